This design comes from an exercise in tuning for small area, a short achievable clock period and few clock cycles on the open sky130 flow, not from production work. Only simulation tests tie the RTL to the original design; equivalence was not proved. Runs are listed by start time; runs that overlapped did not see each other's results, and the first one shown may already differ from the original design. The series may have gaps, and a smaller design here may also do less where the tests do not look.

==> flow/run.sh <==
#!/bin/bash
# The standard layout, with the port buffers made of the smallest buffer
# cell instead of the delay buffer that buffer_ports picks by default.
set -e
export BUFFER_PORTS_ARGS="-buffer_cell sky130_fd_sc_hd__buf_1"
bash standard.sh > standard.log 2>&1
==> standard.sh <==
#!/bin/bash
# synth_recipe.tcl (not shown) runs the flow's synth.tcl, then flattens the netlist and writes it again
# the make line also repeats each setting of config.mk as NAME=value (left out here)
make -C /OpenROAD-flow-scripts/flow DESIGN_CONFIG=/design/flow/config.mk WORK_HOME=/design/flow/orfs CLKGATE_MAP_FILE= SYNTH_SCRIPT=/design/flow/synth_recipe.tcl "${@:-finish}"
==> config.mk <==
export PLATFORM = sky130hd
export DESIGN_NAME = pxe_core
export DESIGN_NICKNAME = pxe_core
export VERILOG_FILES = /design/flow/design.v
export SDC_FILE = /design/flow/constraint.sdc
export NUM_CORES = 4
export LEC_CHECK = 0
export CAP_MARGIN = 20
export CORE_MARGIN = 2
export CORE_UTILIZATION = 40
export SETUP_SLACK_MARGIN = 4.0
export SLEW_MARGIN = 20
==> constraint.sdc <==
create_clock -name core_clock -period 9.0 [get_ports {clk}]
set_input_delay 1.8000 -clock core_clock [delete_from_list [all_inputs] [get_ports {clk}]]
set_output_delay 1.8000 -clock core_clock [all_outputs]
set_load 0.01 [all_outputs]
==> design.v <==
module pxe_core (
    input  wire        clk,
    input  wire        rst,
    input  wire        cmd_valid,
    output wire        cmd_ready,
    input  wire [4:0]  cmd_op,
    input  wire [31:0] cmd_key,
    input  wire [15:0] cmd_height,
    input  wire [15:0] cmd_width,
    input  wire        in_valid,
    output wire        in_ready,
    input  wire [23:0] in_data,
    output wire        out_valid,
    input  wire        out_ready,
    output wire [23:0] out_data,
    output wire        mem_ren_a,
    output wire [9:0]  mem_raddr_a,
    input  wire [31:0] mem_rdata_a,
    output wire        mem_ren_b,
    output wire [9:0]  mem_raddr_b,
    input  wire [31:0] mem_rdata_b,
    output wire        mem_we,
    output wire [9:0]  mem_waddr,
    output wire [31:0] mem_wdata
);
    localparam [1:0] S_IDLE   = 2'd0,
                     S_RESEED = 2'd1,    
                     S_DRAW   = 2'd2,
                     S_MATH   = 2'd3;
    localparam [1:0] P_J1  = 2'd0,    
                     P_J2  = 2'd1,    
                     P_SMP = 2'd2;    
    reg [1:0]  state;
    reg        shuf;        
    reg        dec;
    reg [31:0] x;           
    reg [9:0]  cnt;         
    reg [9:0]  ra;          
    reg        msb;         
    reg        blk1;        
    reg        regen;       
    reg        d_valid;     
    reg        w_valid;     
    reg [7:0]  w8;          
    reg [15:0] wid, col, row;    
    reg [1:0]  phase;
    reg [1:0]  cp0, cp1, cp2;    
    reg [1:0]  bsel;        
    reg [23:0] out_reg;
    reg        out_v;
    wire [31:0] x_mix = x ^ {30'd0, x[31:30]};
    wire [31:0] x_inv = ~x_mix;
    wire cs_s1 = 1'b1 ^ cnt[0] ^ x_mix[0];
    wire cs_c2 = (1'b1 & cnt[0]) | (1'b1 & x_mix[0]) | (cnt[0] & x_mix[0]);
    wire cs_s3 = cnt[1] ^ x_mix[1];
    wire cs_c4 = cnt[1] & x_mix[1];
    wire cs_s5 = cnt[2] ^ x_mix[2] ^ x_mix[0];
    wire cs_c6 = (cnt[2] & x_mix[2]) | (cnt[2] & x_mix[0]) | (x_mix[2] & x_mix[0]);
    wire cs_s7 = cnt[3] ^ x_mix[3] ^ x_mix[1];
    wire cs_c8 = (cnt[3] & x_mix[3]) | (cnt[3] & x_mix[1]) | (x_mix[3] & x_mix[1]);
    wire cs_s9 = cnt[4] ^ x_mix[4] ^ x_mix[2];
    wire cs_c10 = (cnt[4] & x_mix[4]) | (cnt[4] & x_mix[2]) | (x_mix[4] & x_mix[2]);
    wire cs_s11 = 1'b1 ^ cnt[5] ^ x_mix[5];
    wire cs_c12 = (1'b1 & cnt[5]) | (1'b1 & x_mix[5]) | (cnt[5] & x_mix[5]);
    wire cs_s13 = x_mix[3] ^ x_inv[0];
    wire cs_c14 = x_mix[3] & x_inv[0];
    wire cs_s15 = cnt[6] ^ x_mix[6] ^ x_mix[4];
    wire cs_c16 = (cnt[6] & x_mix[6]) | (cnt[6] & x_mix[4]) | (x_mix[6] & x_mix[4]);
    wire cs_s17 = 1'b1 ^ cnt[7] ^ x_mix[7];
    wire cs_c18 = (1'b1 & cnt[7]) | (1'b1 & x_mix[7]) | (cnt[7] & x_mix[7]);
    wire cs_s19 = x_mix[5] ^ x_inv[2] ^ x_inv[0];
    wire cs_c20 = (x_mix[5] & x_inv[2]) | (x_mix[5] & x_inv[0]) | (x_inv[2] & x_inv[0]);
    wire cs_s21 = cnt[8] ^ x_mix[8] ^ x_mix[6];
    wire cs_c22 = (cnt[8] & x_mix[8]) | (cnt[8] & x_mix[6]) | (x_mix[8] & x_mix[6]);
    wire cs_s23 = x_inv[3] ^ x_inv[1];
    wire cs_c24 = x_inv[3] & x_inv[1];
    wire cs_s25 = cnt[9] ^ x_mix[9] ^ x_mix[7];
    wire cs_c26 = (cnt[9] & x_mix[9]) | (cnt[9] & x_mix[7]) | (x_mix[9] & x_mix[7]);
    wire cs_s27 = x_mix[0] ^ x_inv[4] ^ x_inv[2];
    wire cs_c28 = (x_mix[0] & x_inv[4]) | (x_mix[0] & x_inv[2]) | (x_inv[4] & x_inv[2]);
    wire cs_s29 = x_mix[10] ^ x_mix[8] ^ x_mix[1];
    wire cs_c30 = (x_mix[10] & x_mix[8]) | (x_mix[10] & x_mix[1]) | (x_mix[8] & x_mix[1]);
    wire cs_s31 = x_inv[5] ^ x_inv[3];
    wire cs_c32 = x_inv[5] & x_inv[3];
    wire cs_s33 = x_mix[11] ^ x_mix[9] ^ x_mix[2];
    wire cs_c34 = (x_mix[11] & x_mix[9]) | (x_mix[11] & x_mix[2]) | (x_mix[9] & x_mix[2]);
    wire cs_s35 = x_mix[0] ^ x_inv[6] ^ x_inv[4];
    wire cs_c36 = (x_mix[0] & x_inv[6]) | (x_mix[0] & x_inv[4]) | (x_inv[6] & x_inv[4]);
    wire cs_s37 = x_mix[12] ^ x_mix[10] ^ x_mix[3];
    wire cs_c38 = (x_mix[12] & x_mix[10]) | (x_mix[12] & x_mix[3]) | (x_mix[10] & x_mix[3]);
    wire cs_s39 = x_mix[1] ^ x_inv[7] ^ x_inv[5];
    wire cs_c40 = (x_mix[1] & x_inv[7]) | (x_mix[1] & x_inv[5]) | (x_inv[7] & x_inv[5]);
    wire cs_s41 = x_mix[13] ^ x_mix[11] ^ x_mix[4];
    wire cs_c42 = (x_mix[13] & x_mix[11]) | (x_mix[13] & x_mix[4]) | (x_mix[11] & x_mix[4]);
    wire cs_s43 = x_mix[2] ^ x_inv[8] ^ x_inv[6];
    wire cs_c44 = (x_mix[2] & x_inv[8]) | (x_mix[2] & x_inv[6]) | (x_inv[8] & x_inv[6]);
    wire cs_s45 = x_mix[14] ^ x_mix[12] ^ x_mix[5];
    wire cs_c46 = (x_mix[14] & x_mix[12]) | (x_mix[14] & x_mix[5]) | (x_mix[12] & x_mix[5]);
    wire cs_s47 = x_mix[3] ^ x_inv[9] ^ x_inv[7];
    wire cs_c48 = (x_mix[3] & x_inv[9]) | (x_mix[3] & x_inv[7]) | (x_inv[9] & x_inv[7]);
    wire cs_s49 = 1'b1 ^ x_mix[15] ^ x_mix[13];
    wire cs_c50 = (1'b1 & x_mix[15]) | (1'b1 & x_mix[13]) | (x_mix[15] & x_mix[13]);
    wire cs_s51 = x_mix[6] ^ x_mix[4] ^ x_inv[10];
    wire cs_c52 = (x_mix[6] & x_mix[4]) | (x_mix[6] & x_inv[10]) | (x_mix[4] & x_inv[10]);
    wire cs_s53 = x_inv[8] ^ x_inv[0];
    wire cs_c54 = x_inv[8] & x_inv[0];
    wire cs_s55 = x_mix[16] ^ x_mix[14] ^ x_mix[7];
    wire cs_c56 = (x_mix[16] & x_mix[14]) | (x_mix[16] & x_mix[7]) | (x_mix[14] & x_mix[7]);
    wire cs_s57 = x_mix[5] ^ x_inv[11] ^ x_inv[9];
    wire cs_c58 = (x_mix[5] & x_inv[11]) | (x_mix[5] & x_inv[9]) | (x_inv[11] & x_inv[9]);
    wire cs_s59 = x_mix[17] ^ x_mix[15] ^ x_mix[8];
    wire cs_c60 = (x_mix[17] & x_mix[15]) | (x_mix[17] & x_mix[8]) | (x_mix[15] & x_mix[8]);
    wire cs_s61 = x_mix[6] ^ x_inv[12] ^ x_inv[10];
    wire cs_c62 = (x_mix[6] & x_inv[12]) | (x_mix[6] & x_inv[10]) | (x_inv[12] & x_inv[10]);
    wire cs_s63 = x_mix[18] ^ x_mix[16] ^ x_mix[9];
    wire cs_c64 = (x_mix[18] & x_mix[16]) | (x_mix[18] & x_mix[9]) | (x_mix[16] & x_mix[9]);
    wire cs_s65 = x_mix[7] ^ x_inv[13] ^ x_inv[11];
    wire cs_c66 = (x_mix[7] & x_inv[13]) | (x_mix[7] & x_inv[11]) | (x_inv[13] & x_inv[11]);
    wire cs_s67 = x_mix[19] ^ x_mix[17] ^ x_mix[10];
    wire cs_c68 = (x_mix[19] & x_mix[17]) | (x_mix[19] & x_mix[10]) | (x_mix[17] & x_mix[10]);
    wire cs_s69 = x_mix[8] ^ x_mix[0] ^ x_inv[14];
    wire cs_c70 = (x_mix[8] & x_mix[0]) | (x_mix[8] & x_inv[14]) | (x_mix[0] & x_inv[14]);
    wire cs_s71 = x_inv[12] ^ x_inv[4];
    wire cs_c72 = x_inv[12] & x_inv[4];
    wire cs_s73 = x_mix[20] ^ x_mix[18] ^ x_mix[11];
    wire cs_c74 = (x_mix[20] & x_mix[18]) | (x_mix[20] & x_mix[11]) | (x_mix[18] & x_mix[11]);
    wire cs_s75 = x_mix[9] ^ x_mix[1] ^ x_inv[15];
    wire cs_c76 = (x_mix[9] & x_mix[1]) | (x_mix[9] & x_inv[15]) | (x_mix[1] & x_inv[15]);
    wire cs_s77 = x_inv[13] ^ x_inv[5];
    wire cs_c78 = x_inv[13] & x_inv[5];
    wire cs_s79 = x_mix[21] ^ x_mix[19] ^ x_mix[12];
    wire cs_c80 = (x_mix[21] & x_mix[19]) | (x_mix[21] & x_mix[12]) | (x_mix[19] & x_mix[12]);
    wire cs_s81 = x_mix[10] ^ x_mix[2] ^ x_inv[16];
    wire cs_c82 = (x_mix[10] & x_mix[2]) | (x_mix[10] & x_inv[16]) | (x_mix[2] & x_inv[16]);
    wire cs_s83 = x_inv[14] ^ x_inv[6];
    wire cs_c84 = x_inv[14] & x_inv[6];
    wire cs_s85 = x_mix[22] ^ x_mix[20] ^ x_mix[13];
    wire cs_c86 = (x_mix[22] & x_mix[20]) | (x_mix[22] & x_mix[13]) | (x_mix[20] & x_mix[13]);
    wire cs_s87 = x_mix[11] ^ x_mix[3] ^ x_inv[17];
    wire cs_c88 = (x_mix[11] & x_mix[3]) | (x_mix[11] & x_inv[17]) | (x_mix[3] & x_inv[17]);
    wire cs_s89 = x_inv[15] ^ x_inv[7];
    wire cs_c90 = x_inv[15] & x_inv[7];
    wire cs_s91 = x_mix[23] ^ x_mix[21] ^ x_mix[14];
    wire cs_c92 = (x_mix[23] & x_mix[21]) | (x_mix[23] & x_mix[14]) | (x_mix[21] & x_mix[14]);
    wire cs_s93 = x_mix[12] ^ x_mix[4] ^ x_inv[18];
    wire cs_c94 = (x_mix[12] & x_mix[4]) | (x_mix[12] & x_inv[18]) | (x_mix[4] & x_inv[18]);
    wire cs_s95 = x_inv[16] ^ x_inv[8];
    wire cs_c96 = x_inv[16] & x_inv[8];
    wire cs_s97 = x_mix[24] ^ x_mix[22] ^ x_mix[15];
    wire cs_c98 = (x_mix[24] & x_mix[22]) | (x_mix[24] & x_mix[15]) | (x_mix[22] & x_mix[15]);
    wire cs_s99 = x_mix[13] ^ x_mix[5] ^ x_inv[19];
    wire cs_c100 = (x_mix[13] & x_mix[5]) | (x_mix[13] & x_inv[19]) | (x_mix[5] & x_inv[19]);
    wire cs_s101 = x_inv[17] ^ x_inv[9];
    wire cs_c102 = x_inv[17] & x_inv[9];
    wire cs_s103 = x_mix[25] ^ x_mix[23] ^ x_mix[16];
    wire cs_c104 = (x_mix[25] & x_mix[23]) | (x_mix[25] & x_mix[16]) | (x_mix[23] & x_mix[16]);
    wire cs_s105 = x_mix[14] ^ x_mix[6] ^ x_inv[20];
    wire cs_c106 = (x_mix[14] & x_mix[6]) | (x_mix[14] & x_inv[20]) | (x_mix[6] & x_inv[20]);
    wire cs_s107 = x_inv[18] ^ x_inv[10];
    wire cs_c108 = x_inv[18] & x_inv[10];
    wire cs_s109 = 1'b1 ^ x_mix[26] ^ x_mix[24];
    wire cs_c110 = (1'b1 & x_mix[26]) | (1'b1 & x_mix[24]) | (x_mix[26] & x_mix[24]);
    wire cs_s111 = x_mix[17] ^ x_mix[15] ^ x_mix[7];
    wire cs_c112 = (x_mix[17] & x_mix[15]) | (x_mix[17] & x_mix[7]) | (x_mix[15] & x_mix[7]);
    wire cs_s113 = x_inv[21] ^ x_inv[19] ^ x_inv[11];
    wire cs_c114 = (x_inv[21] & x_inv[19]) | (x_inv[21] & x_inv[11]) | (x_inv[19] & x_inv[11]);
    wire cs_s115 = x_mix[27] ^ x_mix[25] ^ x_mix[18];
    wire cs_c116 = (x_mix[27] & x_mix[25]) | (x_mix[27] & x_mix[18]) | (x_mix[25] & x_mix[18]);
    wire cs_s117 = x_mix[16] ^ x_mix[8] ^ x_inv[22];
    wire cs_c118 = (x_mix[16] & x_mix[8]) | (x_mix[16] & x_inv[22]) | (x_mix[8] & x_inv[22]);
    wire cs_s119 = x_inv[20] ^ x_inv[12] ^ x_inv[1];
    wire cs_c120 = (x_inv[20] & x_inv[12]) | (x_inv[20] & x_inv[1]) | (x_inv[12] & x_inv[1]);
    wire cs_s121 = 1'b1 ^ x_mix[28] ^ x_mix[26];
    wire cs_c122 = (1'b1 & x_mix[28]) | (1'b1 & x_mix[26]) | (x_mix[28] & x_mix[26]);
    wire cs_s123 = x_mix[19] ^ x_mix[17] ^ x_mix[9];
    wire cs_c124 = (x_mix[19] & x_mix[17]) | (x_mix[19] & x_mix[9]) | (x_mix[17] & x_mix[9]);
    wire cs_s125 = x_inv[23] ^ x_inv[21] ^ x_inv[13];
    wire cs_c126 = (x_inv[23] & x_inv[21]) | (x_inv[23] & x_inv[13]) | (x_inv[21] & x_inv[13]);
    wire cs_s127 = x_inv[2] ^ x_inv[0];
    wire cs_c128 = x_inv[2] & x_inv[0];
    wire cs_s129 = x_mix[29] ^ x_mix[27] ^ x_mix[20];
    wire cs_c130 = (x_mix[29] & x_mix[27]) | (x_mix[29] & x_mix[20]) | (x_mix[27] & x_mix[20]);
    wire cs_s131 = x_mix[18] ^ x_mix[10] ^ x_inv[24];
    wire cs_c132 = (x_mix[18] & x_mix[10]) | (x_mix[18] & x_inv[24]) | (x_mix[10] & x_inv[24]);
    wire cs_s133 = x_inv[22] ^ x_inv[14] ^ x_inv[3];
    wire cs_c134 = (x_inv[22] & x_inv[14]) | (x_inv[22] & x_inv[3]) | (x_inv[14] & x_inv[3]);
    wire cs_s135 = x_mix[30] ^ x_mix[28] ^ x_mix[21];
    wire cs_c136 = (x_mix[30] & x_mix[28]) | (x_mix[30] & x_mix[21]) | (x_mix[28] & x_mix[21]);
    wire cs_s137 = x_mix[19] ^ x_mix[11] ^ x_inv[25];
    wire cs_c138 = (x_mix[19] & x_mix[11]) | (x_mix[19] & x_inv[25]) | (x_mix[11] & x_inv[25]);
    wire cs_s139 = x_inv[23] ^ x_inv[15] ^ x_inv[4];
    wire cs_c140 = (x_inv[23] & x_inv[15]) | (x_inv[23] & x_inv[4]) | (x_inv[15] & x_inv[4]);
    wire cs_s141 = x_mix[31] ^ x_mix[29] ^ x_mix[22];
    wire cs_s143 = x_mix[20] ^ x_mix[12] ^ x_mix[0];
    wire cs_s145 = x_inv[26] ^ x_inv[24] ^ x_inv[16];
    wire cs_s147 = x_inv[5] ^ x_inv[3];
    wire cs_s149 = cs_c10 ^ cs_s13 ^ cs_s11;
    wire cs_c150 = (cs_c10 & cs_s13) | (cs_c10 & cs_s11) | (cs_s13 & cs_s11);
    wire cs_s151 = x_inv[1] ^ cs_c14 ^ cs_c12;
    wire cs_c152 = (x_inv[1] & cs_c14) | (x_inv[1] & cs_c12) | (cs_c14 & cs_c12);
    wire cs_s153 = cs_c16 ^ cs_s17 ^ cs_s19;
    wire cs_c154 = (cs_c16 & cs_s17) | (cs_c16 & cs_s19) | (cs_s17 & cs_s19);
    wire cs_s155 = cs_c18 ^ cs_s23 ^ cs_c20;
    wire cs_c156 = (cs_c18 & cs_s23) | (cs_c18 & cs_c20) | (cs_s23 & cs_c20);
    wire cs_s157 = cs_c24 ^ cs_c22 ^ cs_s25;
    wire cs_c158 = (cs_c24 & cs_c22) | (cs_c24 & cs_s25) | (cs_c22 & cs_s25);
    wire cs_s159 = cs_c26 ^ cs_s31 ^ cs_c28;
    wire cs_c160 = (cs_c26 & cs_s31) | (cs_c26 & cs_c28) | (cs_s31 & cs_c28);
    wire cs_s161 = cs_c32 ^ cs_c30 ^ cs_s33;
    wire cs_c162 = (cs_c32 & cs_c30) | (cs_c32 & cs_s33) | (cs_c30 & cs_s33);
    wire cs_s163 = cs_c34 ^ cs_c36 ^ cs_s37;
    wire cs_c164 = (cs_c34 & cs_c36) | (cs_c34 & cs_s37) | (cs_c36 & cs_s37);
    wire cs_s165 = cs_c38 ^ cs_c40 ^ cs_s41;
    wire cs_c166 = (cs_c38 & cs_c40) | (cs_c38 & cs_s41) | (cs_c40 & cs_s41);
    wire cs_s167 = cs_c42 ^ cs_c44 ^ cs_s45;
    wire cs_c168 = (cs_c42 & cs_c44) | (cs_c42 & cs_s45) | (cs_c44 & cs_s45);
    wire cs_s169 = cs_c46 ^ cs_s53 ^ cs_c48;
    wire cs_c170 = (cs_c46 & cs_s53) | (cs_c46 & cs_c48) | (cs_s53 & cs_c48);
    wire cs_s171 = cs_s49 ^ cs_s51;
    wire cs_c172 = cs_s49 & cs_s51;
    wire cs_s173 = x_inv[1] ^ cs_c54 ^ cs_c50;
    wire cs_c174 = (x_inv[1] & cs_c54) | (x_inv[1] & cs_c50) | (cs_c54 & cs_c50);
    wire cs_s175 = cs_c52 ^ cs_s55 ^ cs_s57;
    wire cs_c176 = (cs_c52 & cs_s55) | (cs_c52 & cs_s57) | (cs_s55 & cs_s57);
    wire cs_s177 = x_inv[2] ^ cs_c56 ^ cs_c58;
    wire cs_c178 = (x_inv[2] & cs_c56) | (x_inv[2] & cs_c58) | (cs_c56 & cs_c58);
    wire cs_s179 = cs_s59 ^ cs_s61;
    wire cs_c180 = cs_s59 & cs_s61;
    wire cs_s181 = x_inv[3] ^ cs_c60 ^ cs_c62;
    wire cs_c182 = (x_inv[3] & cs_c60) | (x_inv[3] & cs_c62) | (cs_c60 & cs_c62);
    wire cs_s183 = cs_s63 ^ cs_s65;
    wire cs_c184 = cs_s63 & cs_s65;
    wire cs_s185 = cs_c64 ^ cs_s71 ^ cs_c66;
    wire cs_c186 = (cs_c64 & cs_s71) | (cs_c64 & cs_c66) | (cs_s71 & cs_c66);
    wire cs_s187 = cs_s67 ^ cs_s69;
    wire cs_c188 = cs_s67 & cs_s69;
    wire cs_s189 = cs_c72 ^ cs_c68 ^ cs_s77;
    wire cs_c190 = (cs_c72 & cs_c68) | (cs_c72 & cs_s77) | (cs_c68 & cs_s77);
    wire cs_s191 = cs_c70 ^ cs_s73 ^ cs_s75;
    wire cs_c192 = (cs_c70 & cs_s73) | (cs_c70 & cs_s75) | (cs_s73 & cs_s75);
    wire cs_s193 = cs_c78 ^ cs_c74 ^ cs_s83;
    wire cs_c194 = (cs_c78 & cs_c74) | (cs_c78 & cs_s83) | (cs_c74 & cs_s83);
    wire cs_s195 = cs_c76 ^ cs_s79 ^ cs_s81;
    wire cs_c196 = (cs_c76 & cs_s79) | (cs_c76 & cs_s81) | (cs_s79 & cs_s81);
    wire cs_s197 = cs_c84 ^ cs_c80 ^ cs_s89;
    wire cs_c198 = (cs_c84 & cs_c80) | (cs_c84 & cs_s89) | (cs_c80 & cs_s89);
    wire cs_s199 = cs_c82 ^ cs_s85 ^ cs_s87;
    wire cs_c200 = (cs_c82 & cs_s85) | (cs_c82 & cs_s87) | (cs_s85 & cs_s87);
    wire cs_s201 = cs_c90 ^ cs_c86 ^ cs_s95;
    wire cs_c202 = (cs_c90 & cs_c86) | (cs_c90 & cs_s95) | (cs_c86 & cs_s95);
    wire cs_s203 = cs_c88 ^ cs_s91 ^ cs_s93;
    wire cs_c204 = (cs_c88 & cs_s91) | (cs_c88 & cs_s93) | (cs_s91 & cs_s93);
    wire cs_s205 = cs_c96 ^ cs_c92 ^ cs_s101;
    wire cs_c206 = (cs_c96 & cs_c92) | (cs_c96 & cs_s101) | (cs_c92 & cs_s101);
    wire cs_s207 = cs_c94 ^ cs_s97 ^ cs_s99;
    wire cs_c208 = (cs_c94 & cs_s97) | (cs_c94 & cs_s99) | (cs_s97 & cs_s99);
    wire cs_s209 = cs_c102 ^ cs_c98 ^ cs_s107;
    wire cs_c210 = (cs_c102 & cs_c98) | (cs_c102 & cs_s107) | (cs_c98 & cs_s107);
    wire cs_s211 = cs_c100 ^ cs_s103 ^ cs_s105;
    wire cs_c212 = (cs_c100 & cs_s103) | (cs_c100 & cs_s105) | (cs_s103 & cs_s105);
    wire cs_s213 = x_inv[0] ^ cs_c108 ^ cs_c104;
    wire cs_c214 = (x_inv[0] & cs_c108) | (x_inv[0] & cs_c104) | (cs_c108 & cs_c104);
    wire cs_s215 = cs_c106 ^ cs_s109 ^ cs_s111;
    wire cs_c216 = (cs_c106 & cs_s109) | (cs_c106 & cs_s111) | (cs_s109 & cs_s111);
    wire cs_s217 = cs_c110 ^ cs_c112 ^ cs_c114;
    wire cs_c218 = (cs_c110 & cs_c112) | (cs_c110 & cs_c114) | (cs_c112 & cs_c114);
    wire cs_s219 = cs_s115 ^ cs_s117 ^ cs_s119;
    wire cs_c220 = (cs_s115 & cs_s117) | (cs_s115 & cs_s119) | (cs_s117 & cs_s119);
    wire cs_s221 = cs_c116 ^ cs_s127 ^ cs_c118;
    wire cs_c222 = (cs_c116 & cs_s127) | (cs_c116 & cs_c118) | (cs_s127 & cs_c118);
    wire cs_s223 = cs_c120 ^ cs_s121 ^ cs_s123;
    wire cs_c224 = (cs_c120 & cs_s121) | (cs_c120 & cs_s123) | (cs_s121 & cs_s123);
    wire cs_s225 = x_inv[1] ^ cs_c128 ^ cs_c122;
    wire cs_c226 = (x_inv[1] & cs_c128) | (x_inv[1] & cs_c122) | (cs_c128 & cs_c122);
    wire cs_s227 = cs_c124 ^ cs_c126 ^ cs_s129;
    wire cs_c228 = (cs_c124 & cs_c126) | (cs_c124 & cs_s129) | (cs_c126 & cs_s129);
    wire cs_s229 = cs_s131 ^ cs_s133;
    wire cs_c230 = cs_s131 & cs_s133;
    wire cs_s231 = x_inv[2] ^ cs_c130 ^ cs_c132;
    wire cs_c232 = (x_inv[2] & cs_c130) | (x_inv[2] & cs_c132) | (cs_c130 & cs_c132);
    wire cs_s233 = cs_c134 ^ cs_s135 ^ cs_s137;
    wire cs_c234 = (cs_c134 & cs_s135) | (cs_c134 & cs_s137) | (cs_s135 & cs_s137);
    wire cs_s235 = cs_c136 ^ cs_s147 ^ cs_c138;
    wire cs_s237 = cs_c140 ^ cs_s141 ^ cs_s143;
    wire cs_s239 = cs_s15 ^ cs_s151 ^ cs_c150;
    wire cs_c240 = (cs_s15 & cs_s151) | (cs_s15 & cs_c150) | (cs_s151 & cs_c150);
    wire cs_s241 = cs_c152 ^ cs_s153;
    wire cs_c242 = cs_c152 & cs_s153;
    wire cs_s243 = cs_s21 ^ cs_c154 ^ cs_s155;
    wire cs_c244 = (cs_s21 & cs_c154) | (cs_s21 & cs_s155) | (cs_c154 & cs_s155);
    wire cs_s245 = cs_s27 ^ cs_c156 ^ cs_s157;
    wire cs_c246 = (cs_s27 & cs_c156) | (cs_s27 & cs_s157) | (cs_c156 & cs_s157);
    wire cs_s247 = cs_s29 ^ cs_c158 ^ cs_s159;
    wire cs_c248 = (cs_s29 & cs_c158) | (cs_s29 & cs_s159) | (cs_c158 & cs_s159);
    wire cs_s249 = cs_s35 ^ cs_c160 ^ cs_s161;
    wire cs_c250 = (cs_s35 & cs_c160) | (cs_s35 & cs_s161) | (cs_c160 & cs_s161);
    wire cs_s251 = cs_s39 ^ cs_c162 ^ cs_s163;
    wire cs_c252 = (cs_s39 & cs_c162) | (cs_s39 & cs_s163) | (cs_c162 & cs_s163);
    wire cs_s253 = cs_s43 ^ cs_c164 ^ cs_s165;
    wire cs_c254 = (cs_s43 & cs_c164) | (cs_s43 & cs_s165) | (cs_c164 & cs_s165);
    wire cs_s255 = cs_s47 ^ cs_c166 ^ cs_s167;
    wire cs_c256 = (cs_s47 & cs_c166) | (cs_s47 & cs_s167) | (cs_c166 & cs_s167);
    wire cs_s257 = cs_s171 ^ cs_c168 ^ cs_s169;
    wire cs_c258 = (cs_s171 & cs_c168) | (cs_s171 & cs_s169) | (cs_c168 & cs_s169);
    wire cs_s259 = cs_c172 ^ cs_s173 ^ cs_c170;
    wire cs_c260 = (cs_c172 & cs_s173) | (cs_c172 & cs_c170) | (cs_s173 & cs_c170);
    wire cs_s261 = cs_c174 ^ cs_s179 ^ cs_c176;
    wire cs_c262 = (cs_c174 & cs_s179) | (cs_c174 & cs_c176) | (cs_s179 & cs_c176);
    wire cs_s263 = cs_c180 ^ cs_s183 ^ cs_c178;
    wire cs_c264 = (cs_c180 & cs_s183) | (cs_c180 & cs_c178) | (cs_s183 & cs_c178);
    wire cs_s265 = cs_c184 ^ cs_s187 ^ cs_c182;
    wire cs_c266 = (cs_c184 & cs_s187) | (cs_c184 & cs_c182) | (cs_s187 & cs_c182);
    wire cs_s267 = cs_c188 ^ cs_s189 ^ cs_c186;
    wire cs_c268 = (cs_c188 & cs_s189) | (cs_c188 & cs_c186) | (cs_s189 & cs_c186);
    wire cs_s269 = cs_c190 ^ cs_s193 ^ cs_c192;
    wire cs_c270 = (cs_c190 & cs_s193) | (cs_c190 & cs_c192) | (cs_s193 & cs_c192);
    wire cs_s271 = cs_c194 ^ cs_s197 ^ cs_c196;
    wire cs_c272 = (cs_c194 & cs_s197) | (cs_c194 & cs_c196) | (cs_s197 & cs_c196);
    wire cs_s273 = cs_c198 ^ cs_s201 ^ cs_c200;
    wire cs_c274 = (cs_c198 & cs_s201) | (cs_c198 & cs_c200) | (cs_s201 & cs_c200);
    wire cs_s275 = cs_c202 ^ cs_s205 ^ cs_c204;
    wire cs_c276 = (cs_c202 & cs_s205) | (cs_c202 & cs_c204) | (cs_s205 & cs_c204);
    wire cs_s277 = cs_c206 ^ cs_s209 ^ cs_c208;
    wire cs_c278 = (cs_c206 & cs_s209) | (cs_c206 & cs_c208) | (cs_s209 & cs_c208);
    wire cs_s279 = cs_s113 ^ cs_c210 ^ cs_s213;
    wire cs_c280 = (cs_s113 & cs_c210) | (cs_s113 & cs_s213) | (cs_c210 & cs_s213);
    wire cs_s281 = cs_c212 ^ cs_s215;
    wire cs_c282 = cs_c212 & cs_s215;
    wire cs_s283 = cs_c214 ^ cs_c216 ^ cs_s217;
    wire cs_c284 = (cs_c214 & cs_c216) | (cs_c214 & cs_s217) | (cs_c216 & cs_s217);
    wire cs_s285 = cs_s125 ^ cs_c218 ^ cs_c220;
    wire cs_c286 = (cs_s125 & cs_c218) | (cs_s125 & cs_c220) | (cs_c218 & cs_c220);
    wire cs_s287 = cs_s221 ^ cs_s223;
    wire cs_c288 = cs_s221 & cs_s223;
    wire cs_s289 = cs_s225 ^ cs_s229 ^ cs_c222;
    wire cs_c290 = (cs_s225 & cs_s229) | (cs_s225 & cs_c222) | (cs_s229 & cs_c222);
    wire cs_s291 = cs_c224 ^ cs_s227;
    wire cs_c292 = cs_c224 & cs_s227;
    wire cs_s293 = cs_s139 ^ cs_c226 ^ cs_c230;
    wire cs_c294 = (cs_s139 & cs_c226) | (cs_s139 & cs_c230) | (cs_c226 & cs_c230);
    wire cs_s295 = cs_c228 ^ cs_s231 ^ cs_s233;
    wire cs_c296 = (cs_c228 & cs_s231) | (cs_c228 & cs_s233) | (cs_s231 & cs_s233);
    wire cs_s297 = cs_s145 ^ cs_c232 ^ cs_c234;
    wire cs_s299 = cs_s235 ^ cs_s237;
    wire cs_s301 = cs_s175 ^ cs_c258 ^ cs_s259;
    wire cs_c302 = (cs_s175 & cs_c258) | (cs_s175 & cs_s259) | (cs_c258 & cs_s259);
    wire cs_s303 = cs_s177 ^ cs_c260 ^ cs_s261;
    wire cs_c304 = (cs_s177 & cs_c260) | (cs_s177 & cs_s261) | (cs_c260 & cs_s261);
    wire cs_s305 = cs_s181 ^ cs_c262 ^ cs_s263;
    wire cs_c306 = (cs_s181 & cs_c262) | (cs_s181 & cs_s263) | (cs_c262 & cs_s263);
    wire cs_s307 = cs_s185 ^ cs_c264 ^ cs_s265;
    wire cs_c308 = (cs_s185 & cs_c264) | (cs_s185 & cs_s265) | (cs_c264 & cs_s265);
    wire cs_s309 = cs_s191 ^ cs_c266 ^ cs_s267;
    wire cs_c310 = (cs_s191 & cs_c266) | (cs_s191 & cs_s267) | (cs_c266 & cs_s267);
    wire cs_s311 = cs_s195 ^ cs_c268 ^ cs_s269;
    wire cs_c312 = (cs_s195 & cs_c268) | (cs_s195 & cs_s269) | (cs_c268 & cs_s269);
    wire cs_s313 = cs_s199 ^ cs_c270 ^ cs_s271;
    wire cs_c314 = (cs_s199 & cs_c270) | (cs_s199 & cs_s271) | (cs_c270 & cs_s271);
    wire cs_s315 = cs_s203 ^ cs_c272 ^ cs_s273;
    wire cs_c316 = (cs_s203 & cs_c272) | (cs_s203 & cs_s273) | (cs_c272 & cs_s273);
    wire cs_s317 = cs_s207 ^ cs_c274 ^ cs_s275;
    wire cs_c318 = (cs_s207 & cs_c274) | (cs_s207 & cs_s275) | (cs_c274 & cs_s275);
    wire cs_s319 = cs_s211 ^ cs_c276 ^ cs_s277;
    wire cs_c320 = (cs_s211 & cs_c276) | (cs_s211 & cs_s277) | (cs_c276 & cs_s277);
    wire cs_s321 = cs_s281 ^ cs_s279 ^ cs_c278;
    wire cs_c322 = (cs_s281 & cs_s279) | (cs_s281 & cs_c278) | (cs_s279 & cs_c278);
    wire cs_s323 = cs_s219 ^ cs_c282 ^ cs_c280;
    wire cs_c324 = (cs_s219 & cs_c282) | (cs_s219 & cs_c280) | (cs_c282 & cs_c280);
    wire cs_s325 = cs_s287 ^ cs_c284 ^ cs_s285;
    wire cs_c326 = (cs_s287 & cs_c284) | (cs_s287 & cs_s285) | (cs_c284 & cs_s285);
    wire cs_s327 = cs_c288 ^ cs_s291 ^ cs_c286;
    wire cs_c328 = (cs_c288 & cs_s291) | (cs_c288 & cs_c286) | (cs_s291 & cs_c286);
    wire cs_s329 = cs_c292 ^ cs_c290 ^ cs_s293;
    wire cs_c330 = (cs_c292 & cs_c290) | (cs_c292 & cs_s293) | (cs_c290 & cs_s293);
    wire cs_s331 = cs_c294 ^ cs_s299 ^ cs_c296;
    wire cs_s333 = cs_s283 ^ cs_c322 ^ cs_s323;
    wire cs_c334 = (cs_s283 & cs_c322) | (cs_s283 & cs_s323) | (cs_c322 & cs_s323);
    wire cs_s335 = cs_c324 ^ cs_s325;
    wire cs_c336 = cs_c324 & cs_s325;
    wire cs_s337 = cs_s289 ^ cs_c326 ^ cs_s327;
    wire cs_c338 = (cs_s289 & cs_c326) | (cs_s289 & cs_s327) | (cs_c326 & cs_s327);
    wire cs_s339 = cs_s295 ^ cs_c328 ^ cs_s329;
    wire cs_c340 = (cs_s295 & cs_c328) | (cs_s295 & cs_s329) | (cs_c328 & cs_s329);
    wire cs_s341 = cs_s297 ^ cs_c330 ^ cs_s331;
    wire [31:0] ms_a = {cs_c340, cs_c338, cs_c336, cs_c334, cs_s333, cs_c320, cs_c318, cs_c316, cs_c314, cs_c312, cs_c310, cs_c308, cs_c306, cs_c304, cs_c302, cs_s301, cs_c256, cs_c254, cs_c252, cs_c250, cs_c248, cs_c246, cs_c244, cs_c242, cs_c240, cs_s239, cs_s149, cs_c8, cs_c6, cs_c4, cs_s3, cs_s1};
    wire [31:0] ms_b = {cs_s341, cs_s339, cs_s337, cs_s335, 1'b0, cs_s321, cs_s319, cs_s317, cs_s315, cs_s313, cs_s311, cs_s309, cs_s307, cs_s305, cs_s303, 1'b0, cs_s257, cs_s255, cs_s253, cs_s251, cs_s249, cs_s247, cs_s245, cs_s243, cs_s241, 1'b0, 1'b0, cs_s9, cs_s7, cs_s5, cs_c2, 1'b0};
    wire [31:0] x_next = ms_a + ms_b;
    wire        in_rs = (state == S_RESEED);
    wire [9:0]  rb = (ra >= 10'd228) ? ra - 10'd228 : ra + 10'd396;
    wire        raw  = in_rs && (cnt <= 10'd396);
    wire [31:0] op_a = regen ? x : (raw ? 32'd0 : mem_rdata_a);
    wire [31:0] op_b = in_rs ? x : mem_rdata_b;
    wire [31:0] tw   = op_b ^ {1'b0, msb && !raw, op_a[30:1]}
                       ^ (op_a[0] ? 32'h9908B0DF : 32'h0);
    function [31:0] temper;
        input [31:0] v;
        reg [31:0] t;
        begin
            t = v ^ (v >> 11);
            t = t ^ ((t << 7)  & 32'h9D2C5680);
            t = t ^ ((t << 15) & 32'hEFC60000);
            t = t ^ (t >> 18);
            temper = t;
        end
    endfunction
    wire [31:0] word = temper(tw);
    function [7:0] sel_byte;
        input [23:0] p;
        input [1:0]  k;
        begin
            case (k)
                2'd0:    sel_byte = p[7:0];
                2'd1:    sel_byte = p[15:8];
                default: sel_byte = p[23:16];
            endcase
        end
    endfunction
    wire [1:0] cp_b  = (bsel == 2'd0) ? cp0 : (bsel == 2'd1) ? cp1 : cp2;
    wire [1:0] src   = (shuf && !dec) ? cp_b : bsel;    
    wire [1:0] dst   = (shuf && dec)  ? cp_b : bsel;    
    wire [7:0] s_in  = sel_byte(in_data, src);
    wire        acc_nz  = (w8[6:0] <= 7'd99);
    wire [7:0]  s_inv   = s_in ^ {8{dec}};
    wire [9:0]  sum     = {2'b00, s_inv} + {3'b000, w8[6:0]} - 10'd50;
    wire [7:0]  clipped = (sum[9] ? 8'd0 : (sum[8] ? 8'd255 : sum[7:0])) ^ {8{dec}};
    wire [7:0]  res     = shuf ? clipped : (s_in ^ w8);
    wire [7:0]  k8  = x[7:0];
    wire [7:0]  mka = dec ? ~k8 : 8'd0;
    wire [7:0]  mkc = dec ? 8'hFF : k8;
    wire [7:0]  m_r0 = ((in_data[7:0]   ^ mka) + k8) ^ mkc;
    wire [7:0]  m_r1 = ((in_data[15:8]  ^ mka) + k8) ^ mkc;
    wire [7:0]  m_r2 = ((in_data[23:16] ^ mka) + k8) ^ mkc;
    wire out_free = !out_v || out_ready;
    wire in_draw  = (state == S_DRAW);
    wire in_math  = (state == S_MATH);
    wire smp_word = !shuf || (phase == P_SMP && acc_nz);
    wire consume  = w_valid && (!smp_word || (in_valid && out_free));
    wire put      = w_valid && smp_word && in_valid && out_free;    
    wire advance  = d_valid && (!w_valid || consume);
    wire room     = !d_valid || advance;
    wire last_col = (col == 16'd1);
    wire last_pix = last_col && (row == 16'd1);
    wire pix_done = (put && bsel == 2'd2) || (in_math && in_valid && out_free);
    wire reload   = d_valid && blk1 && (ra == 10'd397);
    wire issue    = !(pix_done && last_pix) && room && !reload &&
                    ((in_rs && cnt >= 10'd396) || in_draw);
    wire step     = in_rs ? (cnt < 10'd396 || (cnt == 10'd396 ? issue : advance))
                          : (regen && (cnt == 10'd396 || advance));
    wire [15:0] cr_dec = (last_col ? row : col) - 16'd1;
    assign cmd_ready = (state == S_IDLE);
    assign in_ready  = (w_valid && smp_word && bsel == 2'd2 && out_free) ||
                       (in_math && out_free);
    assign out_valid = out_v;
    assign out_data  = out_reg;
    assign mem_ren_a   = issue;
    assign mem_raddr_a = ra;
    assign mem_ren_b   = issue;
    assign mem_raddr_b = rb;
    assign mem_we      = raw || d_valid;
    assign mem_waddr   = raw ? cnt : (ra >= 10'd2 ? ra - 10'd2 : ra + 10'd622);
    assign mem_wdata   = tw;
    always @(posedge clk) begin
        if (rst) begin
            state   <= S_IDLE;
            d_valid <= 1'b0;
            w_valid <= 1'b0;
            out_v   <= 1'b0;
        end else begin
            if (out_ready)
                out_v <= 1'b0;
            if (pix_done)
                out_v <= 1'b1;
            if (advance) begin
                msb <= op_a[31];
                w8  <= word[7:0];
                if (ra == 10'd1)         
                    blk1 <= 1'b0;
                if (ra == 10'd0)         
                    regen <= 1'b0;
            end
            if (step) begin
                x   <= x_next;
                cnt <= cnt + 10'd1;
            end
            d_valid <= issue || (d_valid && !advance);
            if (issue)
                ra <= (ra == 10'd623) ? 10'd0 : ra + 10'd1;
            w_valid <= advance || (w_valid && !consume);
            if (consume && shuf) begin
                case (phase)
                    P_J1: begin
                        if (w8[1:0] != 2'd3) begin
                            cp0   <= w8[1:0];    
                            phase <= P_J2;
                        end
                    end
                    P_J2: begin
                        case ({cp0, w8[0]})
                            3'b000: begin cp0 <= 2'd1; cp1 <= 2'd2; cp2 <= 2'd0; end
                            3'b001: begin cp0 <= 2'd2; cp1 <= 2'd1; cp2 <= 2'd0; end
                            3'b010: begin cp0 <= 2'd2; cp1 <= 2'd0; cp2 <= 2'd1; end
                            3'b011: begin cp0 <= 2'd0; cp1 <= 2'd2; cp2 <= 2'd1; end
                            3'b100: begin cp0 <= 2'd1; cp1 <= 2'd0; cp2 <= 2'd2; end
                            default: begin cp0 <= 2'd0; cp1 <= 2'd1; cp2 <= 2'd2; end
                        endcase
                        phase <= P_SMP;
                    end
                    default: ;
                endcase
            end
            if (put) begin
                case (dst)
                    2'd0:    out_reg[7:0]   <= res;
                    2'd1:    out_reg[15:8]  <= res;
                    default: out_reg[23:16] <= res;
                endcase
                bsel <= (bsel == 2'd2) ? 2'd0 : bsel + 2'd1;
            end
            case (state)
                S_IDLE: begin
                    if (cmd_valid) begin
                        shuf   <= cmd_op[2];
                        dec    <= cmd_op[4];
                        x      <= cmd_key;
                        cnt    <= 10'd0;
                        ra     <= 10'd1;
                        blk1   <= 1'b1;
                        regen  <= 1'b0;
                        phase  <= P_J1;
                        bsel   <= 2'd0;
                        wid    <= cmd_width;
                        col    <= cmd_width;
                        row    <= cmd_height;
                        if (cmd_height == 16'd0 || cmd_width == 16'd0)
                            state <= S_IDLE;
                        else if (cmd_op[1])
                            state <= S_MATH;
                        else
                            state <= S_RESEED;
                    end
                end
                S_RESEED: begin
                    if (cnt == 10'd0)
                        msb <= x[31];
                    if (cnt == 10'd623 && advance)
                        state <= S_DRAW;
                end
                S_DRAW: begin
                    if (reload && advance) begin
                        x     <= mem_rdata_a;
                        cnt   <= 10'd396;
                        regen <= 1'b1;
                    end
                end
                S_MATH: begin
                    if (pix_done)
                        out_reg <= {m_r2, m_r1, m_r0};
                end
                default: state <= S_IDLE;
            endcase
            if (pix_done) begin
                if (last_pix) begin
                    state   <= S_IDLE;
                    d_valid <= 1'b0;
                    w_valid <= 1'b0;
                end else if (last_col) begin
                    col <= wid;
                    row <= cr_dec;
                end else begin
                    col <= cr_dec;
                end
            end
        end
    end
endmodule
==> results of run 1 <==
[cells in the mapped netlist (32+ instances only)]
cell type	n
xnor2_1	138
xor2_1	60
clkbuf_1	72
nor2_1	171
edfxtp_1	147
a22oi_1	32
nand2_1	219
inv_1	250
ha_1	89
fa_1	134
a21oi_1	158
o21ai_0	113
a31oi_1	32
[worst min-delay path: cells and delay by family (launching register included)]
kind / cells / cell delay [ns]
flops: 1 / 0.32
simple gates: 1 / 0.10
compound gates: 1 / 0.07
[through the flow]
step	hold WS, ns	util [%]
2_1_floorplan	0.4908	-
3_3_place_gp	0.5322	43.99
3_5_place_dp	0.5361	43.99
4_1_cts	0.5514	47.30
5_1_grt	0.5752	48.61
6_report	0.5490	48.61
[final cells by class]
class	instances	area [sq um]
diodes	2	5.005
multi-input cells	1583	12670
inverters	251	1001
repair buffers	383	2057
well taps	592	740.7
clock inverters	15	132.6
flip-flops and latches	152	4514
fillers	4338	22770
clock buffers	17	425.4
[what timing repair did]
action,in CTS,in global routing
gates resized for setup,73,73
setup buffers,69,39
pin swaps,17,41
gates cloned,1,0
setup endpoints to repair,63,59
[how the worst min path moves through the flow]
stage,to,slack [ns],from
2_1_floorplan,d_valid$_SDFF_PP0_,0.49,d_valid$_SDFF_PP0_
3_3_place_gp,col[11]$_DFFE_PN_,0.53,wid[11]$_DFFE_PP_
3_5_place_dp,col[7]$_DFFE_PN_,0.54,wid[7]$_DFFE_PP_
4_1_cts,out_v$_SDFFE_PP0P_,0.55,out_v$_SDFFE_PP0P_
5_1_grt,out_v$_SDFFE_PP0P_,0.58,out_v$_SDFFE_PP0P_
6_report,out_v$_SDFFE_PP0P_,0.55,out_v$_SDFFE_PP0P_
[layer usage]
layer | vias to the layer above | track usage (%) | routed length, um
met2 | 638 | 43.94 | 30420
met3 | 105 | 3.691 | 3897
met4 | 2 | 9.772 | 2000
met1 | 8180 | 36.37 | 27570
met5 | - | 0 | 12
li1 | 7826 | - | -
[logic make-up (layout without fill, tap and decap cells)]
| family | count (synthesis) | in the layout | share of synthesized area, % |
|---|---|---|---|
| XOR/XNOR | 203 | 203 | 10.16 |
| buffers and inverters | 358 | 666 | 7.794 |
| other | 0 | 2 | 0 |
| flip-flops | 152 | 152 | 25.06 |
| multiplexers | 30 | 30 | 1.695 |
| adder cells (fa/ha/maj) | 225 | 225 | 21.19 |
| AO/OA/AOI/OAI | 534 | 535 | 18.83 |
| AND/OR/NAND/NOR | 590 | 590 | 15.27 |
==> key figures, run 1 <==
Logic synthesis
  • Ys flop type: edfxtp_1
  • Yosys top cell by area: edfxtp_1
  • Syn nets: 2477
  • Synth Warn #: 1
  • #FFs+latches synth: 152
  • Synth top area cells: edfxtp_1 25%, fa_1 15%, xnor2_1 6.7%
  • Sequential share of the synthesized area: 25.06%
  • Synthesized area per cell: 8.610 sq um
  • Area of the mapped netlist: 18010 sq um
  • EDFF count, synth: 147
  • Share of the synthesized area in the top cell type: 24.51%
  • Fraction of registers with async set/reset: 0%
  • Synth cell types: 89
  • Cells after synthesis: 2092

Setup path
  • Critical path arrival: 5.26 ns
  • Crit path kind: reg2reg
  • Cell count of the worst reg-to-reg path: 20
  • CP Launch Type: flop
  • Slowest CP cell: fa_1
  • CP Cell Sequence: clkinvlp_4, buf_4, buf_4, fa_1, inv_1, fa_1, inv_1, fa_1, inv_1, fa_1, inv_1, ha_4, and3b_2, nand2_1, or4_1, o211a_1, nor2b_4, o41ai_2, mux2_2, o211ai_1
  • Worst Setup EP: x[30]$_DFFE_PN_
  • CP Depth: 20
  • Slowest stage delay, CP: 0.55 ns
  • RR Startpoint: x[9]$_DFFE_PN_
  • CP delay by family, top: adder cells
  • R2r endpoint: x[30]$_DFFE_PN_
  • Crit path capture type: flop
  • CP Launch Point: x[9]$_DFFE_PN_
  • R2R setup slack: 3.93 ns
  • Crit path buffers/inverters: 7
  • Data required time at the worst endpoint: 9.19 ns
  • Crit Path Max Fanout: 4

Floorplan
  • Die area: 46740 sq um
  • # rows: 77
  • Io pins: 254
  • Die Wd: 216.2 um
  • Core Box Area: 44320 sq um
  • Die Ht: 216.2 um
  • Initial Util: 40.64%

Timing
  • Final period utilization: 56.38%
  • Final WS setup: 3.926 ns
  • Clock period minus final worst setup slack: 5.074 ns
  • RSZ-0062 raised after global routing: true
  • Maximum clock frequency: 197.1 MHz
  • Clk_skew: 0.01964 ns
  • Slew @ Worst Pin: 1.071 ns
  • Final hold viol count: 0
  • Total Neg Setup Slack: 0 ns
  • Final Max Slew Viols: 0
  • Final setup viols: 0
  • Slew HR: 28.31%

Clocking
  • H-tree depth: 4
  • Inserted Clock Buffers: 17
  • CTS tree: done
  • Clock latency (worst-skew pair): 0.48 ns
  • Root Buffer: clkbuf_16
  • Clk sinks: 152
  • Clock-pin slew on the worst setup and hold paths: 0.08 ns
  • CTS Buffer Depth: 2
  • Hold Buf Count CTS: 0

Final layout
  • Layout net count: 2773
  • Area Growth Syn to Fin: 19.60%
  • Largest register FFs: 32
  • Commonest non-fill, non-tap cell in the layout: buf_1
  • Commonest cells after routing, fill and taps aside: 232 x buf_1, 228 x inv_1, 217 x nand2_1, 169 x nor2_1, 149 x a21oi_1
  • Fin area: 21540 sq um
  • Layout cell share with drive strength beyond 1: 13.24%
  • Non-Filler Instances: 2995

Routing
  • Iteration-0 DRC Markers: 1681
  • Vias: 16750
  • Post-route DRC: 0
  • Drt total wl: 63900 um
  • Antenna-violating nets left: 0
  • Via/cell ratio: 5.593
  • First-pass DRT Iterations: 6
  • Wire per inst: 21.33 um

Status
  • Status: no timing/DRC/antenna violations

Global route
  • Pin count of the biggest net entering global routing: 72
  • GRT Residual Overflow: 0
  • Vias in the first global route: 16190
  • First-pass GRT wire length: 95980 um
  • Initial antenna violation count: 3
  • Total track usage: 26.87%

Placed design
  • DP HPWL: 46450 um
  • DP Area: 19500 sq um
  • Pre-CTS setup slack: 3.135 ns
  • Gpl congestion: 0.9505
  • IO Port Bufs: 251
  • Placed Instances: 2852

Hold path
  • Hold Path Stages: 2
  • HP Class: reg2reg

Flow run
  • Maxcap violations: 0
Testbench counts, summed over its fixed seeds: cycles 57,653.
Power of run 1 is left out: the tool's default activity adds up to more than one toggle a clock period on the data nets, which glitch-free logic cannot reach.
==> inputs of run 2 (changes only) <==
==> design.v (replaced) <==
module pxe_core (
    input  wire        clk,
    input  wire        rst,
    input  wire        cmd_valid,
    output wire        cmd_ready,
    input  wire [4:0]  cmd_op,
    input  wire [31:0] cmd_key,
    input  wire [15:0] cmd_height,
    input  wire [15:0] cmd_width,
    input  wire        in_valid,
    output wire        in_ready,
    input  wire [23:0] in_data,
    output wire        out_valid,
    input  wire        out_ready,
    output wire [23:0] out_data,
    output wire        mem_ren_a,
    output wire [9:0]  mem_raddr_a,
    input  wire [31:0] mem_rdata_a,
    output wire        mem_ren_b,
    output wire [9:0]  mem_raddr_b,
    input  wire [31:0] mem_rdata_b,
    output wire        mem_we,
    output wire [9:0]  mem_waddr,
    output wire [31:0] mem_wdata
);
    localparam [1:0] S_IDLE   = 2'd0,
                     S_RESEED = 2'd1,    
                     S_DRAW   = 2'd2,
                     S_MATH   = 2'd3;
    localparam [1:0] P_J1  = 2'd0,    
                     P_J2  = 2'd1,    
                     P_SMP = 2'd2;    
    reg [1:0]  state;
    reg        shuf;        
    reg        dec;
    reg [31:0] x;           
    reg [9:0]  cnt;         
    reg [9:0]  ra;          
    reg        msb;         
    reg        blk1;        
    reg        regen;       
    reg        d_valid;     
    reg        w_valid;     
    reg [7:0]  w8;          
    reg [15:0] wid, col, row;    
    reg [1:0]  phase;
    reg [1:0]  cp0, cp1, cp2;    
    reg [1:0]  bsel;        
    reg [23:0] out_reg;
    reg        out_v;
    wire [31:0] x_mix = x ^ {30'd0, x[31:30]};
    wire [31:0] x_inv = ~x_mix;
    wire [1:0]  ms_ml = x[1:0] ^ x[31:30];
    wire [31:0] ms_lo = ms_ml[1] ? (ms_ml[0] ? 32'h44169C2F : 32'hD80F12CA)
                                 : (ms_ml[0] ? 32'h6C078965 : 32'h0);
    wire cs_s1 = 1'b1 ^ x[28] ^ x[26];
    wire cs_c2 = (1'b1 & x[28]) | (1'b1 & x[26]) | (x[28] & x[26]);
    wire cs_s3 = x[29] ^ x[27] ^ x[20];
    wire cs_c4 = (x[29] & x[27]) | (x[29] & x[20]) | (x[27] & x[20]);
    wire cs_s5 = 1'b1 ^ x[30] ^ x[28];
    wire cs_c6 = (1'b1 & x[30]) | (1'b1 & x[28]) | (x[30] & x[28]);
    wire cs_s7 = x[21] ^ x[19] ^ x[11];
    wire cs_c8 = (x[21] & x[19]) | (x[21] & x[11]) | (x[19] & x[11]);
    wire cs_s9 = x[31] ^ x[29] ^ x[22];
    wire cs_s11 = x[20] ^ x[12] ^ x_inv[26];
    wire cs_s13 = 1'b1 ^ x[9];
    wire cs_c14 = 1'b1 & x[9];
    wire cs_s15 = x[13] ^ x[11];
    wire cs_c16 = x[13] & x[11];
    wire cs_s17 = x[14] ^ x[12] ^ x[5];
    wire cs_c18 = (x[14] & x[12]) | (x[14] & x[5]) | (x[12] & x[5]);
    wire cs_s19 = x[15] ^ x[13] ^ x[6];
    wire cs_c20 = (x[15] & x[13]) | (x[15] & x[6]) | (x[13] & x[6]);
    wire cs_s21 = x[16] ^ x[14] ^ x[7];
    wire cs_c22 = (x[16] & x[14]) | (x[16] & x[7]) | (x[14] & x[7]);
    wire cs_s23 = 1'b1 ^ x[17] ^ x[15];
    wire cs_c24 = (1'b1 & x[17]) | (1'b1 & x[15]) | (x[17] & x[15]);
    wire cs_s25 = x[8] ^ x[6] ^ x_inv[12];
    wire cs_c26 = (x[8] & x[6]) | (x[8] & x_inv[12]) | (x[6] & x_inv[12]);
    wire cs_s27 = x[18] ^ x[16] ^ x[9];
    wire cs_c28 = (x[18] & x[16]) | (x[18] & x[9]) | (x[16] & x[9]);
    wire cs_s29 = x[7] ^ x_inv[13] ^ x_inv[11];
    wire cs_c30 = (x[7] & x_inv[13]) | (x[7] & x_inv[11]) | (x_inv[13] & x_inv[11]);
    wire cs_s31 = x[19] ^ x[17] ^ x[10];
    wire cs_c32 = (x[19] & x[17]) | (x[19] & x[10]) | (x[17] & x[10]);
    wire cs_s33 = x[8] ^ x_inv[14] ^ x_inv[12];
    wire cs_c34 = (x[8] & x_inv[14]) | (x[8] & x_inv[12]) | (x_inv[14] & x_inv[12]);
    wire cs_s35 = x[20] ^ x[18] ^ x[11];
    wire cs_c36 = (x[20] & x[18]) | (x[20] & x[11]) | (x[18] & x[11]);
    wire cs_s37 = x[9] ^ x_inv[15] ^ x_inv[13];
    wire cs_c38 = (x[9] & x_inv[15]) | (x[9] & x_inv[13]) | (x_inv[15] & x_inv[13]);
    wire cs_s39 = x[21] ^ x[19] ^ x[12];
    wire cs_c40 = (x[21] & x[19]) | (x[21] & x[12]) | (x[19] & x[12]);
    wire cs_s41 = x[10] ^ x[2] ^ x_inv[16];
    wire cs_c42 = (x[10] & x[2]) | (x[10] & x_inv[16]) | (x[2] & x_inv[16]);
    wire cs_s43 = x_inv[14] ^ x_inv[6];
    wire cs_c44 = x_inv[14] & x_inv[6];
    wire cs_s45 = x[22] ^ x[20] ^ x[13];
    wire cs_c46 = (x[22] & x[20]) | (x[22] & x[13]) | (x[20] & x[13]);
    wire cs_s47 = x[11] ^ x[3] ^ x_inv[17];
    wire cs_c48 = (x[11] & x[3]) | (x[11] & x_inv[17]) | (x[3] & x_inv[17]);
    wire cs_s49 = x_inv[15] ^ x_inv[7] ^ ms_lo[22];
    wire cs_c50 = (x_inv[15] & x_inv[7]) | (x_inv[15] & ms_lo[22]) | (x_inv[7] & ms_lo[22]);
    wire cs_s51 = x[23] ^ x[21] ^ x[14];
    wire cs_c52 = (x[23] & x[21]) | (x[23] & x[14]) | (x[21] & x[14]);
    wire cs_s53 = x[12] ^ x[4] ^ x_inv[18];
    wire cs_c54 = (x[12] & x[4]) | (x[12] & x_inv[18]) | (x[4] & x_inv[18]);
    wire cs_s55 = x_inv[16] ^ x_inv[8] ^ ms_lo[23];
    wire cs_c56 = (x_inv[16] & x_inv[8]) | (x_inv[16] & ms_lo[23]) | (x_inv[8] & ms_lo[23]);
    wire cs_s57 = x[24] ^ x[22] ^ x[15];
    wire cs_c58 = (x[24] & x[22]) | (x[24] & x[15]) | (x[22] & x[15]);
    wire cs_s59 = x[13] ^ x[5] ^ x_inv[19];
    wire cs_c60 = (x[13] & x[5]) | (x[13] & x_inv[19]) | (x[5] & x_inv[19]);
    wire cs_s61 = x_inv[17] ^ x_inv[9] ^ ms_lo[24];
    wire cs_c62 = (x_inv[17] & x_inv[9]) | (x_inv[17] & ms_lo[24]) | (x_inv[9] & ms_lo[24]);
    wire cs_s63 = x[25] ^ x[23] ^ x[16];
    wire cs_c64 = (x[25] & x[23]) | (x[25] & x[16]) | (x[23] & x[16]);
    wire cs_s65 = x[14] ^ x[6] ^ x_inv[20];
    wire cs_c66 = (x[14] & x[6]) | (x[14] & x_inv[20]) | (x[6] & x_inv[20]);
    wire cs_s67 = x_inv[18] ^ x_inv[10] ^ ms_lo[25];
    wire cs_c68 = (x_inv[18] & x_inv[10]) | (x_inv[18] & ms_lo[25]) | (x_inv[10] & ms_lo[25]);
    wire cs_s69 = x[26] ^ x[24] ^ x[17];
    wire cs_c70 = (x[26] & x[24]) | (x[26] & x[17]) | (x[24] & x[17]);
    wire cs_s71 = x[15] ^ x[7] ^ x_inv[21];
    wire cs_c72 = (x[15] & x[7]) | (x[15] & x_inv[21]) | (x[7] & x_inv[21]);
    wire cs_s73 = x_inv[19] ^ x_inv[11] ^ ms_lo[26];
    wire cs_c74 = (x_inv[19] & x_inv[11]) | (x_inv[19] & ms_lo[26]) | (x_inv[11] & ms_lo[26]);
    wire cs_s75 = x[27] ^ x[25] ^ x[18];
    wire cs_c76 = (x[27] & x[25]) | (x[27] & x[18]) | (x[25] & x[18]);
    wire cs_s77 = x[16] ^ x[8] ^ x_inv[22];
    wire cs_c78 = (x[16] & x[8]) | (x[16] & x_inv[22]) | (x[8] & x_inv[22]);
    wire cs_s79 = x_inv[20] ^ x_inv[12] ^ ms_lo[27];
    wire cs_c80 = (x_inv[20] & x_inv[12]) | (x_inv[20] & ms_lo[27]) | (x_inv[12] & ms_lo[27]);
    wire cs_s81 = x[19] ^ x[17] ^ x[9];
    wire cs_c82 = (x[19] & x[17]) | (x[19] & x[9]) | (x[17] & x[9]);
    wire cs_s83 = x_inv[23] ^ x_inv[21] ^ x_inv[13];
    wire cs_c84 = (x_inv[23] & x_inv[21]) | (x_inv[23] & x_inv[13]) | (x_inv[21] & x_inv[13]);
    wire cs_s85 = x_inv[2] ^ cs_s1 ^ ms_lo[28];
    wire cs_c86 = (x_inv[2] & cs_s1) | (x_inv[2] & ms_lo[28]) | (cs_s1 & ms_lo[28]);
    wire cs_s87 = x[18] ^ x[10] ^ x_inv[24];
    wire cs_c88 = (x[18] & x[10]) | (x[18] & x_inv[24]) | (x[10] & x_inv[24]);
    wire cs_s89 = x_inv[22] ^ x_inv[14] ^ x_inv[3];
    wire cs_c90 = (x_inv[22] & x_inv[14]) | (x_inv[22] & x_inv[3]) | (x_inv[14] & x_inv[3]);
    wire cs_s91 = cs_c2 ^ cs_s3 ^ ms_lo[29];
    wire cs_c92 = (cs_c2 & cs_s3) | (cs_c2 & ms_lo[29]) | (cs_s3 & ms_lo[29]);
    wire cs_s93 = x_inv[25] ^ x_inv[23] ^ x_inv[15];
    wire cs_c94 = (x_inv[25] & x_inv[23]) | (x_inv[25] & x_inv[15]) | (x_inv[23] & x_inv[15]);
    wire cs_s95 = x_inv[4] ^ x_inv[2] ^ cs_c4;
    wire cs_c96 = (x_inv[4] & x_inv[2]) | (x_inv[4] & cs_c4) | (x_inv[2] & cs_c4);
    wire cs_s97 = cs_s5 ^ cs_s7 ^ ms_lo[30];
    wire cs_c98 = (cs_s5 & cs_s7) | (cs_s5 & ms_lo[30]) | (cs_s7 & ms_lo[30]);
    wire cs_s99 = x_inv[24] ^ x_inv[16] ^ x_inv[5];
    wire cs_s101 = x_inv[3] ^ cs_c6 ^ cs_c8;
    wire cs_s103 = cs_s9 ^ cs_s11 ^ ms_lo[31];
    wire cs_s105 = 1'b1 ^ x[7] ^ x[5];
    wire cs_c106 = (1'b1 & x[7]) | (1'b1 & x[5]) | (x[7] & x[5]);
    wire cs_s107 = x[8] ^ x[6] ^ cnt[8];
    wire cs_c108 = (x[8] & x[6]) | (x[8] & cnt[8]) | (x[6] & cnt[8]);
    wire cs_s109 = x[7] ^ cnt[9] ^ x_inv[4];
    wire cs_c110 = (x[7] & cnt[9]) | (x[7] & x_inv[4]) | (cnt[9] & x_inv[4]);
    wire cs_s111 = x_inv[2] ^ cs_s13;
    wire cs_c112 = x_inv[2] & cs_s13;
    wire cs_s113 = x[10] ^ x[8] ^ x_inv[5];
    wire cs_c114 = (x[10] & x[8]) | (x[10] & x_inv[5]) | (x[8] & x_inv[5]);
    wire cs_s115 = x_inv[3] ^ cs_c14 ^ ms_lo[10];
    wire cs_c116 = (x_inv[3] & cs_c14) | (x_inv[3] & ms_lo[10]) | (cs_c14 & ms_lo[10]);
    wire cs_s117 = x[11] ^ x[9] ^ x[2];
    wire cs_c118 = (x[11] & x[9]) | (x[11] & x[2]) | (x[9] & x[2]);
    wire cs_s119 = x_inv[6] ^ x_inv[4] ^ ms_lo[11];
    wire cs_c120 = (x_inv[6] & x_inv[4]) | (x_inv[6] & ms_lo[11]) | (x_inv[4] & ms_lo[11]);
    wire cs_s121 = x[12] ^ x[10] ^ x[3];
    wire cs_c122 = (x[12] & x[10]) | (x[12] & x[3]) | (x[10] & x[3]);
    wire cs_s123 = x_inv[7] ^ x_inv[5] ^ ms_lo[12];
    wire cs_c124 = (x_inv[7] & x_inv[5]) | (x_inv[7] & ms_lo[12]) | (x_inv[5] & ms_lo[12]);
    wire cs_s125 = x[4] ^ x[2] ^ x_inv[8];
    wire cs_c126 = (x[4] & x[2]) | (x[4] & x_inv[8]) | (x[2] & x_inv[8]);
    wire cs_s127 = x_inv[6] ^ cs_s15 ^ ms_lo[13];
    wire cs_c128 = (x_inv[6] & cs_s15) | (x_inv[6] & ms_lo[13]) | (cs_s15 & ms_lo[13]);
    wire cs_s129 = x[3] ^ x_inv[9] ^ x_inv[7];
    wire cs_c130 = (x[3] & x_inv[9]) | (x[3] & x_inv[7]) | (x_inv[9] & x_inv[7]);
    wire cs_s131 = cs_c16 ^ cs_s17 ^ ms_lo[14];
    wire cs_c132 = (cs_c16 & cs_s17) | (cs_c16 & ms_lo[14]) | (cs_s17 & ms_lo[14]);
    wire cs_s133 = x[4] ^ x_inv[10] ^ x_inv[8];
    wire cs_c134 = (x[4] & x_inv[10]) | (x[4] & x_inv[8]) | (x_inv[10] & x_inv[8]);
    wire cs_s135 = cs_c18 ^ cs_s19 ^ ms_lo[15];
    wire cs_c136 = (cs_c18 & cs_s19) | (cs_c18 & ms_lo[15]) | (cs_s19 & ms_lo[15]);
    wire cs_s137 = x[5] ^ x_inv[11] ^ x_inv[9];
    wire cs_c138 = (x[5] & x_inv[11]) | (x[5] & x_inv[9]) | (x_inv[11] & x_inv[9]);
    wire cs_s139 = cs_c20 ^ cs_s21 ^ ms_lo[16];
    wire cs_c140 = (cs_c20 & cs_s21) | (cs_c20 & ms_lo[16]) | (cs_s21 & ms_lo[16]);
    wire cs_s141 = x_inv[10] ^ x_inv[2] ^ cs_c22;
    wire cs_c142 = (x_inv[10] & x_inv[2]) | (x_inv[10] & cs_c22) | (x_inv[2] & cs_c22);
    wire cs_s143 = cs_s23 ^ ms_lo[17] ^ cs_s25;
    wire cs_c144 = (cs_s23 & ms_lo[17]) | (cs_s23 & cs_s25) | (ms_lo[17] & cs_s25);
    wire cs_s145 = x_inv[3] ^ cs_c24 ^ cs_s27;
    wire cs_c146 = (x_inv[3] & cs_c24) | (x_inv[3] & cs_s27) | (cs_c24 & cs_s27);
    wire cs_s147 = cs_c26 ^ ms_lo[18] ^ cs_s29;
    wire cs_c148 = (cs_c26 & ms_lo[18]) | (cs_c26 & cs_s29) | (ms_lo[18] & cs_s29);
    wire cs_s149 = x_inv[4] ^ cs_c28 ^ cs_s31;
    wire cs_c150 = (x_inv[4] & cs_c28) | (x_inv[4] & cs_s31) | (cs_c28 & cs_s31);
    wire cs_s151 = cs_c30 ^ ms_lo[19] ^ cs_s33;
    wire cs_c152 = (cs_c30 & ms_lo[19]) | (cs_c30 & cs_s33) | (ms_lo[19] & cs_s33);
    wire cs_s153 = x_inv[5] ^ cs_c32 ^ cs_s35;
    wire cs_c154 = (x_inv[5] & cs_c32) | (x_inv[5] & cs_s35) | (cs_c32 & cs_s35);
    wire cs_s155 = cs_c34 ^ ms_lo[20] ^ cs_s37;
    wire cs_c156 = (cs_c34 & ms_lo[20]) | (cs_c34 & cs_s37) | (ms_lo[20] & cs_s37);
    wire cs_s157 = cs_s43 ^ cs_c36 ^ cs_s39;
    wire cs_c158 = (cs_s43 & cs_c36) | (cs_s43 & cs_s39) | (cs_c36 & cs_s39);
    wire cs_s159 = cs_c38 ^ ms_lo[21] ^ cs_s41;
    wire cs_c160 = (cs_c38 & ms_lo[21]) | (cs_c38 & cs_s41) | (ms_lo[21] & cs_s41);
    wire cs_s161 = cs_c44 ^ cs_c40 ^ cs_s45;
    wire cs_c162 = (cs_c44 & cs_c40) | (cs_c44 & cs_s45) | (cs_c40 & cs_s45);
    wire cs_s163 = cs_c42 ^ cs_s47 ^ cs_s49;
    wire cs_c164 = (cs_c42 & cs_s47) | (cs_c42 & cs_s49) | (cs_s47 & cs_s49);
    wire cs_s165 = cs_c46 ^ cs_s51 ^ cs_c48;
    wire cs_c166 = (cs_c46 & cs_s51) | (cs_c46 & cs_c48) | (cs_s51 & cs_c48);
    wire cs_s167 = cs_s53 ^ cs_c50 ^ cs_s55;
    wire cs_c168 = (cs_s53 & cs_c50) | (cs_s53 & cs_s55) | (cs_c50 & cs_s55);
    wire cs_s169 = cs_c52 ^ cs_s57 ^ cs_c54;
    wire cs_c170 = (cs_c52 & cs_s57) | (cs_c52 & cs_c54) | (cs_s57 & cs_c54);
    wire cs_s171 = cs_s59 ^ cs_c56 ^ cs_s61;
    wire cs_c172 = (cs_s59 & cs_c56) | (cs_s59 & cs_s61) | (cs_c56 & cs_s61);
    wire cs_s173 = cs_c58 ^ cs_s63 ^ cs_c60;
    wire cs_c174 = (cs_c58 & cs_s63) | (cs_c58 & cs_c60) | (cs_s63 & cs_c60);
    wire cs_s175 = cs_s65 ^ cs_c62 ^ cs_s67;
    wire cs_c176 = (cs_s65 & cs_c62) | (cs_s65 & cs_s67) | (cs_c62 & cs_s67);
    wire cs_s177 = cs_c64 ^ cs_s69 ^ cs_c66;
    wire cs_c178 = (cs_c64 & cs_s69) | (cs_c64 & cs_c66) | (cs_s69 & cs_c66);
    wire cs_s179 = cs_s71 ^ cs_c68 ^ cs_s73;
    wire cs_c180 = (cs_s71 & cs_c68) | (cs_s71 & cs_s73) | (cs_c68 & cs_s73);
    wire cs_s181 = cs_c70 ^ cs_s75 ^ cs_c72;
    wire cs_c182 = (cs_c70 & cs_s75) | (cs_c70 & cs_c72) | (cs_s75 & cs_c72);
    wire cs_s183 = cs_s77 ^ cs_c74 ^ cs_s79;
    wire cs_c184 = (cs_s77 & cs_c74) | (cs_s77 & cs_s79) | (cs_c74 & cs_s79);
    wire cs_s185 = cs_c76 ^ cs_s81 ^ cs_c78;
    wire cs_c186 = (cs_c76 & cs_s81) | (cs_c76 & cs_c78) | (cs_s81 & cs_c78);
    wire cs_s187 = cs_s83 ^ cs_c80 ^ cs_s85;
    wire cs_c188 = (cs_s83 & cs_c80) | (cs_s83 & cs_s85) | (cs_c80 & cs_s85);
    wire cs_s189 = cs_c82 ^ cs_c84 ^ cs_s87;
    wire cs_c190 = (cs_c82 & cs_c84) | (cs_c82 & cs_s87) | (cs_c84 & cs_s87);
    wire cs_s191 = cs_s89 ^ cs_c86 ^ cs_s91;
    wire cs_c192 = (cs_s89 & cs_c86) | (cs_s89 & cs_s91) | (cs_c86 & cs_s91);
    wire cs_s193 = cs_c88 ^ cs_c90 ^ cs_s93;
    wire cs_c194 = (cs_c88 & cs_c90) | (cs_c88 & cs_s93) | (cs_c90 & cs_s93);
    wire cs_s195 = cs_s95 ^ cs_c92 ^ cs_s97;
    wire cs_c196 = (cs_s95 & cs_c92) | (cs_s95 & cs_s97) | (cs_c92 & cs_s97);
    wire cs_s197 = cs_c94 ^ cs_s99 ^ cs_c96;
    wire cs_s199 = cs_s101 ^ cs_c98 ^ cs_s103;
    wire cs_s201 = x[4] ^ x[2];
    wire cs_c202 = x[4] & x[2];
    wire cs_s203 = x[5] ^ x[3] ^ cnt[5];
    wire cs_c204 = (x[5] & x[3]) | (x[5] & cnt[5]) | (x[3] & cnt[5]);
    wire cs_s205 = x[6] ^ x[4] ^ cnt[6];
    wire cs_c206 = (x[6] & x[4]) | (x[6] & cnt[6]) | (x[4] & cnt[6]);
    wire cs_s207 = cnt[7] ^ x_inv[2] ^ cs_s105;
    wire cs_c208 = (cnt[7] & x_inv[2]) | (cnt[7] & cs_s105) | (x_inv[2] & cs_s105);
    wire cs_s209 = x_inv[3] ^ cs_c106 ^ cs_s107;
    wire cs_c210 = (x_inv[3] & cs_c106) | (x_inv[3] & cs_s107) | (cs_c106 & cs_s107);
    wire cs_s211 = cs_c108 ^ ms_lo[9] ^ cs_s109;
    wire cs_c212 = (cs_c108 & ms_lo[9]) | (cs_c108 & cs_s109) | (ms_lo[9] & cs_s109);
    wire cs_s213 = cs_c110 ^ cs_s113 ^ cs_c112;
    wire cs_c214 = (cs_c110 & cs_s113) | (cs_c110 & cs_c112) | (cs_s113 & cs_c112);
    wire cs_s215 = cs_s117 ^ cs_c114 ^ cs_c116;
    wire cs_c216 = (cs_s117 & cs_c114) | (cs_s117 & cs_c116) | (cs_c114 & cs_c116);
    wire cs_s217 = cs_c118 ^ cs_s121 ^ cs_c120;
    wire cs_c218 = (cs_c118 & cs_s121) | (cs_c118 & cs_c120) | (cs_s121 & cs_c120);
    wire cs_s219 = cs_c122 ^ cs_s125 ^ cs_c124;
    wire cs_c220 = (cs_c122 & cs_s125) | (cs_c122 & cs_c124) | (cs_s125 & cs_c124);
    wire cs_s221 = cs_c126 ^ cs_s129 ^ cs_c128;
    wire cs_c222 = (cs_c126 & cs_s129) | (cs_c126 & cs_c128) | (cs_s129 & cs_c128);
    wire cs_s223 = cs_c130 ^ cs_s133 ^ cs_c132;
    wire cs_c224 = (cs_c130 & cs_s133) | (cs_c130 & cs_c132) | (cs_s133 & cs_c132);
    wire cs_s225 = cs_c134 ^ cs_s137 ^ cs_c136;
    wire cs_c226 = (cs_c134 & cs_s137) | (cs_c134 & cs_c136) | (cs_s137 & cs_c136);
    wire cs_s227 = cs_c138 ^ cs_s141 ^ cs_c140;
    wire cs_c228 = (cs_c138 & cs_s141) | (cs_c138 & cs_c140) | (cs_s141 & cs_c140);
    wire cs_s229 = cs_c142 ^ cs_s145 ^ cs_c144;
    wire cs_c230 = (cs_c142 & cs_s145) | (cs_c142 & cs_c144) | (cs_s145 & cs_c144);
    wire cs_s231 = cs_c146 ^ cs_s149 ^ cs_c148;
    wire cs_c232 = (cs_c146 & cs_s149) | (cs_c146 & cs_c148) | (cs_s149 & cs_c148);
    wire cs_s233 = cs_c150 ^ cs_s153 ^ cs_c152;
    wire cs_c234 = (cs_c150 & cs_s153) | (cs_c150 & cs_c152) | (cs_s153 & cs_c152);
    wire cs_s235 = cs_c154 ^ cs_s157 ^ cs_c156;
    wire cs_c236 = (cs_c154 & cs_s157) | (cs_c154 & cs_c156) | (cs_s157 & cs_c156);
    wire cs_s237 = cs_c158 ^ cs_s161 ^ cs_c160;
    wire cs_c238 = (cs_c158 & cs_s161) | (cs_c158 & cs_c160) | (cs_s161 & cs_c160);
    wire cs_s239 = cs_c162 ^ cs_s165 ^ cs_c164;
    wire cs_c240 = (cs_c162 & cs_s165) | (cs_c162 & cs_c164) | (cs_s165 & cs_c164);
    wire cs_s241 = cs_c166 ^ cs_s169 ^ cs_c168;
    wire cs_c242 = (cs_c166 & cs_s169) | (cs_c166 & cs_c168) | (cs_s169 & cs_c168);
    wire cs_s243 = cs_c170 ^ cs_s173 ^ cs_c172;
    wire cs_c244 = (cs_c170 & cs_s173) | (cs_c170 & cs_c172) | (cs_s173 & cs_c172);
    wire cs_s245 = cs_c174 ^ cs_s177 ^ cs_c176;
    wire cs_c246 = (cs_c174 & cs_s177) | (cs_c174 & cs_c176) | (cs_s177 & cs_c176);
    wire cs_s247 = cs_c178 ^ cs_s181 ^ cs_c180;
    wire cs_c248 = (cs_c178 & cs_s181) | (cs_c178 & cs_c180) | (cs_s181 & cs_c180);
    wire cs_s249 = cs_c182 ^ cs_s185 ^ cs_c184;
    wire cs_c250 = (cs_c182 & cs_s185) | (cs_c182 & cs_c184) | (cs_s185 & cs_c184);
    wire cs_s251 = cs_c186 ^ cs_s189 ^ cs_c188;
    wire cs_c252 = (cs_c186 & cs_s189) | (cs_c186 & cs_c188) | (cs_s189 & cs_c188);
    wire cs_s253 = cs_c190 ^ cs_s193 ^ cs_c192;
    wire cs_c254 = (cs_c190 & cs_s193) | (cs_c190 & cs_c192) | (cs_s193 & cs_c192);
    wire cs_s255 = cs_c194 ^ cs_s197 ^ cs_c196;
    wire cs_s257 = 1'b1 ^ cnt[0];
    wire cs_c258 = 1'b1 & cnt[0];
    wire cs_s259 = cnt[1] ^ ms_lo[1];
    wire cs_c260 = cnt[1] & ms_lo[1];
    wire cs_s261 = x[2] ^ cnt[2] ^ ms_lo[2];
    wire cs_c262 = (x[2] & cnt[2]) | (x[2] & ms_lo[2]) | (cnt[2] & ms_lo[2]);
    wire cs_s263 = x[3] ^ cnt[3] ^ ms_lo[3];
    wire cs_c264 = (x[3] & cnt[3]) | (x[3] & ms_lo[3]) | (cnt[3] & ms_lo[3]);
    wire cs_s265 = cnt[4] ^ cs_s201 ^ ms_lo[4];
    wire cs_c266 = (cnt[4] & cs_s201) | (cnt[4] & ms_lo[4]) | (cs_s201 & ms_lo[4]);
    wire cs_s267 = cs_c202 ^ cs_s203 ^ ms_lo[5];
    wire cs_c268 = (cs_c202 & cs_s203) | (cs_c202 & ms_lo[5]) | (cs_s203 & ms_lo[5]);
    wire cs_s269 = cs_c204 ^ cs_s205 ^ ms_lo[6];
    wire cs_c270 = (cs_c204 & cs_s205) | (cs_c204 & ms_lo[6]) | (cs_s205 & ms_lo[6]);
    wire cs_s271 = cs_c206 ^ ms_lo[7] ^ cs_s207;
    wire cs_c272 = (cs_c206 & ms_lo[7]) | (cs_c206 & cs_s207) | (ms_lo[7] & cs_s207);
    wire cs_s273 = ms_lo[8] ^ cs_c208 ^ cs_s209;
    wire cs_c274 = (ms_lo[8] & cs_c208) | (ms_lo[8] & cs_s209) | (cs_c208 & cs_s209);
    wire cs_s275 = cs_s111 ^ cs_c210 ^ cs_s211;
    wire cs_c276 = (cs_s111 & cs_c210) | (cs_s111 & cs_s211) | (cs_c210 & cs_s211);
    wire cs_s277 = cs_c212 ^ cs_s115 ^ cs_s213;
    wire cs_c278 = (cs_c212 & cs_s115) | (cs_c212 & cs_s213) | (cs_s115 & cs_s213);
    wire cs_s279 = cs_c214 ^ cs_s119 ^ cs_s215;
    wire cs_c280 = (cs_c214 & cs_s119) | (cs_c214 & cs_s215) | (cs_s119 & cs_s215);
    wire cs_s281 = cs_s123 ^ cs_c216 ^ cs_s217;
    wire cs_c282 = (cs_s123 & cs_c216) | (cs_s123 & cs_s217) | (cs_c216 & cs_s217);
    wire cs_s283 = cs_s127 ^ cs_c218 ^ cs_s219;
    wire cs_c284 = (cs_s127 & cs_c218) | (cs_s127 & cs_s219) | (cs_c218 & cs_s219);
    wire cs_s285 = cs_s131 ^ cs_c220 ^ cs_s221;
    wire cs_c286 = (cs_s131 & cs_c220) | (cs_s131 & cs_s221) | (cs_c220 & cs_s221);
    wire cs_s287 = cs_s135 ^ cs_c222 ^ cs_s223;
    wire cs_c288 = (cs_s135 & cs_c222) | (cs_s135 & cs_s223) | (cs_c222 & cs_s223);
    wire cs_s289 = cs_s139 ^ cs_c224 ^ cs_s225;
    wire cs_c290 = (cs_s139 & cs_c224) | (cs_s139 & cs_s225) | (cs_c224 & cs_s225);
    wire cs_s291 = cs_s143 ^ cs_c226 ^ cs_s227;
    wire cs_c292 = (cs_s143 & cs_c226) | (cs_s143 & cs_s227) | (cs_c226 & cs_s227);
    wire cs_s293 = cs_s147 ^ cs_c228 ^ cs_s229;
    wire cs_c294 = (cs_s147 & cs_c228) | (cs_s147 & cs_s229) | (cs_c228 & cs_s229);
    wire cs_s295 = cs_s151 ^ cs_c230 ^ cs_s231;
    wire cs_c296 = (cs_s151 & cs_c230) | (cs_s151 & cs_s231) | (cs_c230 & cs_s231);
    wire cs_s297 = cs_s155 ^ cs_c232 ^ cs_s233;
    wire cs_c298 = (cs_s155 & cs_c232) | (cs_s155 & cs_s233) | (cs_c232 & cs_s233);
    wire cs_s299 = cs_s159 ^ cs_c234 ^ cs_s235;
    wire cs_c300 = (cs_s159 & cs_c234) | (cs_s159 & cs_s235) | (cs_c234 & cs_s235);
    wire cs_s301 = cs_c236 ^ cs_s237 ^ cs_s163;
    wire cs_c302 = (cs_c236 & cs_s237) | (cs_c236 & cs_s163) | (cs_s237 & cs_s163);
    wire cs_s303 = cs_c238 ^ cs_s167 ^ cs_s239;
    wire cs_c304 = (cs_c238 & cs_s167) | (cs_c238 & cs_s239) | (cs_s167 & cs_s239);
    wire cs_s305 = cs_s171 ^ cs_c240 ^ cs_s241;
    wire cs_c306 = (cs_s171 & cs_c240) | (cs_s171 & cs_s241) | (cs_c240 & cs_s241);
    wire cs_s307 = cs_s175 ^ cs_c242 ^ cs_s243;
    wire cs_c308 = (cs_s175 & cs_c242) | (cs_s175 & cs_s243) | (cs_c242 & cs_s243);
    wire cs_s309 = cs_s179 ^ cs_c244 ^ cs_s245;
    wire cs_c310 = (cs_s179 & cs_c244) | (cs_s179 & cs_s245) | (cs_c244 & cs_s245);
    wire cs_s311 = cs_s183 ^ cs_c246 ^ cs_s247;
    wire cs_c312 = (cs_s183 & cs_c246) | (cs_s183 & cs_s247) | (cs_c246 & cs_s247);
    wire cs_s313 = cs_s187 ^ cs_c248 ^ cs_s249;
    wire cs_c314 = (cs_s187 & cs_c248) | (cs_s187 & cs_s249) | (cs_c248 & cs_s249);
    wire cs_s315 = cs_s191 ^ cs_c250 ^ cs_s251;
    wire cs_c316 = (cs_s191 & cs_c250) | (cs_s191 & cs_s251) | (cs_c250 & cs_s251);
    wire cs_s317 = cs_s195 ^ cs_c252 ^ cs_s253;
    wire cs_c318 = (cs_s195 & cs_c252) | (cs_s195 & cs_s253) | (cs_c252 & cs_s253);
    wire cs_s319 = cs_s199 ^ cs_c254 ^ cs_s255;
    wire [31:0] ms_a = {cs_s319, cs_s317, cs_s315, cs_s313, cs_s311, cs_s309, cs_s307, cs_s305, cs_s303, cs_s301, cs_s299, cs_s297, cs_s295, cs_s293, cs_s291, cs_s289, cs_s287, cs_s285, cs_s283, cs_s281, cs_s279, cs_s277, cs_s275, cs_s273, cs_s271, cs_s269, cs_s267, cs_s265, cs_s263, cs_s261, cs_s259, ms_lo[0]};
    wire [31:0] ms_b = {cs_c318, cs_c316, cs_c314, cs_c312, cs_c310, cs_c308, cs_c306, cs_c304, cs_c302, cs_c300, cs_c298, cs_c296, cs_c294, cs_c292, cs_c290, cs_c288, cs_c286, cs_c284, cs_c282, cs_c280, cs_c278, cs_c276, cs_c274, cs_c272, cs_c270, cs_c268, cs_c266, cs_c264, cs_c262, cs_c260, cs_c258, cs_s257};
    wire [31:0] x_next = ms_a + ms_b;
    wire        in_rs = (state == S_RESEED);
    wire [9:0]  rb = (ra >= 10'd228) ? ra - 10'd228 : ra + 10'd396;
    wire        raw  = in_rs && (cnt <= 10'd396);
    wire [31:0] op_a = regen ? x : (raw ? 32'd0 : mem_rdata_a);
    wire [31:0] op_b = in_rs ? x : mem_rdata_b;
    wire [31:0] tw   = op_b ^ {1'b0, msb && !raw, op_a[30:1]}
                       ^ (op_a[0] ? 32'h9908B0DF : 32'h0);
    function [31:0] temper;
        input [31:0] v;
        reg [31:0] t;
        begin
            t = v ^ (v >> 11);
            t = t ^ ((t << 7)  & 32'h9D2C5680);
            t = t ^ ((t << 15) & 32'hEFC60000);
            t = t ^ (t >> 18);
            temper = t;
        end
    endfunction
    wire [31:0] word = temper(tw);
    function [7:0] sel_byte;
        input [23:0] p;
        input [1:0]  k;
        begin
            case (k)
                2'd0:    sel_byte = p[7:0];
                2'd1:    sel_byte = p[15:8];
                default: sel_byte = p[23:16];
            endcase
        end
    endfunction
    wire [1:0] cp_b  = (bsel == 2'd0) ? cp0 : (bsel == 2'd1) ? cp1 : cp2;
    wire [1:0] src   = (shuf && !dec) ? cp_b : bsel;    
    wire [1:0] dst   = (shuf && dec)  ? cp_b : bsel;    
    wire [7:0] s_in  = sel_byte(in_data, src);
    wire        acc_nz  = (w8[6:0] <= 7'd99);
    wire [7:0]  s_inv   = s_in ^ {8{dec}};
    wire [9:0]  sum     = {2'b00, s_inv} + {3'b000, w8[6:0]} - 10'd50;
    wire [7:0]  clipped = (sum[9] ? 8'd0 : (sum[8] ? 8'd255 : sum[7:0])) ^ {8{dec}};
    wire [7:0]  res     = shuf ? clipped : (s_in ^ w8);
    wire [7:0]  k8  = x[7:0];
    wire [7:0]  mka = dec ? ~k8 : 8'd0;
    wire [7:0]  mkc = dec ? 8'hFF : k8;
    wire [7:0]  m_r0 = ((in_data[7:0]   ^ mka) + k8) ^ mkc;
    wire [7:0]  m_r1 = ((in_data[15:8]  ^ mka) + k8) ^ mkc;
    wire [7:0]  m_r2 = ((in_data[23:16] ^ mka) + k8) ^ mkc;
    wire out_free = !out_v || out_ready;
    wire in_draw  = (state == S_DRAW);
    wire in_math  = (state == S_MATH);
    wire smp_word = !shuf || (phase == P_SMP && acc_nz);
    wire consume  = w_valid && (!smp_word || (in_valid && out_free));
    wire put      = w_valid && smp_word && in_valid && out_free;    
    wire advance  = d_valid && (!w_valid || consume);
    wire room     = !d_valid || advance;
    wire last_col = (col == 16'd1);
    wire last_pix = last_col && (row == 16'd1);
    wire pix_done = (put && bsel == 2'd2) || (in_math && in_valid && out_free);
    wire reload   = d_valid && blk1 && (ra == 10'd397);
    wire issue    = !(pix_done && last_pix) && room && !reload &&
                    ((in_rs && cnt >= 10'd396) || in_draw);
    wire step     = in_rs ? (cnt < 10'd396 || (cnt == 10'd396 ? issue : advance))
                          : (regen && (cnt == 10'd396 || advance));
    wire [15:0] cr_dec = (last_col ? row : col) - 16'd1;
    assign cmd_ready = (state == S_IDLE);
    assign in_ready  = (w_valid && smp_word && bsel == 2'd2 && out_free) ||
                       (in_math && out_free);
    assign out_valid = out_v;
    assign out_data  = out_reg;
    assign mem_ren_a   = issue;
    assign mem_raddr_a = ra;
    assign mem_ren_b   = issue;
    assign mem_raddr_b = rb;
    assign mem_we      = raw || d_valid;
    assign mem_waddr   = raw ? cnt : (ra >= 10'd2 ? ra - 10'd2 : ra + 10'd622);
    assign mem_wdata   = tw;
    always @(posedge clk) begin
        if (rst) begin
            state   <= S_IDLE;
            d_valid <= 1'b0;
            w_valid <= 1'b0;
            out_v   <= 1'b0;
        end else begin
            if (out_ready)
                out_v <= 1'b0;
            if (pix_done)
                out_v <= 1'b1;
            if (advance) begin
                msb <= op_a[31];
                w8  <= word[7:0];
                if (ra == 10'd1)         
                    blk1 <= 1'b0;
                if (ra == 10'd0)         
                    regen <= 1'b0;
            end
            if (step) begin
                x   <= x_next;
                cnt <= cnt + 10'd1;
            end
            d_valid <= issue || (d_valid && !advance);
            if (issue)
                ra <= (ra == 10'd623) ? 10'd0 : ra + 10'd1;
            w_valid <= advance || (w_valid && !consume);
            if (consume && shuf) begin
                case (phase)
                    P_J1: begin
                        if (w8[1:0] != 2'd3) begin
                            cp0   <= w8[1:0];    
                            phase <= P_J2;
                        end
                    end
                    P_J2: begin
                        case ({cp0, w8[0]})
                            3'b000: begin cp0 <= 2'd1; cp1 <= 2'd2; cp2 <= 2'd0; end
                            3'b001: begin cp0 <= 2'd2; cp1 <= 2'd1; cp2 <= 2'd0; end
                            3'b010: begin cp0 <= 2'd2; cp1 <= 2'd0; cp2 <= 2'd1; end
                            3'b011: begin cp0 <= 2'd0; cp1 <= 2'd2; cp2 <= 2'd1; end
                            3'b100: begin cp0 <= 2'd1; cp1 <= 2'd0; cp2 <= 2'd2; end
                            default: begin cp0 <= 2'd0; cp1 <= 2'd1; cp2 <= 2'd2; end
                        endcase
                        phase <= P_SMP;
                    end
                    default: ;
                endcase
            end
            if (put) begin
                case (dst)
                    2'd0:    out_reg[7:0]   <= res;
                    2'd1:    out_reg[15:8]  <= res;
                    default: out_reg[23:16] <= res;
                endcase
                bsel <= (bsel == 2'd2) ? 2'd0 : bsel + 2'd1;
            end
            case (state)
                S_IDLE: begin
                    if (cmd_valid) begin
                        shuf   <= cmd_op[2];
                        dec    <= cmd_op[4];
                        x      <= cmd_key;
                        cnt    <= 10'd0;
                        ra     <= 10'd1;
                        blk1   <= 1'b1;
                        regen  <= 1'b0;
                        phase  <= P_J1;
                        bsel   <= 2'd0;
                        wid    <= cmd_width;
                        col    <= cmd_width;
                        row    <= cmd_height;
                        if (cmd_height == 16'd0 || cmd_width == 16'd0)
                            state <= S_IDLE;
                        else if (cmd_op[1])
                            state <= S_MATH;
                        else
                            state <= S_RESEED;
                    end
                end
                S_RESEED: begin
                    if (cnt == 10'd0)
                        msb <= x[31];
                    if (cnt == 10'd623 && advance)
                        state <= S_DRAW;
                end
                S_DRAW: begin
                    if (reload && advance) begin
                        x     <= mem_rdata_a;
                        cnt   <= 10'd396;
                        regen <= 1'b1;
                    end
                end
                S_MATH: begin
                    if (pix_done)
                        out_reg <= {m_r2, m_r1, m_r0};
                end
                default: state <= S_IDLE;
            endcase
            if (pix_done) begin
                if (last_pix) begin
                    state   <= S_IDLE;
                    d_valid <= 1'b0;
                    w_valid <= 1'b0;
                end else if (last_col) begin
                    col <= wid;
                    row <= cr_dec;
                end else begin
                    col <= cr_dec;
                end
            end
        end
    end
endmodule
==> key figures, run 2 <==
Status
  • Status: no timing/DRC/antenna violations

Routing
  • Wire per inst: 21.20 um (-0.65%)
  • Via/cell ratio: 5.698 (+1.9%)
  • Drt total wl: 63140 um (-1.2%)
  • First-pass DRT Iterations: 5 (-1)
  • Vias: 16970 (+1.3%)
  • Post-route DRC: 0 (unchanged)
  • Iteration-0 DRC Markers: 1651 (-1.8%)
  • Antenna-violating nets left: 0 (unchanged)

Timing
  • Total Neg Setup Slack: 0 ns (unchanged)
  • Final setup viols: 0 (unchanged)
  • Clock period minus final worst setup slack: 4.931 ns (-0.1429 ns)
  • Clk_skew: 0.01701 ns (-0.002632 ns)
  • Maximum clock frequency: 202.8 MHz (+2.9%)
  • Final hold viol count: 0 (unchanged)
  • RSZ-0062 raised after global routing: true
  • Final Max Slew Viols: 0 (unchanged)
  • Final period utilization: 54.79% (-1.6 points)
  • Slew @ Worst Pin: 1.063 ns (-0.008382 ns)
  • Slew HR: 28.93% (+0.62 points)

Floorplan
  • Io pins: 254 (unchanged)
  • # rows: 77 (unchanged)
  • Initial Util: 40.55% (-0.090 points)
  • Die Ht: 215.7 um (-0.22%)
  • Die area: 46540 sq um (-0.43%)
  • Core Box Area: 44220 sq um (-0.22%)
  • Die Wd: 215.7 um (-0.22%)

Final layout
  • Largest register FFs: 32 (unchanged)
  • Commonest cells after routing, fill and taps aside: 243 x buf_1, 205 x nand2_1, 196 x inv_1, 183 x nor2_1, 160 x a21oi_1
  • Layout cell share with drive strength beyond 1: 10.82% (-2.4 points)
  • Layout net count: 2750 (-0.83%)
  • Area Growth Syn to Fin: 17.77%
  • Commonest non-fill, non-tap cell in the layout: buf_1

Setup path
  • Crit path kind: reg2out
  • R2R setup slack: 4.11 ns (+0.18 ns)
  • Data required time at the worst endpoint: 7.20 ns (-1.99 ns)
  • Critical path arrival: 3.13 ns (-2.13 ns)
  • CP Launch Type: flop
  • R2r endpoint: x[24]$_DFFE_PN_
  • CP Launch Point: ra[6]$_DFFE_PN_
  • RR Startpoint: x[31]$_DFFE_PN_
  • Crit path capture type: primary output
  • Cell count of the worst reg-to-reg path: 17 (-15%)
  • Crit Path Max Fanout: 9 (+5)
  • Worst Setup EP: mem_waddr[5]

Logic synthesis
  • #FFs+latches synth: 152 (unchanged)
  • Area of the mapped netlist: 17930 sq um (-0.44%)
  • EDFF count, synth: 147 (unchanged)
  • Syn nets: 2484 (+0.28%)
  • Synthesized area per cell: 8.515 sq um (-1.1%)
  • Cells after synthesis: 2106 (+0.67%)
  • Ys flop type: edfxtp_1
  • Most frequent cell after synthesis: inv_1
  • Share of the synthesized area in the top cell type: 24.61% (+0.11 points)
  • Fraction of registers with async set/reset: 0% (unchanged)
  • Synth cell types: 80 (-10%)
  • Synth top area cells: edfxtp_1 25%, fa_1 14%, xnor2_1 7.5%
  • Sequential share of the synthesized area: 25.17% (+0.11 points)
  • Yosys top cell by area: edfxtp_1
  • Synth cell count leaders: 214 x inv_1, 208 x nand2_1, 187 x nor2_1, 173 x a21oi_1, 153 x xnor2_1
  • Synth Warn #: 1 (unchanged)

Clocking
  • Clock-pin slew on the worst setup and hold paths: 0.07 ns (about the same)
  • Hold Buf Count CTS: 0 (unchanged)
  • Clock latency (worst-skew pair): 0.46 ns (-0.02 ns)
  • CTS Buffer Depth: 2 (unchanged)
  • H-tree depth: 4 (unchanged)
  • Root Buffer: clkbuf_16
  • Clk sinks: 152 (unchanged)
  • Inserted Clock Buffers: 17 (unchanged)
  • CTS tree: done

Global route
  • Initial antenna violation count: 2 (-1)
  • Pin count of the biggest net entering global routing: 76 (+5.6%)
  • Met3 Resource Use GR: 4.003% (+0.31 points)
  • Busiest grt layer: met2
  • Total track usage: 26.88% (about the same)
  • Met2 usage: 41.70% (-2.2 points)
  • GRT Residual Overflow: 0 (unchanged)
  • First-pass GRT wire length: 95930 um (about the same)
  • GR Util met1: 38.63% (+2.3 points)
  • Vias in the first global route: 16250 (+0.34%)

Flow run
  • Maxcap violations: 0 (unchanged)

Placed design
  • DP HPWL: 47020 um (+1.2%)
  • IO Port Bufs: 251 (unchanged)
  • Gpl congestion: 0.9444 (-0.64%)

Hold path
  • Hold Path Stages: 2 (unchanged)
  • HP Class: reg2reg
run 2: changes by cell type after synthesis, moves of 13 or more:
cell | before | now
nor2_1 | 171 | 187
xnor2_1 | 138 | 153
inv_1 | 250 | 214
a31oi_1 | 32 | 14
buf_2 | 15 | 2
o21ai_0 | 113 | 150
o21ai_1 | 25 | 3
mux2i_1 | 26 | 41
a21oi_1 | 158 | 173
clkbuf_1 | 72 | 89
run 2: layout make-up:
class                           count  area [sq um]
Antenna cell                        2         5.005
Clock buffer                       20         446.7
Clock inverter                     12         91.34
Fill cell                        4324         23100
Inverter                          216         857.1
Multi-Input combinational cell   1626         12630
Sequential cell                   152          4514
Tap cell                          592         740.7
Timing Repair Buffer              359          1836
run 2: cell families (layout without fill, tap and decap cells):
family / Yosys count / after routing / synth area share (%)
simple gates: 613 / 613 / 15.82
xor+xnor: 220 / 220 / 10.83
buf+inv: 328 / 607 / 7.005
flops: 152 / 152 / 25.17
fa+ha+maj: 217 / 217 / 20.36
other cells: 0 / 2 / 0
mux: 42 / 42 / 2.351
compound gates: 534 / 534 / 18.46
run 2: worst max-delay path: stages, from the launching register on:
cell,delay (ns)
edfxtp_1,0.57
or3_1,0.52
nor3b_1,0.40
nand2_1,0.15
and3_1,0.22
a31o_2,0.22
xnor2_1,0.12
o21ai_0,0.28
buf_1,0.20
run 2: routing by layer:
metal | wire length [um] | vias to the layer above
met1 | 27590 | 8255
met4 | 1640 | 4
met3 | 5593 | 91
met2 | 28300 | 822
li1 | - | 7801
met5 | 22 | -
run 2: what timing repair did:
item / CTS / global route
setup buffers: 38 / 46
pin swaps: 4 / 26
resized for setup: 33 / 106
endpoints found under the setup margin: 57 / 49
run 2: how the worst min path moves through the flow:
stage                          startpoint                     to  slack [ns]
floorplan              d_valid$_SDFF_PP0_     w_valid$_SDFF_PP0_        0.48
global placement           blk1$_DFFE_PN_         blk1$_DFFE_PN_        0.53
detailed placement     d_valid$_SDFF_PP0_     w_valid$_SDFF_PP0_        0.54
CTS                    d_valid$_SDFF_PP0_     w_valid$_SDFF_PP0_        0.55
global route        out_reg[20]$_DFFE_PN_  out_reg[20]$_DFFE_PN_        0.60
finish                 d_valid$_SDFF_PP0_     w_valid$_SDFF_PP0_        0.55
run 2: through the flow:
stage	utilization (%)	hold slack (ns)	instances	worst slack, ns	instance area (sq um)
final	47.76	0.5527	2979	4.069	21120
after global routing	47.75	0.5985	2977	3.895	21120
after CTS	46.05	0.5478	2931	3.919	20360
after detailed placement	43.90	0.5401	2861	2.996	19410
after global placement	43.90	0.5324	2861	3.034	19410
after floorplan	-	0.4792	2106	4.003	17950
Testbench counts for the RTL of run 2, summed over its fixed seeds: cycles 57,653.
Power of run 2 is left out for the same reason.
==> inputs of run 3 (changes only) <==
--- a/config.mk
+++ b/config.mk
@@ -8,5 +8,5 @@
 export CAP_MARGIN = 20
 export CORE_MARGIN = 2
 export CORE_UTILIZATION = 40
-export SETUP_SLACK_MARGIN = 4.0
+export SETUP_SLACK_MARGIN = 4.3
 export SLEW_MARGIN = 20
==> key figures, run 3 <==
Status
  • Status: no timing/DRC/antenna violations

Setup path
  • Crit path capture type: flop
  • Slowest CP cell: fa_1
  • CP Cell Sequence: clkinvlp_4, buf_6, fa_2, fa_1, inv_1, fa_1, inv_1, fa_1, inv_1, ha_1, a21o_1, a21o_4, a221oi_4, a21oi_2, xnor2_1, mux2i_1, o21ai_1
  • Critical path arrival: 4.99 ns (+1.86 ns)
  • Cell count of the worst reg-to-reg path: 17 (unchanged)
  • RR Startpoint: x[13]$_DFFE_PN_
  • Data required time at the worst endpoint: 9.20 ns (+2.00 ns)
  • Slowest stage delay, CP: 0.54 ns (-0.03 ns)
  • Crit path kind: reg2reg
  • CP delay by family, top: adder cells
  • Crit Path Max Fanout: 4 (-5)
  • R2r endpoint: x[31]$_DFFE_PN_
  • Crit path buffers/inverters: 5 (+4)
  • CP Launch Type: flop
  • R2R setup slack: 4.21 ns (+0.10 ns)

Global route
  • Pin count of the biggest net entering global routing: 65 (-14%)
  • Vias in the first global route: 16780 (+3.3%)
  • GRT Residual Overflow: 0 (unchanged)
  • First-pass GRT wire length: 98840 um (+3.0%)
  • Initial antenna violation count: 3 (+1)
  • Total track usage: 27.58% (+0.70 points)

Logic synthesis
  • Most frequent cell after synthesis: inv_1
  • Synth Warn #: 1 (unchanged)
  • Ys flop type: edfxtp_1
  • EDFF count, synth: 147 (unchanged)
  • #FFs+latches synth: 152 (unchanged)
  • Area of the mapped netlist: 17930 sq um (unchanged)
  • Synth cell count leaders: 214 x inv_1, 208 x nand2_1, 187 x nor2_1, 173 x a21oi_1, 153 x xnor2_1
  • Synthesized area per cell: 8.515 sq um (unchanged)
  • Fraction of registers with async set/reset: 0% (unchanged)
  • Share of the synthesized area in the top cell type: 24.61% (unchanged)
  • Yosys top cell by area: edfxtp_1
  • Synth cell types: 80 (unchanged)
  • Sequential share of the synthesized area: 25.17% (unchanged)
  • Synth top area cells: edfxtp_1 25%, fa_1 14%, xnor2_1 7.5%
  • Cells after synthesis: 2106 (unchanged)
  • Syn nets: 2484 (unchanged)

Final layout
  • Largest register FFs: 32 (unchanged)
  • Layout cell share with drive strength beyond 1: 17.66% (+6.8 points)
  • Commonest cells after routing, fill and taps aside: 228 x buf_1, 204 x nand2_1, 181 x inv_1, 180 x nor2_1, 161 x buf_4
  • Layout net count: 2823 (+2.7%)
  • Non-Filler Instances: 3051 (+2.4%)
  • Area Growth Syn to Fin: 25.47%
  • Commonest non-fill, non-tap cell in the layout: buf_1
  • Fill count: 4137 (-4.3%)

Placed design
  • Placed Instances: 2862 (+0.035%)
  • Gpl congestion: 0.9833 (+4.1%)
  • IO Port Bufs: 251 (unchanged)
  • DP HPWL: 46940 um (-0.18%)

Timing
  • Total Neg Setup Slack: 0 ns (unchanged)
  • Final period utilization: 53.23% (-1.6 points)
  • Slew @ Worst Pin: 1.043 ns (-0.01981 ns)
  • RSZ-0062 raised after global routing: true
  • Final setup viols: 0 (unchanged)
  • Clk_skew: 0.02072 ns (+0.003713 ns)
  • Clock period minus final worst setup slack: 4.790 ns (-0.1411 ns)
  • Slew HR: 30.20% (+1.3 points)
  • Final Max Slew Viols: 0 (unchanged)
  • Final hold viol count: 0 (unchanged)
  • Maximum clock frequency: 208.8 MHz (+2.9%)

Floorplan
  • Die Wd: 215.7 um (unchanged)
  • Core Box Area: 44220 sq um (unchanged)
  • Initial Util: 40.55% (unchanged)
  • Die area: 46540 sq um (unchanged)
  • Die Ht: 215.7 um (unchanged)
  • # rows: 77 (unchanged)
  • Io pins: 254 (unchanged)

Routing
  • Post-route DRC: 0 (unchanged)
  • Via/cell ratio: 5.769 (+1.3%)
  • Iteration-0 DRC Markers: 1647 (-0.24%)
  • Drt total wl: 65720 um (+4.1%)
  • Antenna-violating nets left: 0 (unchanged)
  • First-pass DRT Iterations: 6 (+1)
  • Vias: 17600 (+3.7%)
  • Wire per inst: 21.54 um (+1.6%)

Clocking
  • Clock-pin slew on the worst setup and hold paths: 0.07 ns (about the same)
  • CTS tree: done
  • Hold Buf Count CTS: 0 (unchanged)
  • Clock latency (worst-skew pair): 0.46 ns (about the same)
  • Clk sinks: 152 (unchanged)
  • Root Buffer: clkbuf_16
  • Inserted Clock Buffers: 17 (unchanged)
  • H-tree depth: 4 (unchanged)
  • CTS Buffer Depth: 2 (unchanged)

Hold path
  • Hold EP: w_valid$_SDFF_PP0_
  • Hold Path Stages: 2 (unchanged)
  • HP Class: reg2reg
  • Worst hold start: d_valid$_SDFF_PP0_

Flow run
  • Maxcap violations: 0 (unchanged)
run 3: routing by layer:
layer	vias up	share of wire (%)	global-route usage [%]
met2	950	44	42.23
met1	8541	42	38.69
met5	-	0.044	0
met3	148	9.4	4.581
met4	4	4.0	11.36
li1	7959	-	-
run 3: stage by stage:
stage          area [sq um]  hold slack (ns)  util [%]  setup WS [ns]
2_1_floorplan         18060           0.4792         -          4.271
3_3_place_gp          19510           0.5317     44.11          3.289
3_5_place_dp          19510           0.5455     44.11          3.218
4_1_cts               21620           0.5529     48.88          4.253
5_1_grt               22500           0.5923     50.88          4.033
6_report              22500           0.5448     50.88          4.210
run 3: logic make-up after synthesis:
logic type | count (synthesis) | share of synthesized area [%]
buffers and inverters | 328 | 7.005
DFF | 152 | 25.17
AOI/OAI and AO/OA | 534 | 18.46
muxes | 42 | 2.351
xor gates and xnor gates | 220 | 10.83
and+or+nand+nor | 613 | 15.82
adders and majority gates | 217 | 20.36
run 3: area by class of cell:
| class | count | area, sq um | area share (%) |
|---|---|---|---|
| inverters | 216 | 865.8 | 3.848 |
| clock inverters | 14 | 193.9 | 0.8619 |
| multi-input cells | 1626 | 13170 | 58.52 |
| diodes | 1 | 2.502 | 0.01112 |
| well taps | 592 | 740.7 | 3.292 |
| clock buffers | 18 | 429.2 | 1.907 |
| flip-flops and latches | 152 | 4514 | 20.06 |
| repair buffers | 432 | 2587 | 11.50 |
run 3: tightest hold or removal path, delay by kind of cell (launching register included):
| kind | cells | cell delay (ns) |
|---|---|---|
| DFF | 1 | 0.35 |
| and+or+nand+nor | 2 | 0.15 |
run 3: timing repair:
item | CTS | global route
setup buffers | 116 | 36
gates cloned | 1 | 3
pin swaps | 40 | 66
setup endpoints to repair | 76 | 66
resized for setup | 147 | 138
run 3: worst max path at each step:
stage,depth (start not counted),startpoint,end,slack (ns)
final,17,x[13]$_DFFE_PN_,x[31]$_DFFE_PN_,4.21
after CTS,19,x[12]$_DFFE_PN_,x[30]$_DFFE_PN_,4.25
after floorplan,16,in_data[2],out_reg[20]$_DFFE_PN_,4.27
after global placement,16,x[2]$_DFFE_PN_,x[30]$_DFFE_PN_,3.29
after detailed placement,16,x[2]$_DFFE_PN_,x[30]$_DFFE_PN_,3.22
after global routing,19,x[15]$_DFFE_PN_,x[30]$_DFFE_PN_,4.03
Power of run 3 is left out for the same reason.
==> inputs of run 4 (changes only) <==
--- a/config.mk
+++ b/config.mk
@@ -8,5 +8,6 @@
 export CAP_MARGIN = 20
 export CORE_MARGIN = 2
 export CORE_UTILIZATION = 40
-export SETUP_SLACK_MARGIN = 4.3
+export CTS_BUF_LIST = sky130_fd_sc_hd__clkbuf_4 sky130_fd_sc_hd__clkbuf_8
+export SETUP_SLACK_MARGIN = 4.0
 export SLEW_MARGIN = 20
==> key figures, run 4 <==
Routing
  • Drt total wl: 63020 um (-4.1%)
  • Iteration-0 DRC Markers: 1528 (-7.2%)
  • First-pass DRT Iterations: 6 (unchanged)
  • Via/cell ratio: 5.692 (-1.3%)
  • Post-route DRC: 0 (unchanged)
  • Vias: 16990 (-3.5%)
  • Antenna-violating nets left: 0 (unchanged)
  • Wire per inst: 21.12 um (-1.9%)

Floorplan
  • Initial Util: 40.55% (unchanged)
  • Io pins: 254 (unchanged)
  • Die Wd: 215.7 um (unchanged)
  • Core Box Area: 44220 sq um (unchanged)
  • Die area: 46540 sq um (unchanged)
  • Die Ht: 215.7 um (unchanged)
  • # rows: 77 (unchanged)

Setup path
  • Slowest stage delay, CP: 0.43 ns (-0.11 ns)
  • Crit path buffers/inverters: 2 (-3)
  • Critical path arrival: 3.17 ns (-1.82 ns)
  • Crit path capture type: primary output
  • CP Depth: 6 (-11)
  • RR Startpoint: x[5]$_DFFE_PN_
  • R2R setup slack: 4.04 ns (-0.17 ns)
  • Crit path kind: in2out
  • Data required time at the worst endpoint: 7.20 ns (-2.00 ns)
  • CP Launch Point: mem_rdata_a[8]
  • Worst Setup EP: mem_wdata[7]
  • Crit Path Max Fanout: 2 (-2)
  • R2r endpoint: x[31]$_DFFE_PN_
  • CP most frequent cell: buf_1
  • CP delay by family, top: XOR/XNOR gates
  • Slowest CP cell: o21ai_0
  • CP Launch Type: input pin
  • CP Cell Sequence: buf_1, nand2b_1, o21ai_0, xor2_1, xnor2_2, buf_1
  • Cell count of the worst reg-to-reg path: 17 (unchanged)

Logic synthesis
  • Yosys top cell by area: edfxtp_1
  • Cells after synthesis: 2106 (unchanged)
  • Ys flop type: edfxtp_1
  • Share of the synthesized area in the top cell type: 24.61% (unchanged)
  • Synthesized area per cell: 8.515 sq um (unchanged)
  • Most frequent cell after synthesis: inv_1
  • Synth top area cells: edfxtp_1 25%, fa_1 14%, xnor2_1 7.5%
  • Area of the mapped netlist: 17930 sq um (unchanged)
  • Fraction of registers with async set/reset: 0% (unchanged)
  • Sequential share of the synthesized area: 25.17% (unchanged)
  • Synth cell types: 80 (unchanged)
  • Syn nets: 2484 (unchanged)
  • #FFs+latches synth: 152 (unchanged)
  • Synth cell count leaders: 214 x inv_1, 208 x nand2_1, 187 x nor2_1, 173 x a21oi_1, 153 x xnor2_1
  • EDFF count, synth: 147 (unchanged)
  • Synth Warn #: 1 (unchanged)

Final layout
  • Fill count: 4384 (+6.0%)
  • Commonest cells after routing, fill and taps aside: 243 x buf_1, 205 x nand2_1, 202 x inv_1, 182 x nor2_1, 167 x a21oi_1
  • Commonest non-fill, non-tap cell in the layout: buf_1
  • Reg area: 4514 sq um (unchanged)
  • Largest register FFs: 32 (unchanged)
  • Area occupied by multi-input gates: 12510 sq um (-5.0%)
  • Area Growth Syn to Fin: 16.09%
  • Layout net count: 2755 (-2.4%)
  • Layout cell share with drive strength beyond 1: 10.25% (-7.4 points)

Timing
  • Slew @ Worst Pin: 1.033 ns (-0.01021 ns)
  • Maximum clock frequency: 201.4 MHz (-3.5%)
  • Total Neg Setup Slack: 0 ns (unchanged)
  • Clock period minus final worst setup slack: 4.966 ns (+0.1751 ns)
  • Slew HR: 30.88% (+0.68 points)
  • Final setup viols: 0 (unchanged)
  • Final Max Slew Viols: 0 (unchanged)
  • RSZ-0062 raised after global routing: true
  • Clk_skew: 0.01738 ns (-0.003342 ns)
  • Final hold viol count: 0 (unchanged)
  • Final period utilization: 55.17% (+1.9 points)

Hold path
  • Hold Path Stages: 2 (unchanged)
  • HP Class: reg2reg

Status
  • Status: no timing/DRC/antenna violations

Clocking
  • Clock latency (worst-skew pair): 0.52 ns (+0.06 ns)
  • Clk sinks: 152 (unchanged)
  • Root Buffer: clkbuf_8
  • H-tree depth: 4 (unchanged)
  • Hold Buf Count CTS: 0 (unchanged)
  • CTS Buffer Depth: 2 (unchanged)
  • Inserted Clock Buffers: 17 (unchanged)
  • Clock-pin slew on the worst setup and hold paths: 0.09 ns (+0.02 ns)
  • CTS tree: done

Placed design
  • DP HPWL: 47020 um (+0.18%)
  • IO Port Bufs: 251 (unchanged)
  • Gpl congestion: 0.9444 (-4.0%)

Global route
  • Initial antenna violation count: 3 (unchanged)
  • First-pass GRT wire length: 95830 um (-3.1%)
  • Total track usage: 27.00% (-0.58 points)
  • Vias in the first global route: 16330 (-2.6%)
  • GRT Residual Overflow: 0 (unchanged)
  • Pin count of the biggest net entering global routing: 76 (+17%)

Flow run
  • Maxcap violations: 0 (unchanged)
==> run 4: routing by layer <==
layer / up-vias / track usage, % / wire (um)
li1: 7805 / - / -
met1: 8237 / 37.45 / 26790
met2: 825 / 40.74 / 27620
met3: 117 / 6.145 / 6314
met4: 2 / 10.80 / 2288
met5: - / 0 / 8
==> run 4: what timing repair did <==
action,4_1_cts,5_1_grt
pin swaps,7,5
gates resized for setup,40,57
setup buffers,49,40
endpoints found under the setup margin,62,55
==> run 4: metrics by stage <==
| step | setup slack (ns) | util (%) | instance area [sq um] | hold slack (ns) | std cells |
|---|---|---|---|---|---|
| floorplan | 4.003 | - | 17950 | 0.4792 | 2106 |
| global placement | 3.034 | 43.90 | 19410 | 0.5324 | 2861 |
| detailed placement | 2.996 | 43.90 | 19410 | 0.5401 | 2861 |
| CTS | 3.990 | 45.94 | 20320 | 0.5517 | 2942 |
| global route | 3.811 | 47.07 | 20820 | 0.6047 | 2983 |
| finish | 4.034 | 47.08 | 20820 | 0.5649 | 2984 |
==> run 4: cells by family (layout without fill, tap and decap cells) <==
logic type               count (synthesis)  in the layout  synth area share [%]
AO/OA/AOI/OAI                          534            534                 18.46
XOR/XNOR                               220            220                 10.83
adder cells (fa/ha/maj)                217            217                 20.36
buffers and inverters                  328            612                 7.005
flip-flops                             152            152                 25.17
multiplexers                            42             42                 2.351
other                                    0              2                     0
AND/OR/NAND/NOR                        613            613                 15.82
==> run 4: cell type report <==
| class | count | share of cell area (%) |
|---|---|---|
| repair buffers | 364 | 8.859 |
| inverters | 216 | 4.087 |
| multi-input cells | 1626 | 60.09 |
| clock inverters | 12 | 0.4387 |
| clock buffers | 20 | 1.262 |
| diodes | 2 | 0.02404 |
| well taps | 592 | 3.558 |
| flip-flops and latches | 152 | 21.68 |
==> run 4: worst min path at each step <==
| stage | from | to | slack [ns] |
|---|---|---|---|
| CTS | d_valid$_SDFF_PP0_ | w_valid$_SDFF_PP0_ | 0.55 |
| detailed placement | d_valid$_SDFF_PP0_ | w_valid$_SDFF_PP0_ | 0.54 |
| floorplan | d_valid$_SDFF_PP0_ | w_valid$_SDFF_PP0_ | 0.48 |
| finish | d_valid$_SDFF_PP0_ | w_valid$_SDFF_PP0_ | 0.56 |
| global route | out_reg[20]$_DFFE_PN_ | out_reg[20]$_DFFE_PN_ | 0.60 |
| global placement | blk1$_DFFE_PN_ | blk1$_DFFE_PN_ | 0.53 |
==> run 4: worst min-delay path: stages (launching register included) <==
cell	delay, ns
dfxtp_1	0.37
nor2_1	0.12
nor2_1	0.04
Power of run 4 is left out for the same reason.

-- static timing again, ports no longer ideal --
How much do the figures lean on ideal ports? The routed layouts below were timed once more, with nothing changed but the port constraints. Step 1 (the two cells are an assumption about what drives the block):
set clk [get_ports {clk}]
set_driving_cell -lib_cell sky130_fd_sc_hd__clkbuf_16 $clk
set_driving_cell -lib_cell sky130_fd_sc_hd__buf_2 [delete_from_list [all_inputs] $clk]
Step 2, shift: input delay + t, output delay - t, t = (earliest + latest rising clock arrival at the registers) / 2. This alone moves slack from input paths to output paths. Three values: ideal ports, drivers, drivers and shift; two values: the first two.
| run | t (ns) | setup WS [ns] | worst hold slack (ns) | worst setup path after step 2 |
|---|---|---|---|---|
| run 1 | 0.531 | 3.926 / 3.926 / 3.668 | 0.549 / 0.549 / 0.549 | input to register |
| run 2 | 0.511 | 4.069 / 4.014 / 3.655 | 0.553 / 0.553 / 0.553 | input to register |
| run 3 | 0.502 | 4.210 / 4.184 / 3.866 | 0.545 / 0.545 / 0.545 | input to register |
| run 4 | 0.565 | 4.034 / 4.012 / 3.639 | 0.565 / 0.565 / 0.565 | input to register |
After both steps setup and hold are still met in every run listed. The setup slack of run 2, which loses most, moves by -0.055 ns with the drivers and by -0.414 ns with both steps.
